Background: an optimization exercise with open tools, aiming at small area, a short achievable clock period and few clock cycles per item. Do not read the settings as production practice.
Function was checked by simulation only, so behaviour that the tests miss may differ from the original.
The runs stand in the order in which they began. Some may have run side by side, so a run need not build on the results above it, and the first need not be the original design.
Not every run is shown, and edits may drop behaviour that the tests do not exercise.

**design.v**
```verilog
module tbc_arith (
    input  wire        clk,
    input  wire        rst,
    input  wire        start,
    input  wire [31:0] cmd,
    input  wire [31:0] arg0,
    input  wire [31:0] arg1,
    input  wire [31:0] arg2,
    input  wire [31:0] arg3,
    input  wire [31:0] arg4,
    output reg         busy,
    output reg         done,
    output reg  [3:0]  err,
    output reg  [31:0] res0,
    output reg  [31:0] res1,
    output reg  [31:0] res2,
    output reg  [31:0] res3,
    output reg  [31:0] res4,
    output reg  [31:0] res5,
    output reg  [31:0] budget_us
);
    localparam [3:0] E_NONE = 4'd0, E_ILLEGAL = 4'd1, E_RANGE = 4'd2,
                     E_VALIDATION = 4'd3, E_DIV0 = 4'd4;
    localparam [3:0] OP_ILLEGAL   = 4'd0,
                     OP_DEC_TO    = 4'd1,
                     OP_ENC_TO    = 4'd2,
                     OP_MACRO     = 4'd3,
                     OP_M2U       = 4'd4,
                     OP_U2M       = 4'd5,
                     OP_SEQ_DEC   = 4'd6,
                     OP_VCSEL_DEC = 4'd7,
                     OP_VENC_PRE  = 4'd8,
                     OP_VENC_FIN  = 4'd9,
                     OP_STEP_TO   = 4'd10,
                     OP_BUDGET_GET= 4'd11,
                     OP_BUDGET_SET= 4'd12,
                     OP_SRL_ENC   = 4'd13,
                     OP_SRL_DEC   = 4'd14;
    localparam [21:0] MACRO_NS_X1000 = 22'd3813120;   
    localparam [34:0] OVH_START_GET = 35'd1910, OVH_START_SET = 35'd1320,
                      OVH_END = 35'd960, OVH_MSRC = 35'd660, OVH_TCC = 35'd590,
                      OVH_DSS = 35'd690, OVH_PRE = 35'd660, OVH_FINAL = 35'd550;
    localparam [31:0] MIN_BUDGET_US = 32'd20000;
    localparam [1:0] ST_IDLE = 2'd0, ST_RUN = 2'd1, ST_DIV = 2'd2;
    function [16:0] dec_to;
        input [15:0] r;
        reg   [23:0] sh;
        begin
            if (r[7:0] == 8'd0)
                dec_to = {1'b0, 16'd1};
            else if (r[15:8] > 8'd15)
                dec_to = {1'b1, 16'd0};
            else begin
                sh = {16'd0, r[7:0]} << r[11:8];
                if (sh > 24'h00FFFE)
                    dec_to = {1'b1, 16'd0};
                else
                    dec_to = {1'b0, sh[15:0] + 16'd1};
            end
        end
    endfunction
    function [15:0] enc_to;
        input [15:0] t;
        reg   [15:0] ls;
        reg   [15:0] sh;
        reg   [3:0]  m;
        integer i;
        begin
            if (t == 16'd0)
                enc_to = 16'd0;
            else begin
                ls = t - 16'd1;
                m = 4'd0;
                for (i = 8; i < 16; i = i + 1)
                    if (ls[i]) m = i - 7;
                sh = ls >> m;
                enc_to = {4'd0, m, sh[7:0]};
            end
        end
    endfunction
    function [34:0] step_sum;
        input [7:0]  seq;
        input [31:0] msrc_us;
        input [31:0] pre_us;
        reg   [34:0] b;
        begin
            b = 35'd0;
            if (seq[4]) b = b + msrc_us + OVH_TCC;
            if (seq[2]) b = b + ({3'd0, msrc_us} + OVH_DSS) * 2;
            else if (seq[3]) b = b + msrc_us + OVH_MSRC;
            if (seq[6]) b = b + pre_us + OVH_PRE;
            step_sum = b;
        end
    endfunction
    reg [1:0]  state;
    reg [2:0]  step;
    reg [3:0]  op;
    reg [31:0] a0, a1, a2, a3, a4;
    reg [31:0] t0, t1, t2, t3;    
    reg [3:0] cmd_op;
    always @* begin
        case (cmd)
            32'h00000001: cmd_op = OP_DEC_TO;
            32'h00000002: cmd_op = OP_ENC_TO;
            32'h00000003: cmd_op = OP_MACRO;
            32'h00000004: cmd_op = OP_M2U;
            32'h00000005: cmd_op = OP_U2M;
            32'h00000008: cmd_op = OP_SEQ_DEC;
            32'h00000009: cmd_op = OP_VCSEL_DEC;
            32'h0000000A: cmd_op = OP_VENC_PRE;
            32'h0100000A: cmd_op = OP_VENC_FIN;
            32'h0000000B: cmd_op = OP_STEP_TO;
            32'h0000000C: cmd_op = OP_BUDGET_GET;
            32'h0000000D: cmd_op = OP_BUDGET_SET;
            32'h0000000E: cmd_op = OP_SRL_ENC;
            32'h0000000F: cmd_op = OP_SRL_DEC;
            default:      cmd_op = OP_ILLEGAL;
        endcase
    end
    reg  [51:0] dv_q;      
    reg  [19:0] dv_d;
    reg  [20:0] dv_r;
    reg  [5:0]  dv_cnt;
    wire [20:0] dv_shift = {dv_r[19:0], dv_q[51]};
    wire        dv_ge    = dv_shift >= {1'b0, dv_d};
    reg  [31:0] mul_a;
    reg  [19:0] mul_b;
    reg  [19:0] add_c;
    reg  [19:0] div_d;
    wire [51:0] dividend = mul_a * mul_b + add_c;
    wire [7:0]  seq      = a0[7:0];
    wire        en_tcc   = seq[4];
    wire        en_msrc  = seq[3];
    wire        en_dss   = seq[2];
    wire        en_pre   = seq[6];
    wire        en_final = seq[7];
    wire [16:0] dt_dec = dec_to(a0[15:0]);
    wire [7:0]  st_pre_vr  = a0[15:8];
    wire [7:0]  st_fin_vr  = a0[23:16];
    wire [8:0]  st_msrc_mc = {1'b0, a0[31:24]} + 9'd1;
    wire [8:0]  st_pre_pc  = {st_pre_vr, 1'b0} + 9'd2;
    wire [8:0]  st_fin_pc  = {st_fin_vr, 1'b0} + 9'd2;
    wire [16:0] st_pre_dec = dec_to(a1[15:0]);
    wire [16:0] st_fin_dec = dec_to(a1[31:16]);
    wire [15:0] st_pre_sub = en_pre ? st_pre_dec[15:0] : 16'd0;
    wire [16:0] st_fin_mc  = {1'b0, st_fin_dec[15:0]} - {1'b0, st_pre_sub};
    wire        st_range   = (st_pre_vr >= 8'd127) || (st_fin_vr >= 8'd127) ||
                             st_pre_dec[16] || st_fin_dec[16] || st_fin_mc[16];
    wire [34:0] bg_sum  = OVH_START_GET + OVH_END + step_sum(seq, a1, a2) +
                          (en_final ? ({3'd0, a3} + OVH_FINAL) : 35'd0);
    wire [34:0] bs_used = OVH_START_SET + OVH_END + step_sum(seq, a1, a2) + OVH_FINAL;
    wire [31:0] bs_fin_us = a4 - bs_used[31:0];
    wire [52:0] bs_fin_mc = {1'b0, dv_q} + (en_pre ? {37'd0, a3[15:0]} : 53'd0);
    wire        srl_s    = a0[31];
    wire [7:0]  srl_x    = a0[30:23];
    wire [23:0] srl_mant = {1'b1, a0[22:0]};
    wire        srl_zero = (srl_x == 8'd0) && (a0[22:0] == 23'd0);
    wire        srl_bad  = (srl_x == 8'd255) || (srl_s && !srl_zero) ||
                           (srl_x > 8'd135) ||
                           (srl_x == 8'd135 && srl_mant > 24'hFFFEB8);
    wire [7:0]  srl_shift = 8'd143 - srl_x;
    wire [23:0] srl_q     = (srl_x < 8'd120) ? 24'd0 : (srl_mant >> srl_shift[4:0]);
    reg  [3:0]  sd_k;
    integer     j;
    always @* begin
        sd_k = 4'd0;
        for (j = 0; j < 16; j = j + 1)
            if (a0[j]) sd_k = j;
    end
    wire [38:0] sd_sh  = {23'd0, a0[15:0]} << (5'd23 - {1'b0, sd_k});
    wire [31:0] sd_res = (a0[15:0] == 16'd0) ? 32'd0 :
                         {1'b0, {4'd0, sd_k} + 8'd120, sd_sh[22:0]};
    reg        fin;        
    reg [3:0]  fin_err;
    reg        issue;      
    reg [5:0]  wr_mask;    
    reg        wr_budget;
    reg [31:0] n_res0, n_res1, n_res2, n_res3, n_res4, n_res5, n_budget;
    always @* begin
        fin = 1'b0; fin_err = E_NONE; issue = 1'b0;
        wr_mask = 6'd0; wr_budget = 1'b0;
        n_res0 = 32'd0; n_res1 = 32'd0; n_res2 = 32'd0; n_res3 = 32'd0;
        n_res4 = 32'd0; n_res5 = 32'd0; n_budget = 32'd0;
        mul_a = 32'd0; mul_b = 20'd0; add_c = 20'd0; div_d = 20'd1000;
        case (op)
        OP_ILLEGAL: begin
            fin = 1'b1; fin_err = E_ILLEGAL;
        end
        OP_DEC_TO: begin
            fin = 1'b1;
            if (a0[31:16] != 16'd0 || dt_dec[16]) fin_err = E_RANGE;
            else begin wr_mask = 6'b000001; n_res0 = {16'd0, dt_dec[15:0]}; end
        end
        OP_ENC_TO: begin
            fin = 1'b1;
            if (a0[31:16] != 16'd0) fin_err = E_RANGE;
            else begin wr_mask = 6'b000001; n_res0 = {16'd0, enc_to(a0[15:0])}; end
        end
        OP_MACRO: begin
            if (step == 3'd0) begin
                if (a0[31:8] != 24'd0) begin fin = 1'b1; fin_err = E_RANGE; end
                else begin issue = 1'b1; mul_a = MACRO_NS_X1000; mul_b = a0[7:0]; add_c = 20'd500; end
            end else begin
                fin = 1'b1; wr_mask = 6'b000001; n_res0 = dv_q[31:0];
            end
        end
        OP_M2U: begin
            case (step)
            3'd0: begin
                if (a1[31:8] != 24'd0) begin fin = 1'b1; fin_err = E_RANGE; end
                else begin issue = 1'b1; mul_a = MACRO_NS_X1000; mul_b = a1[7:0]; add_c = 20'd500; end
            end
            3'd1: begin
                issue = 1'b1; mul_a = a0; mul_b = dv_q[19:0]; add_c = 20'd500;
            end
            default: begin
                fin = 1'b1;
                if (dv_q[51:32] != 20'd0) fin_err = E_RANGE;
                else begin wr_mask = 6'b000001; n_res0 = dv_q[31:0]; end
            end
            endcase
        end
        OP_U2M: begin
            case (step)
            3'd0: begin
                if (a1[31:8] != 24'd0) begin fin = 1'b1; fin_err = E_RANGE; end
                else begin issue = 1'b1; mul_a = MACRO_NS_X1000; mul_b = a1[7:0]; add_c = 20'd500; end
            end
            3'd1: begin
                if (dv_q[19:0] == 20'd0) begin fin = 1'b1; fin_err = E_DIV0; end
                else begin
                    issue = 1'b1; mul_a = a0; mul_b = 20'd1000;
                    add_c = {1'b0, dv_q[19:1]}; div_d = dv_q[19:0];
                end
            end
            default: begin
                fin = 1'b1; wr_mask = 6'b000001; n_res0 = dv_q[31:0];
            end
            endcase
        end
        OP_SEQ_DEC: begin
            fin = 1'b1;
            if (a0[31:8] != 24'd0) fin_err = E_RANGE;
            else begin
                wr_mask = 6'b000001;
                n_res0 = {27'd0, en_final, en_pre, en_dss, en_msrc, en_tcc};
            end
        end
        OP_VCSEL_DEC: begin
            fin = 1'b1;
            if (a0[31:8] != 24'd0 || a0[7:0] >= 8'd127) fin_err = E_RANGE;
            else begin wr_mask = 6'b000001; n_res0 = {23'd0, a0[7:0], 1'b0} + 32'd2; end
        end
        OP_VENC_PRE, OP_VENC_FIN: begin
            fin = 1'b1;
            if (a0[31:8] != 24'd0) fin_err = E_RANGE;
            else if ((op == OP_VENC_PRE &&
                      !(a0[7:0] == 8'd12 || a0[7:0] == 8'd14 || a0[7:0] == 8'd16 || a0[7:0] == 8'd18)) ||
                     (op == OP_VENC_FIN &&
                      !(a0[7:0] == 8'd8 || a0[7:0] == 8'd10 || a0[7:0] == 8'd12 || a0[7:0] == 8'd14)))
                fin_err = E_VALIDATION;
            else begin wr_mask = 6'b000001; n_res0 = {25'd0, a0[7:1]} - 32'd1; end
        end
        OP_STEP_TO: begin
            case (step)
            3'd0: begin
                if (st_range) begin fin = 1'b1; fin_err = E_RANGE; end
                else begin issue = 1'b1; mul_a = MACRO_NS_X1000; mul_b = st_pre_pc; add_c = 20'd500; end
            end
            3'd1: begin
                issue = 1'b1; mul_a = MACRO_NS_X1000; mul_b = st_fin_pc; add_c = 20'd500;
            end
            3'd2: begin
                issue = 1'b1; mul_a = st_msrc_mc; mul_b = t0[19:0]; add_c = 20'd500;
            end
            3'd3: begin
                issue = 1'b1; mul_a = st_pre_dec[15:0]; mul_b = t0[19:0]; add_c = 20'd500;
            end
            3'd4: begin
                issue = 1'b1; mul_a = st_fin_mc[15:0]; mul_b = t1[19:0]; add_c = 20'd500;
            end
            default: begin
                fin = 1'b1; wr_mask = 6'b111111;
                n_res0 = {7'd0, st_msrc_mc, st_fin_pc[7:0], st_pre_pc[7:0]};
                n_res1 = t2;
                n_res2 = {16'd0, st_pre_dec[15:0]};
                n_res3 = t3;
                n_res4 = {16'd0, st_fin_mc[15:0]};
                n_res5 = dv_q[31:0];
            end
            endcase
        end
        OP_BUDGET_GET: begin
            fin = 1'b1;
            if (a0[31:8] != 24'd0 || bg_sum[34:32] != 3'd0) fin_err = E_RANGE;
            else begin
                wr_mask = 6'b000001; n_res0 = bg_sum[31:0];
                wr_budget = 1'b1; n_budget = bg_sum[31:0];
            end
        end
        OP_BUDGET_SET: begin
            case (step)
            3'd0: begin
                if (a0[31:16] != 16'd0 || a3[31:16] != 16'd0) begin
                    fin = 1'b1; fin_err = E_RANGE;
                end else if (a4 < MIN_BUDGET_US) begin
                    fin = 1'b1; fin_err = E_VALIDATION;
                end else if (!en_final) begin
                    fin = 1'b1; wr_mask = 6'b001000; n_res3 = 32'd0;
                end else if (bs_used > {3'd0, a4}) begin
                    fin = 1'b1; fin_err = E_VALIDATION;
                end else begin
                    issue = 1'b1; mul_a = MACRO_NS_X1000; mul_b = a0[15:8]; add_c = 20'd500;
                end
            end
            3'd1: begin
                if (dv_q[19:0] == 20'd0) begin fin = 1'b1; fin_err = E_DIV0; end
                else begin
                    issue = 1'b1; mul_a = bs_fin_us; mul_b = 20'd1000;
                    add_c = {1'b0, dv_q[19:1]}; div_d = dv_q[19:0];
                end
            end
            default: begin
                fin = 1'b1;
                if (bs_fin_mc > 53'h0FFFF) fin_err = E_RANGE;
                else begin
                    wr_mask = 6'b001111;
                    n_res0 = {16'd0, enc_to(bs_fin_mc[15:0])};
                    n_res1 = {16'd0, bs_fin_mc[15:0]};
                    n_res2 = bs_fin_us;
                    n_res3 = 32'd1;
                    wr_budget = 1'b1; n_budget = a4;
                end
            end
            endcase
        end
        OP_SRL_ENC: begin
            fin = 1'b1;
            if (srl_bad) fin_err = E_VALIDATION;
            else begin
                wr_mask = 6'b000001;
                n_res0 = (srl_x == 8'd0) ? 32'd0 : {8'd0, srl_q};
            end
        end
        OP_SRL_DEC: begin
            fin = 1'b1;
            if (a0[31:16] != 16'd0) fin_err = E_RANGE;
            else begin wr_mask = 6'b000001; n_res0 = sd_res; end
        end
        default: begin
            fin = 1'b1; fin_err = E_ILLEGAL;
        end
        endcase
    end
    always @(posedge clk) begin
        if (rst) begin
            state <= ST_IDLE;
            step <= 3'd0;
            op <= OP_ILLEGAL;
            busy <= 1'b0;
            done <= 1'b0;
            err <= E_NONE;
            res0 <= 32'd0; res1 <= 32'd0; res2 <= 32'd0;
            res3 <= 32'd0; res4 <= 32'd0; res5 <= 32'd0;
            budget_us <= 32'd0;
        end else begin
            done <= 1'b0;
            case (state)
            ST_IDLE: begin
                if (start) begin
                    op <= cmd_op;
                    a0 <= arg0; a1 <= arg1; a2 <= arg2; a3 <= arg3; a4 <= arg4;
                    step <= 3'd0;
                    busy <= 1'b1;
                    state <= ST_RUN;
                end
            end
            ST_RUN: begin
                if (fin) begin
                    done <= 1'b1;
                    busy <= 1'b0;
                    err <= fin_err;
                    state <= ST_IDLE;
                    if (fin_err == E_NONE) begin
                        if (wr_mask[0]) res0 <= n_res0;
                        if (wr_mask[1]) res1 <= n_res1;
                        if (wr_mask[2]) res2 <= n_res2;
                        if (wr_mask[3]) res3 <= n_res3;
                        if (wr_mask[4]) res4 <= n_res4;
                        if (wr_mask[5]) res5 <= n_res5;
                        if (wr_budget) budget_us <= n_budget;
                    end
                end else if (issue) begin
                    dv_q <= dividend;
                    dv_d <= div_d;
                    dv_r <= 21'd0;
                    dv_cnt <= 6'd52;
                    step <= step + 3'd1;
                    state <= ST_DIV;
                    case (step)
                    3'd1: t0 <= dv_q[31:0];
                    3'd2: t1 <= dv_q[31:0];
                    3'd3: t2 <= dv_q[31:0];
                    3'd4: t3 <= dv_q[31:0];
                    default: ;
                    endcase
                end
            end
            ST_DIV: begin
                dv_r <= dv_ge ? dv_shift - {1'b0, dv_d} : dv_shift;
                dv_q <= {dv_q[50:0], dv_ge};
                dv_cnt <= dv_cnt - 6'd1;
                if (dv_cnt == 6'd1) state <= ST_RUN;
            end
            default: state <= ST_IDLE;
            endcase
        end
    end
endmodule
```
**run.sh**
```bash
#!/bin/bash
# synth_recipe.tcl (not shown) runs the flow's synth.tcl, then flattens the netlist and writes it again
# the make line also repeats each setting of config.mk as NAME=value (left out here)
make -C /OpenROAD-flow-scripts/flow DESIGN_CONFIG=/design/flow/config.mk WORK_HOME=/design/flow/orfs CLKGATE_MAP_FILE= SYNTH_SCRIPT=/design/flow/synth_recipe.tcl finish
```
**config.mk**
```make
export PLATFORM = sky130hd
export DESIGN_NAME = tbc_arith
export DESIGN_NICKNAME = tbc_arith
export VERILOG_FILES = /design/flow/design.v
export SDC_FILE = /design/flow/constraint.sdc
export NUM_CORES = 4
export LEC_CHECK = 0
export CAP_MARGIN = 20
export CORE_MARGIN = 2
export CORE_UTILIZATION = 30
export SLEW_MARGIN = 20
```
**constraint.sdc**
```tcl
create_clock -name core_clock -period 25.0 [get_ports {clk}]
set_input_delay 5.0000 -clock core_clock [delete_from_list [all_inputs] [get_ports {clk}]]
set_output_delay 5.0000 -clock core_clock [all_outputs]
set_load 0.01 [all_outputs]
```
==> impl_metrics.json, run 1 <==
{
  "synthArstFlopShare_pct": 0,
  "synth_area_per_cell_um2": 8.40,
  "drt_iter0_drc": 7107,
  "rows": 177,
  "cts_tree": "done",
  "ys_seq_area_share_pct": 21.8,
  "hold_end": "res3[16]",
  "tightestPinTransition_ns": 1.26,
  "layout.nets": 9837,
  "ant_nets": 0,
  "cts_resized": 0,
  "max_stage_delay_ns": 0.90,
  "viasPerCell": 5.73,
  "r2r-start": "a1[1]",
  "start_kind": "flop",
  "hold_start": "t3[16]",
  "worstPathArrival_ns": 21.17,
  "timing.rr.end": "dv_q[51]",
  "synthDistinctLibCells": 113,
  "crit_fanout": 16,
  "route.detailed.wl_per_inst_um": 27.9,
  "cts-root-buf": "clkbuf_16",
  "setup_tns_ns": 0,
  "synth_top_area_share_pct": 16.0,
  "slew_viol_final": 0,
  "post-route-util_pct": 34.5,
  "drive_gt1_share_pct": 6.50,
  "die_h_um": 488,
  "grt_pass1_vias": 65092,
  "min_path_type": "flop to flop",
  "synth_area_um2": 70200,
  "end_kind": "flop",
  "core_um2": 233000,
  "cp_common_cell": "o21ai_0",
  "drc_errors": 0,
  "grt.total_usage_pct": 26.7,
  "fin_crit_ns": 20.69,
  "rsz0062_at_grt": "no",
  "cts_setup_buffers": 0,
  "gp_congestion": 1.02,
  "reg2reg_slack_ns": 4.31,
  "drt-pass1-iter-count": 7,
  "synth_edf_count": 362,
  "status": "finished clean",
  "dieWidth_um": 488,
  "critPathSlowestCell": "nor2b_1",
  "htreeDepth": 3,
  "die_area_um2": 238000,
  "critical-path-top-delay-family": "compound AO/OA/AOI/OAI gates",
  "wl_met1_um": 134000,
  "cts_buffers": 71,
  "skew_ns": 0.0753,
  "yosys_warnings": 1,
  "wl_um": 325000,
  "clk_path_buf_depth": 3,
  "hold_violations": 0,
  "final_common_cell": "inv_1",
  "crit_buf_inv": 7,
  "synth_area_leader_cell": "fa_1",
  "holdWs_ns": 0.456,
  "cts_sinks": 584,
  "highest_layer": "met5",
  "io_buffers": 407,
  "crit_required_ns": 25.48,
  "hpwlAfterDp_um": 256000,
  "grt_overflow": 0,
  "synth-seq-cells": 584,
  "grt_first_pass_wirelength_um": 466000,
  "insertion_delay_ns": 0.76,
  "ioPinCount": 425,
  "worst-setup-path-type": "flop to flop",
  "start_util_pct": 30.2,
  "holdPathStages": 1,
  "synth_cells": 8355,
  "synth_area_leaders": "fa_1, edfxtp_1, ha_1",
  "grt_max_degree": 104,
  "num_vias": 66814,
  "relSlewSlack_pct": 16.2,
  "antenna_found_initial": 38,
  "area_growth_pct": 14.4,
  "wl_met2_um": 139000,
  "maxCapViolations": 0,
  "rr_worst_depth": 71,
  "fin_crit_sh_pct": 82.8,
  "hold_buffers": 0,
  "fmax_ghz": 0.0483,
  "clk_pin_slew_worst_paths_ns": 0.06,
  "setup_viol": 0,
  "synth_flop_cell": "edfxtp_1",
  "dr_wl_met3_um": 31600,
  "final_cell_mix": "inv_1, nand2_1, nor2_1"
}
worst reg2reg max path, delay by kind of cell, from the launching register on:
family,cells,cell delay [ns]
compound gates,31,8.24
fa+ha+maj,14,6.00
flops,1,0.62
buf+inv,7,0.69
xor+xnor,3,0.44
simple gates,13,3.18
mux,3,1.22
sequential cells by signal, summed over array words and instances (netlist names), 2 cells and up:
| name | count |
|---|---|
| dv_q | 52 |
| a0 | 32 |
| a1 | 32 |
| a2 | 32 |
| a3 | 32 |
| a4 | 32 |
| budget_us | 32 |
| res0 | 32 |
| res1 | 32 |
| res2 | 32 |
| res3 | 32 |
| res5 | 32 |
| t2 | 32 |
| t3 | 32 |
| dv_d | 20 |
| dv_r | 20 |
| t0 | 20 |
| t1 | 20 |
| res4 | 16 |
| dv_cnt | 6 |
| op | 4 |
| err | 3 |
| step | 3 |
| state | 2 |
how the worst max path moves through the flow:
stage	startpoint	endpoint	slack, ns	cells past startpoint
2_1_floorplan	a0[4]	dv_q[51]	8.23	71
3_3_place_gp	a1[1]	dv_q[47]	4.87	70
3_5_place_dp	a1[1]	dv_q[51]	4.55	70
4_1_cts	a1[2]	dv_q[51]	4.50	70
5_1_grt	a1[11]	dv_q[47]	3.15	68
6_report	a1[1]	dv_q[51]	4.31	71
routing by layer:
metal,vias up,GRT usage (%)
met4,40,14.4
met3,732,6.33
met1,33168,35.2
li1,29402,-
met5,-,0
met2,3472,40.4
cell type report:
type / count / area, um^2
timing repair buffer: 622 / 5750
inverter: 961 / 3610
fill: 24162 / 152000
tap: 3043 / 3810
multi-input combinational: 6311 / 49500
sequential: 584 / 15300
antenna: 12 / 30.0
clock buffer: 87 / 1890
clock inverter: 44 / 405
kinds of logic (layout without fill, tap and decap cells):
family | count (synthesis) | after routing | synth area share [%]
flops | 584 | 584 | 21.8
fa+ha+maj | 1091 | 1091 | 25.4
compound gates | 2024 | 2024 | 19.6
buf+inv | 1476 | 1714 | 8.21
xor+xnor | 345 | 345 | 4.30
mux | 170 | 170 | 2.81
simple gates | 2664 | 2664 | 17.9
other cells | 1 | 29 | 0.00534
through the flow:
| step | instances | setup slack, ns | cell area, um^2 |
|---|---|---|---|
| after global placement | 11515 | 4.87 | 77900 |
| after global routing | 11654 | 3.15 | 80300 |
| after detailed placement | 11518 | 4.55 | 77900 |
| after floorplan | 8371 | 8.23 | 70300 |
| final | 11664 | 4.31 | 80300 |
| after CTS | 11649 | 4.50 | 80200 |
synthesized netlist by cell type (all sizes together), types with 148 or more instances:
cell	n
a21o	148
fa	561
clkbuf	390
dfxtp	222
nand3	224
ha	530
edfxtp	362
inv	959
nor2	713
o21ai	359
a211oi	163
a21oi	566
nand2	865
xnor2	215
Testbench counts, summed over its fixed seeds: cycles 170,910, cmds 2,400.
Power of run 1 is not shown: the default activity estimate is doubtful for this run.
==> inputs of run 2 (changes only) <==
==> design.v (replaced) <==
module tbc_arith (
    input  wire        clk,
    input  wire        rst,
    input  wire        start,
    input  wire [31:0] cmd,
    input  wire [31:0] arg0,
    input  wire [31:0] arg1,
    input  wire [31:0] arg2,
    input  wire [31:0] arg3,
    input  wire [31:0] arg4,
    output reg         busy,
    output reg         done,
    output reg  [3:0]  err,
    output reg  [31:0] res0,
    output reg  [31:0] res1,
    output reg  [31:0] res2,
    output reg  [31:0] res3,
    output reg  [31:0] res4,
    output reg  [31:0] res5,
    output reg  [31:0] budget_us
);
    localparam [3:0] E_NONE = 4'd0, E_ILLEGAL = 4'd1, E_RANGE = 4'd2,
                     E_VALIDATION = 4'd3, E_DIV0 = 4'd4;
    localparam [1:0] OP_STEP = 2'd0, OP_M2U = 2'd1, OP_U2M = 2'd2, OP_SET = 2'd3;
    function [4:0] f_t;
        input [7:0] p;
        begin
            case (p)
            8'd0: f_t = 5'd0;
            8'd1: f_t = 5'd0;
            8'd2: f_t = 5'd0;
            8'd3: f_t = 5'd0;
            8'd4: f_t = 5'd0;
            8'd5: f_t = 5'd1;
            8'd6: f_t = 5'd1;
            8'd7: f_t = 5'd1;
            8'd8: f_t = 5'd1;
            8'd9: f_t = 5'd1;
            8'd10: f_t = 5'd1;
            8'd11: f_t = 5'd1;
            8'd12: f_t = 5'd1;
            8'd13: f_t = 5'd2;
            8'd14: f_t = 5'd2;
            8'd15: f_t = 5'd2;
            8'd16: f_t = 5'd2;
            8'd17: f_t = 5'd2;
            8'd18: f_t = 5'd2;
            8'd19: f_t = 5'd2;
            8'd20: f_t = 5'd2;
            8'd21: f_t = 5'd3;
            8'd22: f_t = 5'd3;
            8'd23: f_t = 5'd3;
            8'd24: f_t = 5'd3;
            8'd25: f_t = 5'd3;
            8'd26: f_t = 5'd3;
            8'd27: f_t = 5'd3;
            8'd28: f_t = 5'd3;
            8'd29: f_t = 5'd3;
            8'd30: f_t = 5'd4;
            8'd31: f_t = 5'd4;
            8'd32: f_t = 5'd4;
            8'd33: f_t = 5'd4;
            8'd34: f_t = 5'd4;
            8'd35: f_t = 5'd4;
            8'd36: f_t = 5'd4;
            8'd37: f_t = 5'd4;
            8'd38: f_t = 5'd5;
            8'd39: f_t = 5'd5;
            8'd40: f_t = 5'd5;
            8'd41: f_t = 5'd5;
            8'd42: f_t = 5'd5;
            8'd43: f_t = 5'd5;
            8'd44: f_t = 5'd5;
            8'd45: f_t = 5'd5;
            8'd46: f_t = 5'd6;
            8'd47: f_t = 5'd6;
            8'd48: f_t = 5'd6;
            8'd49: f_t = 5'd6;
            8'd50: f_t = 5'd6;
            8'd51: f_t = 5'd6;
            8'd52: f_t = 5'd6;
            8'd53: f_t = 5'd6;
            8'd54: f_t = 5'd6;
            8'd55: f_t = 5'd7;
            8'd56: f_t = 5'd7;
            8'd57: f_t = 5'd7;
            8'd58: f_t = 5'd7;
            8'd59: f_t = 5'd7;
            8'd60: f_t = 5'd7;
            8'd61: f_t = 5'd7;
            8'd62: f_t = 5'd7;
            8'd63: f_t = 5'd8;
            8'd64: f_t = 5'd8;
            8'd65: f_t = 5'd8;
            8'd66: f_t = 5'd8;
            8'd67: f_t = 5'd8;
            8'd68: f_t = 5'd8;
            8'd69: f_t = 5'd8;
            8'd70: f_t = 5'd8;
            8'd71: f_t = 5'd9;
            8'd72: f_t = 5'd9;
            8'd73: f_t = 5'd9;
            8'd74: f_t = 5'd9;
            8'd75: f_t = 5'd9;
            8'd76: f_t = 5'd9;
            8'd77: f_t = 5'd9;
            8'd78: f_t = 5'd9;
            8'd79: f_t = 5'd9;
            8'd80: f_t = 5'd10;
            8'd81: f_t = 5'd10;
            8'd82: f_t = 5'd10;
            8'd83: f_t = 5'd10;
            8'd84: f_t = 5'd10;
            8'd85: f_t = 5'd10;
            8'd86: f_t = 5'd10;
            8'd87: f_t = 5'd10;
            8'd88: f_t = 5'd11;
            8'd89: f_t = 5'd11;
            8'd90: f_t = 5'd11;
            8'd91: f_t = 5'd11;
            8'd92: f_t = 5'd11;
            8'd93: f_t = 5'd11;
            8'd94: f_t = 5'd11;
            8'd95: f_t = 5'd11;
            8'd96: f_t = 5'd12;
            8'd97: f_t = 5'd12;
            8'd98: f_t = 5'd12;
            8'd99: f_t = 5'd12;
            8'd100: f_t = 5'd12;
            8'd101: f_t = 5'd12;
            8'd102: f_t = 5'd12;
            8'd103: f_t = 5'd12;
            8'd104: f_t = 5'd12;
            8'd105: f_t = 5'd13;
            8'd106: f_t = 5'd13;
            8'd107: f_t = 5'd13;
            8'd108: f_t = 5'd13;
            8'd109: f_t = 5'd13;
            8'd110: f_t = 5'd13;
            8'd111: f_t = 5'd13;
            8'd112: f_t = 5'd13;
            8'd113: f_t = 5'd14;
            8'd114: f_t = 5'd14;
            8'd115: f_t = 5'd14;
            8'd116: f_t = 5'd14;
            8'd117: f_t = 5'd14;
            8'd118: f_t = 5'd14;
            8'd119: f_t = 5'd14;
            8'd120: f_t = 5'd14;
            8'd121: f_t = 5'd15;
            8'd122: f_t = 5'd15;
            8'd123: f_t = 5'd15;
            8'd124: f_t = 5'd15;
            8'd125: f_t = 5'd15;
            8'd126: f_t = 5'd15;
            8'd127: f_t = 5'd15;
            8'd128: f_t = 5'd15;
            8'd129: f_t = 5'd15;
            8'd130: f_t = 5'd16;
            8'd131: f_t = 5'd16;
            8'd132: f_t = 5'd16;
            8'd133: f_t = 5'd16;
            8'd134: f_t = 5'd16;
            8'd135: f_t = 5'd16;
            8'd136: f_t = 5'd16;
            8'd137: f_t = 5'd16;
            8'd138: f_t = 5'd17;
            8'd139: f_t = 5'd17;
            8'd140: f_t = 5'd17;
            8'd141: f_t = 5'd17;
            8'd142: f_t = 5'd17;
            8'd143: f_t = 5'd17;
            8'd144: f_t = 5'd17;
            8'd145: f_t = 5'd17;
            8'd146: f_t = 5'd18;
            8'd147: f_t = 5'd18;
            8'd148: f_t = 5'd18;
            8'd149: f_t = 5'd18;
            8'd150: f_t = 5'd18;
            8'd151: f_t = 5'd18;
            8'd152: f_t = 5'd18;
            8'd153: f_t = 5'd18;
            8'd154: f_t = 5'd18;
            8'd155: f_t = 5'd19;
            8'd156: f_t = 5'd19;
            8'd157: f_t = 5'd19;
            8'd158: f_t = 5'd19;
            8'd159: f_t = 5'd19;
            8'd160: f_t = 5'd19;
            8'd161: f_t = 5'd19;
            8'd162: f_t = 5'd19;
            8'd163: f_t = 5'd20;
            8'd164: f_t = 5'd20;
            8'd165: f_t = 5'd20;
            8'd166: f_t = 5'd20;
            8'd167: f_t = 5'd20;
            8'd168: f_t = 5'd20;
            8'd169: f_t = 5'd20;
            8'd170: f_t = 5'd20;
            8'd171: f_t = 5'd21;
            8'd172: f_t = 5'd21;
            8'd173: f_t = 5'd21;
            8'd174: f_t = 5'd21;
            8'd175: f_t = 5'd21;
            8'd176: f_t = 5'd21;
            8'd177: f_t = 5'd21;
            8'd178: f_t = 5'd21;
            8'd179: f_t = 5'd21;
            8'd180: f_t = 5'd22;
            8'd181: f_t = 5'd22;
            8'd182: f_t = 5'd22;
            8'd183: f_t = 5'd22;
            8'd184: f_t = 5'd22;
            8'd185: f_t = 5'd22;
            8'd186: f_t = 5'd22;
            8'd187: f_t = 5'd22;
            8'd188: f_t = 5'd23;
            8'd189: f_t = 5'd23;
            8'd190: f_t = 5'd23;
            8'd191: f_t = 5'd23;
            8'd192: f_t = 5'd23;
            8'd193: f_t = 5'd23;
            8'd194: f_t = 5'd23;
            8'd195: f_t = 5'd23;
            8'd196: f_t = 5'd24;
            8'd197: f_t = 5'd24;
            8'd198: f_t = 5'd24;
            8'd199: f_t = 5'd24;
            8'd200: f_t = 5'd24;
            8'd201: f_t = 5'd24;
            8'd202: f_t = 5'd24;
            8'd203: f_t = 5'd24;
            8'd204: f_t = 5'd24;
            8'd205: f_t = 5'd25;
            8'd206: f_t = 5'd25;
            8'd207: f_t = 5'd25;
            8'd208: f_t = 5'd25;
            8'd209: f_t = 5'd25;
            8'd210: f_t = 5'd25;
            8'd211: f_t = 5'd25;
            8'd212: f_t = 5'd25;
            8'd213: f_t = 5'd26;
            8'd214: f_t = 5'd26;
            8'd215: f_t = 5'd26;
            8'd216: f_t = 5'd26;
            8'd217: f_t = 5'd26;
            8'd218: f_t = 5'd26;
            8'd219: f_t = 5'd26;
            8'd220: f_t = 5'd26;
            8'd221: f_t = 5'd27;
            8'd222: f_t = 5'd27;
            8'd223: f_t = 5'd27;
            8'd224: f_t = 5'd27;
            8'd225: f_t = 5'd27;
            8'd226: f_t = 5'd27;
            8'd227: f_t = 5'd27;
            8'd228: f_t = 5'd27;
            8'd229: f_t = 5'd27;
            8'd230: f_t = 5'd28;
            8'd231: f_t = 5'd28;
            8'd232: f_t = 5'd28;
            8'd233: f_t = 5'd28;
            8'd234: f_t = 5'd28;
            8'd235: f_t = 5'd28;
            8'd236: f_t = 5'd28;
            8'd237: f_t = 5'd28;
            8'd238: f_t = 5'd29;
            8'd239: f_t = 5'd29;
            8'd240: f_t = 5'd29;
            8'd241: f_t = 5'd29;
            8'd242: f_t = 5'd29;
            8'd243: f_t = 5'd29;
            8'd244: f_t = 5'd29;
            8'd245: f_t = 5'd29;
            8'd246: f_t = 5'd30;
            8'd247: f_t = 5'd30;
            8'd248: f_t = 5'd30;
            8'd249: f_t = 5'd30;
            8'd250: f_t = 5'd30;
            8'd251: f_t = 5'd30;
            8'd252: f_t = 5'd30;
            8'd253: f_t = 5'd30;
            8'd254: f_t = 5'd30;
            8'd255: f_t = 5'd31;
            endcase
        end
    endfunction
    function [19:0] f_mp;
        input [7:0] p;
        begin
            f_mp = {p, 12'd0} - {4'd0, p, 8'd0} - {7'd0, p, 5'd0} + {10'd0, p, 2'd0}
                 + {12'd0, p} + {15'd0, f_t(p)};
        end
    endfunction
    function [16:0] f_dec;
        input [15:0] r;
        reg   [23:0] sh;
        begin
            sh = {16'd0, r[7:0]} << r[11:8];
            if (r[7:0] == 8'd0)
                f_dec = {1'b0, 16'd1};
            else if (r[15:12] != 4'd0 || sh[23:16] != 8'd0 || sh[15:0] == 16'hFFFF)
                f_dec = {1'b1, 16'd0};
            else
                f_dec = {1'b0, sh[15:0] + 16'd1};
        end
    endfunction
    function [15:0] f_enc;
        input [15:0] t;
        reg   [15:0] ls;
        reg   [15:0] sh;
        reg   [3:0]  m;
        integer i;
        begin
            ls = t - 16'd1;
            m = 4'd0;
            for (i = 8; i < 16; i = i + 1)
                if (ls[i]) m = i - 7;
            sh = ls >> m;
            f_enc = (t == 16'd0) ? 16'd0 : {4'd0, m, sh[7:0]};
        end
    endfunction
    function [5:0] f_blen32;
        input [31:0] v;
        integer i;
        begin
            f_blen32 = 6'd0;
            for (i = 0; i < 32; i = i + 1)
                if (v[i]) f_blen32 = i + 1;
        end
    endfunction
    function [3:0] f_blen8;
        input [7:0] v;
        integer i;
        begin
            f_blen8 = 4'd0;
            for (i = 0; i < 8; i = i + 1)
                if (v[i]) f_blen8 = i + 1;
        end
    endfunction
    function [37:0] f_div1000;
        input [35:0] x;
        reg [31:0] e;
        reg [27:0] qe;
        reg [10:0] r;
        begin
            e = {2'd0, x[35:6]} + {7'd0, x[35:11]} - {9'd0, x[35:13]} + {13'd0, x[35:17]}
              + {16'd0, x[35:20]} + {18'd0, x[35:22]} - {21'd0, x[35:25]} - {24'd0, x[35:28]}
              + {26'd0, x[35:30]} + {28'd0, x[35:32]} - {30'd0, x[35:34]} - 32'd4;
            qe = e[31:4];
            r = x[10:0] - {qe[0], 10'd0} + {qe[6:0], 4'd0} + {qe[7:0], 3'd0};
            if (r >= 11'd1000)
                f_div1000 = {r[9:0] - 10'd1000, qe + 28'd1};
            else
                f_div1000 = {r[9:0], qe};
        end
    endfunction
    wire c_dec   = cmd == 32'h00000001;
    wire c_enc   = cmd == 32'h00000002;
    wire c_macro = cmd == 32'h00000003;
    wire c_m2u   = cmd == 32'h00000004;
    wire c_u2m   = cmd == 32'h00000005;
    wire c_seq   = cmd == 32'h00000008;
    wire c_vdec  = cmd == 32'h00000009;
    wire c_vpre  = cmd == 32'h0000000A;
    wire c_vfin  = cmd == 32'h0100000A;
    wire c_step  = cmd == 32'h0000000B;
    wire c_get   = cmd == 32'h0000000C;
    wire c_set   = cmd == 32'h0000000D;
    wire c_srle  = cmd == 32'h0000000E;
    wire c_srld  = cmd == 32'h0000000F;
    wire accept = start && !busy;
    wire [7:0] s_in = arg0[7:0];
    reg [7:0] p_in;
    always @* begin
        case (cmd[3:0])
            4'h4, 4'h5: p_in = arg1[7:0];
            4'hB:       p_in = {arg0[14:8] + 7'd1, 1'b0};
            4'hD:       p_in = arg0[15:8];
            default:    p_in = arg0[7:0];
        endcase
    end
    wire [19:0] mp_in = f_mp(p_in);
    wire [16:0] dt_in = f_dec(arg0[15:0]);
    wire [16:0] st_pre_dec = f_dec(arg1[15:0]);
    wire [16:0] st_fin_dec = f_dec(arg1[31:16]);
    wire [15:0] st_pre_sub = s_in[6] ? st_pre_dec[15:0] : 16'd0;
    wire [16:0] st_fin_mc  = {1'b0, st_fin_dec[15:0]} - {1'b0, st_pre_sub};
    wire        st_range   = (arg0[15:8] >= 8'd127) || (arg0[23:16] >= 8'd127) ||
                             st_pre_dec[16] || st_fin_dec[16] || st_fin_mc[16];
    wire        en_tcc = s_in[4], en_msrc = s_in[3], en_dss = s_in[2],
                en_pre = s_in[6], en_fin = s_in[7];
    reg  [11:0] k_steps;
    always @* begin
        k_steps = 12'd0;
        if (en_tcc) k_steps = k_steps + 12'd590;
        if (en_dss) k_steps = k_steps + 12'd1380;
        else if (en_msrc) k_steps = k_steps + 12'd660;
        if (en_pre) k_steps = k_steps + 12'd660;
    end
    wire [12:0] k_tot = {1'b0, k_steps} + (c_get ? (en_fin ? 13'd3420 : 13'd2870) : 13'd2830);
    wire [34:0] sum_in = (en_tcc ? {3'd0, arg1} : 35'd0)
                       + (en_dss ? {2'd0, arg1, 1'b0} : en_msrc ? {3'd0, arg1} : 35'd0)
                       + (en_pre ? {3'd0, arg2} : 35'd0)
                       + ((c_get && en_fin) ? {3'd0, arg3} : 35'd0)
                       + {22'd0, k_tot};
    wire        srl_s    = arg0[31];
    wire [7:0]  srl_x    = arg0[30:23];
    wire [23:0] srl_mant = {1'b1, arg0[22:0]};
    wire        srl_zero = (srl_x == 8'd0) && (arg0[22:0] == 23'd0);
    wire        srl_bad  = (srl_x == 8'd255) || (srl_s && !srl_zero) ||
                           (srl_x > 8'd135) ||
                           (srl_x == 8'd135 && srl_mant > 24'hFFFEB8);
    wire [7:0]  srl_shift = 8'd143 - srl_x;
    wire [23:0] srl_q     = (srl_x < 8'd120) ? 24'd0 : (srl_mant >> srl_shift[4:0]);
    reg  [3:0]  sd_k;
    integer     j;
    always @* begin
        sd_k = 4'd0;
        for (j = 0; j < 16; j = j + 1)
            if (arg0[j]) sd_k = j;
    end
    wire [38:0] sd_sh  = {23'd0, arg0[15:0]} << (5'd23 - {1'b0, sd_k});
    wire [31:0] sd_res = (arg0[15:0] == 16'd0) ? 32'd0 :
                         {1'b0, {4'd0, sd_k} + 8'd120, sd_sh[22:0]};
    reg        i_fin;       
    reg [3:0]  i_err;
    reg        i_w0, i_w3, i_wb;
    reg [31:0] i_res0;
    reg [1:0]  i_op;        
    always @* begin
        i_fin = 1'b1; i_err = E_NONE; i_w0 = 1'b0; i_w3 = 1'b0; i_wb = 1'b0;
        i_res0 = 32'd0; i_op = OP_STEP;
        if (c_dec) begin
            if (arg0[31:16] != 16'd0 || dt_in[16]) i_err = E_RANGE;
            else begin i_w0 = 1'b1; i_res0 = {16'd0, dt_in[15:0]}; end
        end else if (c_enc) begin
            if (arg0[31:16] != 16'd0) i_err = E_RANGE;
            else begin i_w0 = 1'b1; i_res0 = {16'd0, f_enc(arg0[15:0])}; end
        end else if (c_macro) begin
            if (arg0[31:8] != 24'd0) i_err = E_RANGE;
            else begin i_w0 = 1'b1; i_res0 = {12'd0, mp_in}; end
        end else if (c_m2u) begin
            i_op = OP_M2U;
            if (arg1[31:8] != 24'd0) i_err = E_RANGE;
            else i_fin = 1'b0;
        end else if (c_u2m) begin
            i_op = OP_U2M;
            if (arg1[31:8] != 24'd0) i_err = E_RANGE;
            else if (arg1[7:0] == 8'd0) i_err = E_DIV0;
            else i_fin = 1'b0;
        end else if (c_seq) begin
            if (arg0[31:8] != 24'd0) i_err = E_RANGE;
            else begin i_w0 = 1'b1; i_res0 = {27'd0, en_fin, en_pre, en_dss, en_msrc, en_tcc}; end
        end else if (c_vdec) begin
            if (arg0[31:8] != 24'd0 || arg0[7:0] >= 8'd127) i_err = E_RANGE;
            else begin i_w0 = 1'b1; i_res0 = {23'd0, arg0[7:0] + 8'd1, 1'b0}; end
        end else if (c_vpre || c_vfin) begin
            if (arg0[31:8] != 24'd0) i_err = E_RANGE;
            else if ((c_vpre && !(arg0[7:0] == 8'd12 || arg0[7:0] == 8'd14 ||
                                  arg0[7:0] == 8'd16 || arg0[7:0] == 8'd18)) ||
                     (c_vfin && !(arg0[7:0] == 8'd8 || arg0[7:0] == 8'd10 ||
                                  arg0[7:0] == 8'd12 || arg0[7:0] == 8'd14)))
                i_err = E_VALIDATION;
            else begin i_w0 = 1'b1; i_res0 = {25'd0, arg0[7:1]} - 32'd1; end
        end else if (c_step) begin
            i_op = OP_STEP;
            if (st_range) i_err = E_RANGE;
            else i_fin = 1'b0;
        end else if (c_get) begin
            if (arg0[31:8] != 24'd0 || sum_in[34:32] != 3'd0) i_err = E_RANGE;
            else begin i_w0 = 1'b1; i_res0 = sum_in[31:0]; i_wb = 1'b1; end
        end else if (c_set) begin
            i_op = OP_SET;
            if (arg0[31:16] != 16'd0 || arg3[31:16] != 16'd0) i_err = E_RANGE;
            else if (arg4 < 32'd20000) i_err = E_VALIDATION;
            else if (!en_fin) i_w3 = 1'b1;
            else i_fin = 1'b0;
        end else if (c_srle) begin
            if (srl_bad) i_err = E_VALIDATION;
            else begin i_w0 = 1'b1; i_res0 = (srl_x == 8'd0) ? 32'd0 : {8'd0, srl_q}; end
        end else if (c_srld) begin
            if (arg0[31:16] != 16'd0) i_err = E_RANGE;
            else begin i_w0 = 1'b1; i_res0 = sd_res; end
        end else begin
            i_err = E_ILLEGAL;
        end
    end
    localparam integer DB = 5;           
    localparam integer NX = 7 * DB;      
    reg [1:0]  op;
    reg [2:0]  ph;
    reg        big;         
    reg [31:0] ra0;         
    reg [31:0] ra1;         
    reg [34:0] ra2;         
    reg [15:0] ra3;         
    reg [19:0] mp_r;        
    reg [35:0] y;           
    reg [31:0] qq;          
    reg [NX-1:0] nx;        
    reg [19:0] rr;          
    reg [2:0]  dcnt;        
    wire [7:0]  st_pre_p  = {ra0[14:8] + 7'd1, 1'b0};
    wire [7:0]  st_fin_p  = {ra0[22:16] + 7'd1, 1'b0};
    wire [8:0]  st_msrc_m = {1'b0, ra0[31:24]} + 9'd1;
    reg  [15:0] mul_a;
    reg  [25:0] mul_c;
    wire [35:0] mul_y = mul_a * mp_r + {10'd0, mul_c};
    wire [37:0] dv   = f_div1000(y);
    wire [27:0] dv_q = dv[27:0];
    wire [9:0]  dv_r = dv[37:28];
    wire [34:0] fin_us_w = {3'd0, ra1} - ra2;       
    wire [31:0] u_w      = (op == OP_SET) ? fin_us_w[31:0] : ra0;
    wire [41:0] n_w      = {u_w, 10'd0} - {5'd0, u_w, 4'd0} - {7'd0, u_w, 3'd0} + {23'd0, mp_r[19:1]};
    wire [3:0]  bp_w     = f_blen8((op == OP_SET) ? ra0[15:8] : ra1[7:0]);
    wire [5:0]  bu_w     = f_blen32(u_w);
    wire [6:0]  nq_w     = {1'b0, bu_w} - {3'd0, bp_w} + 7'd1;
    reg  [2:0]  ncyc_w;
    reg  [19:0] r0_w;
    reg  [NX-1:0] nx0_w;
    integer c;
    always @* begin
        ncyc_w = 3'd7;
        for (c = 6; c >= 1; c = c - 1)
            if (nq_w[6] || nq_w <= c * DB) ncyc_w = c;
        r0_w = 20'd0;
        nx0_w = {NX{1'b0}};
        for (c = 1; c <= 7; c = c + 1)
            if (ncyc_w == c) begin
                r0_w = n_w >> (c * DB);
                nx0_w = n_w << (NX - c * DB);
            end
    end
    reg [19:0] rs;
    reg [DB-1:0] qb;
    reg [21:0] dtry;
    integer k;
    always @* begin
        rs = rr;
        for (k = DB - 1; k >= 0; k = k - 1) begin
            dtry = {1'b0, rs, nx[NX - DB + k]} - {2'd0, mp_r};
            if (!dtry[21]) begin rs = dtry[19:0]; qb[k] = 1'b1; end
            else begin rs = {rs[18:0], nx[NX - DB + k]}; qb[k] = 1'b0; end
        end
    end
    wire [31:0] qq_next = {qq[31-DB:0], qb};
    wire [32:0] set_fm = {1'b0, qq} + (ra0[6] ? {17'd0, ra3} : 33'd0);
    wire [42:0] m2u_big = {qq[25:0], 16'd0} + {15'd0, nx[27:0]};
    reg        m_fin;
    reg [3:0]  m_err;
    reg [5:0]  m_wm;
    reg        m_wb;
    reg [31:0] m_res0, m_res1;
    always @* begin
        m_fin = 1'b0; m_err = E_NONE; m_wm = 6'd0; m_wb = 1'b0;
        m_res0 = 32'd0; m_res1 = 32'd0;
        mul_a = ra0[15:0]; mul_c = 26'd500;
        case (op)
        OP_STEP: begin
            case (ph)
            3'd1: mul_a = {7'd0, st_msrc_m};
            3'd2: mul_a = ra1[15:0];
            3'd3: mul_a = ra1[31:16];
            default: begin
                m_fin = 1'b1; m_wm = 6'b111111;
                m_res0 = {7'd0, st_msrc_m, st_fin_p, st_pre_p};
                m_res1 = qq;
            end
            endcase
        end
        OP_M2U: begin
            case (ph)
            3'd1: begin
                if (big) begin mul_a = ra0[31:16]; mul_c = 26'd0; end
            end
            3'd2: begin
                if (!big) begin
                    m_fin = 1'b1; m_wm = 6'b000001; m_res0 = {4'd0, dv_q};
                end else if (y >= 36'd65536000) begin
                    m_fin = 1'b1; m_err = E_RANGE;
                end
            end
            3'd3: mul_c = {nx[9:0], 16'd0} + 26'd500;
            3'd4: ;
            default: begin
                m_fin = 1'b1;
                if (m2u_big[42:32] != 11'd0) m_err = E_RANGE;
                else begin m_wm = 6'b000001; m_res0 = m2u_big[31:0]; end
            end
            endcase
        end
        OP_U2M: begin
            if (ph != 3'd1 && dcnt == 3'd1) begin
                m_fin = 1'b1; m_wm = 6'b000001; m_res0 = qq_next;
            end
        end
        default: begin  
            if (ph == 3'd1) begin
                if (ra2 > {3'd0, ra1}) begin m_fin = 1'b1; m_err = E_VALIDATION; end
                else if (mp_r == 20'd0) begin m_fin = 1'b1; m_err = E_DIV0; end
            end else if (ph == 3'd3) begin
                m_fin = 1'b1;
                if (set_fm[32:16] != 17'd0) m_err = E_RANGE;
                else begin
                    m_wm = 6'b001111; m_wb = 1'b1;
                    m_res0 = {16'd0, f_enc(set_fm[15:0])};
                    m_res1 = {16'd0, set_fm[15:0]};
                end
            end
        end
        endcase
    end
    wire        fin     = accept ? i_fin : (busy && m_fin);
    wire [3:0]  fin_err = accept ? i_err : m_err;
    wire        ok      = fin && fin_err == E_NONE;
    always @(posedge clk) begin
        if (rst) begin
            busy <= 1'b0;
            done <= 1'b0;
            err <= E_NONE;
            res0 <= 32'd0; res1 <= 32'd0; res2 <= 32'd0;
            res3 <= 32'd0; res4 <= 32'd0; res5 <= 32'd0;
            budget_us <= 32'd0;
        end else begin
            done <= fin;
            busy <= accept ? !i_fin : (busy && !m_fin);
            if (fin) err <= fin_err;
            if (accept) begin
                if (ok && i_w0) res0 <= i_res0;
                if (ok && i_w3) res3 <= 32'd0;
                if (ok && i_wb) budget_us <= sum_in[31:0];
            end else if (ok) begin
                if (m_wm[0]) res0 <= m_res0;
                if (m_wm[1]) res1 <= m_res1;
                if (m_wm[2]) res2 <= (op == OP_STEP) ? {16'd0, ra1[15:0]} : ra2[31:0];
                if (m_wm[3]) res3 <= (op == OP_STEP) ? {6'd0, nx[25:0]} : 32'd1;
                if (m_wm[4]) res4 <= {16'd0, ra1[31:16]};
                if (m_wm[5]) res5 <= {4'd0, dv_q};
                if (m_wb) budget_us <= ra1;
            end
        end
    end
    always @(posedge clk) begin
        if (accept) begin
            op <= i_op;
            ph <= 3'd1;
            ra0 <= arg0;
            ra1 <= c_step ? {st_fin_mc[15:0], st_pre_dec[15:0]} : c_set ? arg4 : arg1;
            ra2 <= sum_in;
            ra3 <= arg3[15:0];
            mp_r <= mp_in;
            big <= arg0[31:16] != 16'd0;
        end else if (busy) begin
            ph <= ph + 3'd1;
            y <= mul_y;
            case (op)
            OP_STEP: begin
                if (ph == 3'd2) begin qq <= {4'd0, dv_q}; mp_r <= f_mp(st_fin_p); end
                if (ph == 3'd3) nx <= dv_q;
            end
            OP_M2U: begin
                if (ph == 3'd2) begin qq <= {4'd0, dv_q}; nx <= dv_r; end
                if (ph == 3'd4) nx <= dv_q;
            end
            default: begin
                if (ph == 3'd1) begin
                    if (op == OP_SET) ra2 <= fin_us_w;
                    nx <= nx0_w;
                    rr <= r0_w;
                    qq <= 32'd0;
                    dcnt <= ncyc_w;
                end else if (ph == 3'd2) begin
                    rr <= rs;
                    qq <= qq_next;
                    nx <= nx << DB;
                    dcnt <= dcnt - 3'd1;
                    if (dcnt != 3'd1) ph <= ph;
                end
            end
            endcase
        end
    end
endmodule
==> run 2 against run 1 <==
Effect of this change:
- final area increased by 1.3%
- highest routed layer unchanged
- register-to-register slack improved by 2.8 ns
- maximum frequency up 15%
- wire length rose by 3.2%
- critical path depth shrank 13
- non-clock buffer count shrank 45
- clock skew shrank 0.041 ns
==> impl_metrics.json, run 2 <==
{
  "drc_errors": 0,
  "end_kind": "flop",
  "drt-pass1-iter-count": 21,
  "fin_area_um2": 81300,
  "synth_top_area_share_pct": 14.4,
  "cts_tree": "done",
  "grt.total_usage_pct": 26.6,
  "tightestPinTransition_ns": 1.32,
  "antenna_found_initial": 20,
  "htreeDepth": 2,
  "cts_resized": 0,
  "clk_pin_slew_worst_paths_ns": 0.07,
  "final_cell_mix": "nand2_1, inv_1, ha_1",
  "viasPerCell": 5.75,
  "drive_gt1_share_pct": 5.99,
  "grt_first_pass_wirelength_um": 481000,
  "crit_required_ns": 25.46,
  "cts_sinks": 470,
  "max_stage_delay_ns": 0.97,
  "hold_violations": 0,
  "setup_tns_ns": 0,
  "ant_nets": 0,
  "fin_crit_sh_pct": 71.7,
  "yosys_warnings": 1,
  "crit_fanout": 31,
  "relSlewSlack_pct": 11.3,
  "hold_buffers": 0,
  "insertion_delay_ns": 0.75,
  "min_path_type": "flop to flop",
  "synth_area_um2": 71800,
  "core_um2": 238000,
  "regMostFlops": "y",
  "cts_buffers": 58,
  "synth_area_leader_cell": "fa_1",
  "synth_area_leaders": "fa_1, ha_1, edfxtp_1",
  "worstPathArrival_ns": 18.40,
  "synthDistinctLibCells": 130,
  "area_growth_pct": 13.3,
  "synth_most_common_cell": "nand2_1",
  "num_vias": 70150,
  "gp_congestion": 1.04,
  "drt_iter0_drc": 8193,
  "synth_area_per_cell_um2": 8.16,
  "maxCapViolations": 0,
  "grt_overflow": 0,
  "final_common_cell": "nand2_1",
  "placed_cell_area_um2": 79300,
  "ioPinCount": 425,
  "netlist_top_cells_count": "nand2_1, inv_1, ha_1",
  "cp_common_cell": "ha_1",
  "io_buffers": 397,
  "synth_cells": 8796,
  "grt_pass1_vias": 68627,
  "layout.nets": 10416,
  "cts-root-buf": "clkbuf_16",
  "rows": 179,
  "synth_flop_cell": "edfxtp_1",
  "rsz0062_at_grt": "no",
  "reg_top3": "y: 36 flops, nx: 35 flops, ra2: 35 flops",
  "ys_seq_area_share_pct": 16.8,
  "start_kind": "flop",
  "die_area_um2": 243000,
  "pre_cts_ws_ns": 7.42,
  "dieWidth_um": 493,
  "seq_area_um2": 12100,
  "route.detailed.wl_per_inst_um": 27.5,
  "synth-seq-cells": 470,
  "die_h_um": 493,
  "multiInputGateArea_um2": 54400,
  "hold_start": "res3[20]",
  "fin_crit_ns": 17.93,
  "critPathSlowestCell": "a311oi_2",
  "crit_start": "mp_r[4]",
  "clk_path_buf_depth": 3,
  "synth_edf_count": 264,
  "status": "finished clean",
  "slew_viol_final": 0,
  "hpwlAfterDp_um": 270000,
  "nFillCells": 24902,
  "cts_setup_buffers": 0,
  "skew_ns": 0.0343,
  "setup_ws_ns": 7.07,
  "wl_um": 335000,
  "grt_max_degree": 83,
  "worst-setup-path-type": "flop to flop",
  "fmax_ghz": 0.0558,
  "largest_reg_flops": 36,
  "synthArstFlopShare_pct": 0,
  "setup_viol": 0,
  "start_util_pct": 30.2,
  "r2r-start": "mp_r[4]"
}
==> run 2: logic make-up after synthesis <==
logic type,after synthesis,synth area share (%)
AO/OA/AOI/OAI,2253,20.9
XOR/XNOR,413,5.13
adder cells (fa/ha/maj),1238,27.0
buffers and inverters,1415,7.82
flip-flops,470,16.8
multiplexers,274,4.19
other,1,0.00522
AND/OR/NAND/NOR,2732,18.2
==> run 2: path summary, 6_finish.rpt <==
kind	endpoint	cells after the start	slack, ns
worst max register to register	rr[0]	58	7.07
worst min register to register	res3[20]	2	0.45
worst min-delay path	res3[20]	2	0.45
worst max-delay path	rr[0]	58	7.07
==> run 2: routing by layer <==
metal / global-route usage [%] / wire, um / vias to the layer above / share of wire, %
met5: 0 / 158 / - / 0.047
met4: 14.3 / 22000 / 18 / 6.6
met3: 5.63 / 30700 / 752 / 9.1
met2: 42.2 / 149000 / 3767 / 44
met1: 33.8 / 134000 / 34309 / 40
li1: - / - / 31304 / -
==> run 2: area by class of cell <==
| cell class | instances | share of cell area, % |
|---|---|---|
| clock buffers | 80 | 2.09 |
| diodes | 7 | 0.0215 |
| well taps | 3167 | 4.87 |
| flip-flops and latches | 470 | 14.8 |
| repair buffers | 577 | 6.51 |
| clock inverters | 28 | 0.423 |
| multi-input cells | 6937 | 66.9 |
| inverters | 939 | 4.34 |
==> run 2: per-stage QoR <==
stage	std cells	util (%)	hold slack, ns
6_report	12205	34.2	0.449
5_1_grt	12198	34.2	0.478
4_1_cts	12196	34.2	0.453
3_5_place_dp	12088	33.3	0.447
3_3_place_gp	12088	33.3	0.441
2_1_floorplan	8822	-	0.476
==> run 2: worst max-delay path, delay by kind of cell, from the launching register on <==
| kind | cells | cell delay [ns] |
|---|---|---|
| compound gates | 36 | 10.89 |
| fa+ha+maj | 5 | 1.59 |
| buf+inv | 5 | 1.24 |
| flops | 1 | 0.77 |
| simple gates | 8 | 1.53 |
| mux | 4 | 1.57 |
Testbench counts for the RTL of run 2, summed over its fixed seeds: cycles 6,033, cmds 2,400.
Power of run 2 is not shown: default switching activity piles up to over one toggle a cycle in this logic, so the estimate is an artifact.
==> inputs of run 3 (changes only) <==
--- a/design.v
+++ b/design.v
@@ -400,3 +400,3 @@
     end
-    wire [12:0] k_tot = {1'b0, k_steps} + (c_get ? (en_fin ? 13'd3420 : 13'd2870) : 13'd2830);
+    wire [12:0] k_tot = {1'b0, k_steps} + (en_fin ? 13'd3420 : 13'd2870);
     wire [34:0] sum_in = (en_tcc ? {3'd0, arg1} : 35'd0)
@@ -404,3 +404,3 @@
                        + (en_pre ? {3'd0, arg2} : 35'd0)
-                       + ((c_get && en_fin) ? {3'd0, arg3} : 35'd0)
+                       + (en_fin ? {3'd0, arg3} : 35'd0)
                        + {22'd0, k_tot};
@@ -488,4 +488,5 @@
     end
-    localparam integer DB = 5;           
-    localparam integer NX = 7 * DB;      
+    localparam integer DB = 4;           
+    localparam integer NC = (32 + DB - 1) / DB;    
+    localparam integer NX = NC * DB;     
     reg [1:0]  op;
@@ -502,3 +503,3 @@
     reg [19:0] rr;          
-    reg [2:0]  dcnt;        
+    reg [3:0]  dcnt;        
     wire [7:0]  st_pre_p  = {ra0[14:8] + 7'd1, 1'b0};
@@ -512,3 +513,3 @@
     wire [9:0]  dv_r = dv[37:28];
-    wire [34:0] fin_us_w = {3'd0, ra1} - ra2;       
+    wire [34:0] fin_us_w = {3'd0, ra1} + {19'd0, ra3} + 35'd590 - ra2;   
     wire [31:0] u_w      = (op == OP_SET) ? fin_us_w[31:0] : ra0;
@@ -518,3 +519,3 @@
     wire [6:0]  nq_w     = {1'b0, bu_w} - {3'd0, bp_w} + 7'd1;
-    reg  [2:0]  ncyc_w;
+    reg  [3:0]  ncyc_w;
     reg  [19:0] r0_w;
@@ -523,4 +524,4 @@
     always @* begin
-        ncyc_w = 3'd7;
-        for (c = 6; c >= 1; c = c - 1)
+        ncyc_w = NC;
+        for (c = NC - 1; c >= 1; c = c - 1)
             if (nq_w[6] || nq_w <= c * DB) ncyc_w = c;
@@ -528,3 +529,3 @@
         nx0_w = {NX{1'b0}};
-        for (c = 1; c <= 7; c = c + 1)
+        for (c = 1; c <= NC; c = c + 1)
             if (ncyc_w == c) begin
@@ -593,3 +594,3 @@
         OP_U2M: begin
-            if (ph != 3'd1 && dcnt == 3'd1) begin
+            if (ph != 3'd1 && dcnt == 4'd1) begin
                 m_fin = 1'b1; m_wm = 6'b000001; m_res0 = qq_next;
@@ -599,3 +600,3 @@
             if (ph == 3'd1) begin
-                if (ra2 > {3'd0, ra1}) begin m_fin = 1'b1; m_err = E_VALIDATION; end
+                if (fin_us_w[34]) begin m_fin = 1'b1; m_err = E_VALIDATION; end
                 else if (mp_r == 20'd0) begin m_fin = 1'b1; m_err = E_DIV0; end
@@ -613,5 +614,4 @@
     end
-    wire        fin     = accept ? i_fin : (busy && m_fin);
-    wire [3:0]  fin_err = accept ? i_err : m_err;
-    wire        ok      = fin && fin_err == E_NONE;
+    wire        i_ok = i_fin && i_err == E_NONE;
+    wire        m_ok = m_fin && m_err == E_NONE;
     always @(posedge clk) begin
@@ -625,17 +625,18 @@
         end else begin
-            done <= fin;
+            done <= accept ? i_fin : (busy && m_fin);
             busy <= accept ? !i_fin : (busy && !m_fin);
-            if (fin) err <= fin_err;
             if (accept) begin
-                if (ok && i_w0) res0 <= i_res0;
-                if (ok && i_w3) res3 <= 32'd0;
-                if (ok && i_wb) budget_us <= sum_in[31:0];
-            end else if (ok) begin
-                if (m_wm[0]) res0 <= m_res0;
-                if (m_wm[1]) res1 <= m_res1;
-                if (m_wm[2]) res2 <= (op == OP_STEP) ? {16'd0, ra1[15:0]} : ra2[31:0];
-                if (m_wm[3]) res3 <= (op == OP_STEP) ? {6'd0, nx[25:0]} : 32'd1;
-                if (m_wm[4]) res4 <= {16'd0, ra1[31:16]};
-                if (m_wm[5]) res5 <= {4'd0, dv_q};
-                if (m_wb) budget_us <= ra1;
+                if (i_fin) err <= i_err;
+                if (i_ok && i_w0) res0 <= i_res0;
+                if (i_ok && i_w3) res3 <= 32'd0;
+                if (i_ok && i_wb) budget_us <= sum_in[31:0];
+            end else if (busy) begin
+                if (m_fin) err <= m_err;
+                if (m_ok && m_wm[0]) res0 <= m_res0;
+                if (m_ok && m_wm[1]) res1 <= m_res1;
+                if (m_ok && m_wm[2]) res2 <= (op == OP_STEP) ? {16'd0, ra1[15:0]} : ra2[31:0];
+                if (m_ok && m_wm[3]) res3 <= (op == OP_STEP) ? {6'd0, nx[25:0]} : 32'd1;
+                if (m_ok && m_wm[4]) res4 <= {16'd0, ra1[31:16]};
+                if (m_ok && m_wm[5]) res5 <= {4'd0, dv_q};
+                if (m_ok && m_wb) budget_us <= ra1;
             end
@@ -676,4 +677,4 @@
                     nx <= nx << DB;
-                    dcnt <= dcnt - 3'd1;
-                    if (dcnt != 3'd1) ph <= ph;
+                    dcnt <= dcnt - 4'd1;
+                    if (dcnt != 4'd1) ph <= ph;
                 end
==> run 3 against run 2 <==
Effect of this change:
- clock skew rose by 0.025 ns
- non-clock buffer count shrank 6
- clock-buffer cell count decreased by 7
- utilization grew 0.17 points
- final cell count down 2.9%
- critical path type unchanged
- critical endpoint is now rr[1]
- largest cell class unchanged
==> impl_metrics.json, run 3 <==
{
  "rsz0062_at_grt": "no",
  "synthDistinctLibCells": 110,
  "min_path_type": "flop to flop",
  "synthArstFlopShare_pct": 0,
  "num_vias": 68798,
  "setup_viol": 0,
  "cts_setup_buffers": 0,
  "skew_ns": 0.0598,
  "cts_buffers": 58,
  "slew_viol_final": 0,
  "grt.total_usage_pct": 26.2,
  "clk_pin_slew_worst_paths_ns": 0.07,
  "hold_violations": 0,
  "setup_tns_ns": 0,
  "start_util_pct": 30.2,
  "cts_tree": "done",
  "io_buffers": 397,
  "worst-setup-path-type": "flop to flop",
  "dieWidth_um": 488,
  "end_kind": "flop",
  "maxCapViolations": 0,
  "synth_edf_count": 262,
  "area_growth_pct": 13.9,
  "critPathSlowestCell": "o32ai_1",
  "drt_iter0_drc": 8671,
  "htreeDepth": 2,
  "synth_cells": 8549,
  "grt_pass1_vias": 66582,
  "ioPinCount": 425,
  "drc_errors": 0,
  "die_h_um": 488,
  "status": "finished clean",
  "ant_nets": 0,
  "final_cell_mix": "nand2_1, inv_1, ha_1",
  "layout.nets": 10229,
  "core_um2": 233000,
  "fin_crit_sh_pct": 54.9,
  "fmax_ghz": 0.0728,
  "grt_first_pass_wirelength_um": 463000,
  "viasPerCell": 5.80,
  "rows": 177,
  "yosys_warnings": 1,
  "die_area_um2": 238000,
  "drive_gt1_share_pct": 5.74,
  "worstPathArrival_ns": 14.15,
  "fin_crit_ns": 13.73,
  "cts-root-buf": "clkbuf_16",
  "grt_max_degree": 85,
  "netlist_top_cells_count": "nand2_1, inv_1, ha_1",
  "crit_required_ns": 25.42,
  "ys_seq_area_share_pct": 17.1,
  "largest_reg_flops": 36,
  "clk_path_buf_depth": 3,
  "hpwlAfterDp_um": 261000,
  "antenna_found_initial": 44,
  "reg_top3": "y: 36 flops, ra2: 35 flops",
  "grt_overflow": 0,
  "synth_area_leaders": "fa_1, ha_1, edfxtp_1",
  "relSlewSlack_pct": 15.4,
  "cts_sinks": 468,
  "wl_um": 321000,
  "final_common_cell": "nand2_1",
  "cts_resized": 0,
  "synth_area_leader_cell": "fa_1",
  "synth_area_per_cell_um2": 8.21,
  "drt-pass1-iter-count": 8,
  "synth_most_common_cell": "nand2_1",
  "regMostFlops": "y",
  "crit_buf_inv": 6,
  "start_kind": "flop",
  "tightestPinTransition_ns": 1.27,
  "hold_buffers": 0,
  "synth-seq-cells": 468,
  "critical-path-top-delay-family": "compound AO/OA/AOI/OAI gates",
  "synth_area_um2": 70200,
  "max_stage_delay_ns": 0.69,
  "synth_top_area_share_pct": 15.1,
  "gp_congestion": 1.03,
  "route.detailed.wl_per_inst_um": 27.0,
  "insertion_delay_ns": 0.73,
  "crit_fanout": 36,
  "synth_flop_cell": "edfxtp_1"
}
## run 3: cell type report
class / instances / area, um^2
inverter: 960 / 3610
clock inverter: 36 / 410
multi-input combinational: 6691 / 53100
sequential: 468 / 12000
clock buffer: 73 / 1740
timing repair buffer: 571 / 5250
antenna: 15 / 37.5
fill: 24341 / 153000
tap: 3043 / 3810
## run 3: final timing paths
kind / startpoint / end / slack (ns) / cells after the start
setup reg to reg: mp_r[2] / rr[1] / 11.27 / 51
hold reg to reg: res3[5] / res3[5] / 0.45 / 2
hold / removal: res3[5] / res3[5] / 0.45 / 2
setup / recovery: mp_r[2] / rr[1] / 11.27 / 51
## run 3: cell families after synthesis
kind of cell               share of synthesized area [%]
buffers and inverters                               7.83
muxes                                               4.15
adders and majority gates                           28.6
AOI/OAI and AO/OA                                   19.4
DFF                                                 17.1
xor gates and xnor gates                            5.08
and+or+nand+nor                                     17.9
other                                            0.00534
## run 3: tightest hold or removal path: stages, from the launching register on
cell and delay [ns]:
dfxtp_1 0.31, nand2_1 0.05, a21oi_1 0.05
## run 3: per-stage QoR
step           hold slack, ns  std cells  cell area (um^2)  utilization, %  worst slack (ns)
2_1_floorplan           0.466       8575             70300               -             13.10
3_5_place_dp            0.444      11733             77700            33.4             10.95
6_report                0.450      11857             79900            34.4             11.27
4_1_cts                 0.452      11842             79900            34.3             11.60
3_3_place_gp            0.442      11731             77700            33.4             10.89
5_1_grt                 0.470      11847             79900            34.4             10.61
## run 3: metal layers
| layer | vias up | wire length, um | track usage, % |
|---|---|---|---|
| li1 | 30481 | - | - |
| met1 | 33721 | 130000 | 34.0 |
| met2 | 3762 | 137000 | 39.8 |
| met3 | 788 | 32700 | 6.56 |
| met4 | 46 | 20600 | 14.1 |
| met5 | - | 295 | 0 |
Testbench counts for the RTL of run 3, summed over its fixed seeds: cycles 6,370, cmds 2,400.
Power of run 3 is not shown: the default activity estimate is doubtful for this run.
==> inputs of run 4 (changes only) <==
--- a/config.mk
+++ b/config.mk
@@ -9,3 +9,4 @@
 export CORE_MARGIN = 2
-export CORE_UTILIZATION = 30
+export CORE_UTILIZATION = 60
+export PLACE_DENSITY = 0.72
 export SLEW_MARGIN = 20
==> run 4 against run 3 <==
Effect of this change:
- global-route usage rose by 23 points
- final area fell by 2.9%
- sequential cell count did not move
- first-iteration DRC count rose by 16%
- clock skew fell by 0.033 ns
- non-clock buffer count fell by 26
- area after synthesis did not move
- utilization rose by 32 points
- highest routed layer unchanged
==> impl_metrics.json, run 4 <==
{
  "final_cell_mix": "nand2_1, inv_1, ha_1",
  "setup_viol": 0,
  "rr_worst_depth": 49,
  "io_buffers": 397,
  "drc_errors": 0,
  "holdWs_ns": 0.455,
  "grt_first_pass_wirelength_um": 442000,
  "start_kind": "flop",
  "gp_congestion": 1.13,
  "wl_um": 302000,
  "holdPathStages": 2,
  "synth_area_per_cell_um2": 8.21,
  "max_stage_delay_ns": 0.65,
  "netlist_top_cells_count": "nand2_1, inv_1, ha_1",
  "final_common_cell": "nand2_1",
  "yosys_warnings": 1,
  "worstPathArrival_ns": 14.29,
  "rows": 125,
  "grt_pass1_vias": 68800,
  "hold_end": "res3[2]",
  "synth_area_leaders": "fa_1, ha_1, edfxtp_1",
  "synthDistinctLibCells": 110,
  "route.detailed.wl_per_inst_um": 29.3,
  "min_path_type": "flop to flop",
  "ys_seq_area_share_pct": 17.1,
  "synth_most_common_cell": "nand2_1",
  "cts_tree": "done",
  "synth_cells": 8549,
  "rsz0062_at_grt": "no",
  "layout.nets": 10199,
  "end_kind": "flop",
  "core_um2": 116000,
  "start_util_pct": 60.5,
  "synth_area_um2": 70200,
  "synth-seq-cells": 468,
  "reg_top3": "y: 36 flops, ra2: 35 flops",
  "synth_area_leader_cell": "fa_1",
  "hold_start": "res3[2]",
  "multiInputGateArea_um2": 53100,
  "synthArstFlopShare_pct": 0,
  "cts_sinks": 468,
  "drive_gt1_share_pct": 5.34,
  "area_growth_pct": 10.6,
  "reg2reg_slack_ns": 11.12,
  "hold_violations": 0,
  "fmax_ghz": 0.0721,
  "clk_pin_slew_worst_paths_ns": 0.06,
  "regMostFlops": "y",
  "synth_flop_cell": "edfxtp_1",
  "hold_buffers": 0,
  "fin_crit_sh_pct": 55.5,
  "setup_tns_ns": 0,
  "fin_crit_ns": 13.88,
  "slew_viol_final": 0,
  "ant_nets": 0,
  "cts-root-buf": "clkbuf_16",
  "drt_iter0_drc": 10042,
  "antenna_found_initial": 22,
  "synth_edf_count": 262,
  "die_h_um": 346,
  "seq_area_um2": 12000,
  "dieWidth_um": 346,
  "r2r-start": "mp_r[1]",
  "synth_top_area_share_pct": 15.1,
  "cts_setup_buffers": 0,
  "cts_buffers": 54,
  "drt-pass1-iter-count": 10,
  "largest_reg_flops": 36,
  "crit_required_ns": 25.42,
  "insertion_delay_ns": 0.68,
  "post-route-util_pct": 66.8,
  "clk_path_buf_depth": 3,
  "cts_resized": 0,
  "tightestPinTransition_ns": 1.30,
  "num_vias": 70606,
  "relSlewSlack_pct": 13.6,
  "critPathSlowestCell": "o32ai_1",
  "maxCapViolations": 0,
  "die_area_um2": 120000,
  "grt.total_usage_pct": 49.1,
  "viasPerCell": 6.86,
  "skew_ns": 0.0272,
  "worst-setup-path-type": "flop to flop",
  "ioPinCount": 425,
  "crit_fanout": 34,
  "htreeDepth": 2,
  "grt_overflow": 0,
  "hpwlAfterDp_um": 239000,
  "grt_max_degree": 131,
  "status": "finished clean",
  "nFillCells": 9524,
  "timing.rr.end": "rr[1]"
}
[run 4: cells by family (layout without fill, tap and decap cells)]
family / Yosys count / after routing / synth area share, %
buffers and inverters: 1416 / 1607 / 7.83
and+or+nand+nor: 2680 / 2680 / 17.9
muxes: 254 / 254 / 4.15
other: 1 / 35 / 0.00534
xor gates and xnor gates: 403 / 403 / 5.08
adders and majority gates: 1284 / 1284 / 28.6
DFF: 468 / 468 / 17.1
AOI/OAI and AO/OA: 2043 / 2043 / 19.4
[run 4: metrics by stage]
stage	instances	setup slack, ns	area [um^2]
floorplan	8575	13.10	70300
global route	10290	10.56	77600
finish	10298	11.12	77600
CTS	10288	11.50	77500
detailed placement	10186	10.85	75600
global placement	10186	11.15	75600
[run 4: metal layers]
metal	up-vias	wire length, um	global-route usage [%]
met5	-	178	0.320
met4	22	33200	42.6
met3	1518	39400	15.0
met2	5344	128000	74.1
met1	33329	101000	56.8
li1	30393	-	-
[run 4: layout make-up]
type,instances,share of cell area (%)
antenna,8,0.0258
sequential,468,15.5
clock inverter,29,0.424
timing repair buffer,545,6.52
inverter,960,4.65
clock buffer,73,2.05
tap,1524,2.46
multi-input combinational,6691,68.4
[run 4: critical path: cells and delay by family, from the launching register on]
family	cells	cell delay, ns
and+or+nand+nor	13	2.32
DFF	1	0.32
muxes	2	0.79
adders and majority gates	4	1.30
AOI/OAI and AO/OA	24	6.71
buffers and inverters	6	2.09
[run 4: worst max-delay path by stage]
stage          depth (start not counted)  slack, ns    start       endpoint
6_report                              49      11.12  mp_r[1]          rr[1]
3_5_place_dp                          29      10.85  arg0[3]   budget_us[3]
2_1_floorplan                         28      13.10  arg0[3]  budget_us[22]
5_1_grt                               51      10.56  mp_r[1]         rr[10]
4_1_cts                               29      11.50  arg0[3]   budget_us[3]
3_3_place_gp                          29      11.15  arg0[3]   budget_us[3]
Power of run 4 is not shown: the default activity estimate is doubtful for this run.
==> inputs of run 5 (changes only) <==
--- a/design.v
+++ b/design.v
@@ -383,4 +383,4 @@
     wire [19:0] mp_in = f_mp(p_in);
-    wire [16:0] dt_in = f_dec(arg0[15:0]);
-    wire [16:0] st_pre_dec = f_dec(arg1[15:0]);
+    wire [16:0] dt_in = f_dec(cmd[3] ? arg1[15:0] : arg0[15:0]);
+    wire [16:0] st_pre_dec = dt_in;
     wire [16:0] st_fin_dec = f_dec(arg1[31:16]);
@@ -438,3 +438,3 @@
             if (arg0[31:16] != 16'd0) i_err = E_RANGE;
-            else begin i_w0 = 1'b1; i_res0 = {16'd0, f_enc(arg0[15:0])}; end
+            else begin i_w0 = 1'b1; i_res0 = {16'd0, enc_out}; end
         end else if (c_macro) begin
@@ -549,2 +549,3 @@
     wire [32:0] set_fm = {1'b0, qq} + (ra0[6] ? {17'd0, ra3} : 33'd0);
+    wire [15:0] enc_out = f_enc(busy ? set_fm[15:0] : arg0[15:0]);
     wire [42:0] m2u_big = {qq[25:0], 16'd0} + {15'd0, nx[27:0]};
@@ -607,3 +608,3 @@
                     m_wm = 6'b001111; m_wb = 1'b1;
-                    m_res0 = {16'd0, f_enc(set_fm[15:0])};
+                    m_res0 = {16'd0, enc_out};
                     m_res1 = {16'd0, set_fm[15:0]};
==> flow/run.sh (new file) <==
#!/bin/bash
# Layout: the standard ORFS flow (standard synthesis, same SDC), with the
# timing repair steps asked to leave a setup margin, so that they size the
# critical paths for a period below the constraint's. Make's output goes to
# flow_make.log here; each ORFS step keeps its own log under orfs/logs/.
set -euo pipefail
bash standard.sh SETUP_SLACK_MARGIN=12 finish > flow_make.log 2>&1
==> standard.sh (new file) <==
#!/bin/bash
# synth_recipe.tcl (not shown) runs the flow's synth.tcl, then flattens the netlist and writes it again
# the make line also repeats each setting of config.mk as NAME=value (left out here)
make -C /OpenROAD-flow-scripts/flow DESIGN_CONFIG=/design/flow/config.mk WORK_HOME=/design/flow/orfs CLKGATE_MAP_FILE= SYNTH_SCRIPT=/design/flow/synth_recipe.tcl "${@:-finish}"
--- a/config.mk
+++ b/config.mk
@@ -9,4 +9,3 @@
 export CORE_MARGIN = 2
-export CORE_UTILIZATION = 60
-export PLACE_DENSITY = 0.72
+export CORE_UTILIZATION = 30
 export SLEW_MARGIN = 20
removed: run.sh
==> run 5 against run 4 <==
Effect of this change:
- still clean on timing, DRC and antenna
- clock-buffer cell count up 3
- final cell count grew 15%
- via count shrank 2.9%
- largest cell class unchanged
- clock skew up 0.028 ns
- register-to-register slack better by 1.5 ns
- wire length increased by 13%
- synthesized cell count is 0.47% lower
- hold slack got worse by 0.0029 ns
- die area increased by 97%
==> impl_metrics.json, run 5 <==
{
  "critical-path-top-delay-family": "compound AO/OA/AOI/OAI gates",
  "synth_flop_cell": "edfxtp_1",
  "holdPathStages": 2,
  "multiInputGateArea_um2": 52800,
  "grt_pass1_vias": 67545,
  "largest_reg_flops": 36,
  "drc_errors": 0,
  "ys_seq_area_share_pct": 17.2,
  "dpl.cell_count": 11681,
  "io_buffers": 397,
  "synth_area_leader_cell": "fa_1",
  "netlist_top_cells_count": "nand2_1, inv_1, ha_1",
  "setup_viol": 0,
  "layout.nets": 10217,
  "rr_worst_depth": 53,
  "core_um2": 231000,
  "insertion_delay_ns": 0.73,
  "reg2reg_slack_ns": 12.65,
  "synth_cells": 8509,
  "synth_most_common_cell": "nand2_1",
  "viasPerCell": 5.79,
  "ioPinCount": 425,
  "cts_buffers": 58,
  "num_vias": 68586,
  "grt_max_degree": 98,
  "clk_path_buf_depth": 3,
  "fin_crit_ns": 12.55,
  "cp_common_cell": "o21ai_0",
  "synth_area_leaders": "fa_1, ha_1, edfxtp_1",
  "synth_area_per_cell_um2": 8.19,
  "rsz0062_at_grt": "yes",
  "dieWidth_um": 486,
  "clk_pin_slew_worst_paths_ns": 0.06,
  "final_common_cell": "nand2_1",
  "r2r-start": "mp_r[3]",
  "status": "finished clean",
  "timing.rr.end": "rr[2]",
  "yosys_warnings": 1,
  "grt_overflow": 0,
  "reg_top3": "y: 36 flops, ra2: 35 flops",
  "htreeDepth": 2,
  "hold_start": "res1[20]",
  "pre_cts_ws_ns": 10.41,
  "skew_ns": 0.0554,
  "grt.total_usage_pct": 27.9,
  "slew_viol_final": 0,
  "finalNonFillerCells": 11839,
  "seq_area_um2": 12000,
  "synth_area_um2": 69700,
  "grt_first_pass_wirelength_um": 483000,
  "start_util_pct": 30.2,
  "wl_um": 340000,
  "crit_fanout": 10,
  "ant_nets": 0,
  "final_cell_mix": "nand2_1, inv_1, ha_1",
  "drt-pass1-iter-count": 8,
  "hold_end": "res1[20]",
  "min_path_type": "flop to flop",
  "rows": 176,
  "route.detailed.wl_per_inst_um": 28.7,
  "synthDistinctLibCells": 118,
  "setup_tns_ns": 0,
  "fin_area_um2": 79800,
  "setup_ws_ns": 12.45,
  "nFillCells": 23930,
  "area_growth_pct": 14.5,
  "cts_sinks": 468,
  "hold_buffers": 0,
  "crit_buf_inv": 1,
  "tightestPinTransition_ns": 1.24,
  "cts-root-buf": "clkbuf_16",
  "max_stage_delay_ns": 0.81,
  "fmax_ghz": 0.0797,
  "crit_required_ns": 25.59,
  "synthArstFlopShare_pct": 0,
  "worstPathArrival_ns": 13.15,
  "die_h_um": 486,
  "relSlewSlack_pct": 16.9,
  "fin_crit_sh_pct": 50.2,
  "drt_iter0_drc": 7397,
  "gp_congestion": 1.03,
  "drive_gt1_share_pct": 6.72,
  "placed_cell_area_um2": 77200,
  "start_kind": "input pin",
  "hpwlAfterDp_um": 273000,
  "synth_edf_count": 262,
  "end_kind": "flop",
  "hold_violations": 0,
  "synth_top_area_share_pct": 15.2,
  "maxCapViolations": 0,
  "critPathSlowestCell": "clkdlybuf4s50_1",
  "antenna_found_initial": 39,
  "synth-seq-cells": 468,
  "cts_tree": "done",
  "regMostFlops": "y",
  "worst-setup-path-type": "input pin to flop",
  "die_area_um2": 236000
}
-- run 5: cell count changes after synthesis, sizes merged, moves of 21 or more --
| cell | delta |
|---|---|
| inv | -30 |
| o21ai | +24 |
| nand2 | +75 |
| buf | +29 |
| nor3 | -26 |
| o221ai | +26 |
| a21oi | +30 |
| nand3 | +29 |
| clkbuf | -23 |
| xnor2 | -25 |
| nand4 | -31 |
| and2 | +37 |
| and3 | -21 |
| nor4 | -45 |
-- run 5: logic make-up (layout without fill, tap and decap cells) --
family | after synthesis | count (layout) | synth area share, %
buffers and inverters | 1385 | 1641 | 7.77
and+or+nand+nor | 2659 | 2661 | 17.6
DFF | 468 | 468 | 17.2
other | 1 | 47 | 0.00538
AOI/OAI and AO/OA | 2097 | 2097 | 20.1
muxes | 238 | 238 | 3.79
xor gates and xnor gates | 382 | 382 | 4.85
adders and majority gates | 1279 | 1279 | 28.7
-- run 5: worst min-delay path, stage by stage, from the launching register on --
cell and delay, ns:
dfxtp_1 0.31, nand2_1 0.05, a21oi_1 0.05
-- run 5: what timing repair did --
| action | CTS | global route |
|---|---|---|
| gates resized for setup | 34 | 35 |
| gates cloned | 2 | 3 |
| pin swaps | 2 | 7 |
| setup endpoints to repair | 82 | 83 |
| setup buffers | 7 | 13 |
-- run 5: stage by stage --
step                hold slack (ns)  utilization, %
global placement              0.444            33.5
finish                        0.453            34.6
detailed placement            0.446            33.5
CTS                           0.454            34.4
floorplan                     0.466               -
global route                  0.474            34.6
-- run 5: per-layer routing --
layer | up-vias | global-route usage (%) | part of all wire, %
li1 | 30268 | - | -
met1 | 33743 | 33.9 | 38
met2 | 3627 | 44.2 | 44
met3 | 916 | 6.18 | 8.9
met4 | 32 | 18.8 | 8.1
met5 | - | 0.0204 | 0.065
-- run 5: final cells by class --
class	count	area share (%)
tap	3026	4.74
multi-input combinational	6684	66.2
inverter	923	4.38
antenna	20	0.0627
sequential	468	15.0
clock buffer	76	2.08
timing repair buffer	608	7.12
clock inverter	34	0.433
-- run 5: worst max-delay path by stage --
stage | slack, ns | startpoint | end | cells past startpoint
floorplan | 12.83 | mp_r[1] | rr[2] | 55
global placement | 10.61 | arg0[3] | res0[6] | 37
detailed placement | 10.41 | mp_r[4] | rr[2] | 50
CTS | 12.02 | arg0[3] | res0[6] | 37
global route | 11.97 | mp_r[1] | rr[2] | 53
finish | 12.45 | arg1[9] | err[1] | 26
Testbench counts for the RTL of run 5, summed over its fixed seeds: cycles 6,370, cmds 2,400.
Power of run 5 is not shown: the default activity estimate is doubtful for this run.
==> inputs of run 6 (changes only) <==
--- a/design.v
+++ b/design.v
@@ -392,11 +392,39 @@
                 en_pre = s_in[6], en_fin = s_in[7];
-    reg  [11:0] k_steps;
+    reg  [12:0] k_tot;
     always @* begin
-        k_steps = 12'd0;
-        if (en_tcc) k_steps = k_steps + 12'd590;
-        if (en_dss) k_steps = k_steps + 12'd1380;
-        else if (en_msrc) k_steps = k_steps + 12'd660;
-        if (en_pre) k_steps = k_steps + 12'd660;
+        case ({en_fin, en_pre, en_dss, en_msrc, en_tcc})
+            5'd0: k_tot = 13'd2870;
+            5'd1: k_tot = 13'd3460;
+            5'd2: k_tot = 13'd3530;
+            5'd3: k_tot = 13'd4120;
+            5'd4: k_tot = 13'd4250;
+            5'd5: k_tot = 13'd4840;
+            5'd6: k_tot = 13'd4250;
+            5'd7: k_tot = 13'd4840;
+            5'd8: k_tot = 13'd3530;
+            5'd9: k_tot = 13'd4120;
+            5'd10: k_tot = 13'd4190;
+            5'd11: k_tot = 13'd4780;
+            5'd12: k_tot = 13'd4910;
+            5'd13: k_tot = 13'd5500;
+            5'd14: k_tot = 13'd4910;
+            5'd15: k_tot = 13'd5500;
+            5'd16: k_tot = 13'd3420;
+            5'd17: k_tot = 13'd4010;
+            5'd18: k_tot = 13'd4080;
+            5'd19: k_tot = 13'd4670;
+            5'd20: k_tot = 13'd4800;
+            5'd21: k_tot = 13'd5390;
+            5'd22: k_tot = 13'd4800;
+            5'd23: k_tot = 13'd5390;
+            5'd24: k_tot = 13'd4080;
+            5'd25: k_tot = 13'd4670;
+            5'd26: k_tot = 13'd4740;
+            5'd27: k_tot = 13'd5330;
+            5'd28: k_tot = 13'd5460;
+            5'd29: k_tot = 13'd6050;
+            5'd30: k_tot = 13'd5460;
+            5'd31: k_tot = 13'd6050;
+        endcase
     end
-    wire [12:0] k_tot = {1'b0, k_steps} + (en_fin ? 13'd3420 : 13'd2870);
     wire [34:0] sum_in = (en_tcc ? {3'd0, arg1} : 35'd0)
@@ -507,5 +535,24 @@
     wire [8:0]  st_msrc_m = {1'b0, ra0[31:24]} + 9'd1;
-    reg  [15:0] mul_a;
+    reg  [15:0] ma;
     reg  [25:0] mul_c;
-    wire [35:0] mul_y = mul_a * mp_r + {10'd0, mul_c};
+    wire [35:0] mul_y;
+    reg  [35:0] bo_sum;
+    reg  [21:0] bo_m;
+    reg         bo_neg, bo_one, bo_two;
+    reg  [2:0]  bo_d;
+    integer bi;
+    always @* begin
+        bo_sum = {10'd0, mul_c} + 36'hAAAC00000;
+        for (bi = 0; bi < 9; bi = bi + 1) begin
+            bo_d   = {(2*bi+1 < 16) ? ma[2*bi+1] : 1'b0, (2*bi < 16) ? ma[2*bi] : 1'b0,
+                      (bi == 0) ? 1'b0 : ma[2*bi-1]};
+            bo_neg = bo_d[2] && !(bo_d[1] && bo_d[0]);
+            bo_one = bo_d[1] ^ bo_d[0];
+            bo_two = (bo_d[2] && !bo_d[1] && !bo_d[0]) || (!bo_d[2] && bo_d[1] && bo_d[0]);
+            bo_m   = bo_one ? {2'd0, mp_r} : bo_two ? {1'b0, mp_r, 1'b0} : 22'd0;
+            if (bo_neg) bo_m = ~bo_m;
+            bo_sum = bo_sum + ({13'd0, ~bo_m[21], bo_m} << (2*bi)) + ({35'd0, bo_neg} << (2*bi));
+        end
+    end
+    assign mul_y = bo_sum;
     wire [37:0] dv   = f_div1000(y);
@@ -559,3 +606,3 @@
         m_res0 = 32'd0; m_res1 = 32'd0;
-        mul_a = ra0[15:0]; mul_c = 26'd500;
+        mul_c = 26'd500;
         case (op)
@@ -563,5 +610,3 @@
             case (ph)
-            3'd1: mul_a = {7'd0, st_msrc_m};
-            3'd2: mul_a = ra1[15:0];
-            3'd3: mul_a = ra1[31:16];
+            3'd1, 3'd2, 3'd3: ;
             default: begin
@@ -576,3 +621,3 @@
             3'd1: begin
-                if (big) begin mul_a = ra0[31:16]; mul_c = 26'd0; end
+                if (big) mul_c = 26'd0;
             end
@@ -655,2 +700,4 @@
             big <= arg0[31:16] != 16'd0;
+            ma <= c_step ? {7'd0, {1'b0, arg0[31:24]} + 9'd1} :
+                  (arg0[31:16] != 16'd0) ? arg0[31:16] : arg0[15:0];
         end else if (busy) begin
@@ -660,3 +707,4 @@
             OP_STEP: begin
-                if (ph == 3'd2) begin qq <= {4'd0, dv_q}; mp_r <= f_mp(st_fin_p); end
+                if (ph == 3'd1) ma <= ra1[15:0];
+                if (ph == 3'd2) begin qq <= {4'd0, dv_q}; mp_r <= f_mp(st_fin_p); ma <= ra1[31:16]; end
                 if (ph == 3'd3) nx <= dv_q;
@@ -664,3 +712,3 @@
             OP_M2U: begin
-                if (ph == 3'd2) begin qq <= {4'd0, dv_q}; nx <= dv_r; end
+                if (ph == 3'd2) begin qq <= {4'd0, dv_q}; nx <= dv_r; ma <= ra0[15:0]; end
                 if (ph == 3'd4) nx <= dv_q;
==> run 6 against run 5 <==
Effect of this change:
- final area down 1.0%
- utilization grew 0.070 points
- critical path type unchanged
- via count rose by 0.12%
- sequential share of layout area rose by 0.76 points
- maximum frequency is 0.49% higher
- still clean
- area after synthesis down 1.2%
- sequential cell count up 16
==> impl_metrics.json, run 6 <==
{
  "dieWidth_um": 483,
  "reg_top3": "y: 36 flops, ra2: 35 flops",
  "grt_first_pass_wirelength_um": 468000,
  "synth-seq-cells": 484,
  "synthArstFlopShare_pct": 0,
  "relSlewSlack_pct": 7.24,
  "rr_worst_depth": 50,
  "gp_congestion": 1.02,
  "grt_overflow": 0,
  "holdPathStages": 2,
  "num_vias": 68666,
  "setup_tns_ns": 0,
  "synth_most_common_cell": "nand2_1",
  "cts-root-buf": "clkbuf_16",
  "synth_area_um2": 68800,
  "grt.total_usage_pct": 27.0,
  "cts_sinks": 484,
  "area_growth_pct": 14.7,
  "drive_gt1_share_pct": 6.70,
  "cts_tree": "done",
  "slew_viol_final": 0,
  "hold_start": "res3[16]",
  "hold_buffers": 0,
  "r2r-start": "mp_r[3]",
  "clk_pin_slew_worst_paths_ns": 0.07,
  "clk_path_buf_depth": 3,
  "tightestPinTransition_ns": 1.39,
  "grt_max_degree": 77,
  "core_um2": 228000,
  "grt_pass1_vias": 65664,
  "largest_reg_flops": 36,
  "hpwlAfterDp_um": 265000,
  "cts_buffers": 60,
  "insertion_delay_ns": 0.75,
  "worstPathArrival_ns": 13.14,
  "status": "finished clean",
  "fin_crit_ns": 12.49,
  "route.detailed.wl_per_inst_um": 28.3,
  "final_cell_mix": "nand2_1, inv_1, ha_1",
  "synth_top_area_share_pct": 13.5,
  "final_common_cell": "nand2_1",
  "ys_seq_area_share_pct": 18.1,
  "rows": 175,
  "io_buffers": 397,
  "fmax_ghz": 0.0800,
  "crit_required_ns": 25.64,
  "drc_errors": 0,
  "synth_cells": 8403,
  "layout.nets": 9971,
  "htreeDepth": 2,
  "reg2reg_slack_ns": 12.66,
  "end_kind": "flop",
  "regMostFlops": "y",
  "drt_iter0_drc": 8852,
  "synth_area_per_cell_um2": 8.19,
  "drt-pass1-iter-count": 8,
  "ant_nets": 0,
  "viasPerCell": 5.87,
  "fin_crit_sh_pct": 50.0,
  "synth_flop_cell": "edfxtp_1",
  "wl_um": 330000,
  "synthDistinctLibCells": 102,
  "worst-setup-path-type": "input pin to flop",
  "setup_viol": 0,
  "skew_ns": 0.103,
  "start_util_pct": 30.2,
  "synth_area_leaders": "ha_1, edfxtp_1, fa_1",
  "start_kind": "input pin",
  "hold_end": "res3[16]",
  "synth_area_leader_cell": "ha_1",
  "die_h_um": 483,
  "timing.rr.end": "rr[7]",
  "netlist_top_cells_count": "nand2_1, inv_1, ha_1",
  "crit_fanout": 54,
  "rsz0062_at_grt": "no",
  "yosys_warnings": 1,
  "hold_violations": 0,
  "synth_edf_count": 278,
  "antenna_found_initial": 37,
  "maxCapViolations": 0,
  "ioPinCount": 425,
  "die_area_um2": 233000,
  "min_path_type": "flop to flop"
}
run 6: changes by cell type after synthesis, moves of 43 or more:
cell	change
o21ai_0	+43
xnor2_1	+104
nand2_1	-209
a22oi_1	+148
clkbuf_1	+60
and2_1	-89
fa_1	-117
nand3_1	-50
inv_1	-151
run 6: logic make-up after synthesis:
logic type / count (synthesis) / share of synthesized area, %
AND/OR/NAND/NOR: 2422 / 16.4
AO/OA/AOI/OAI: 2259 / 21.7
buffers and inverters: 1285 / 7.19
adder cells (fa/ha/maj): 1155 / 25.5
XOR/XNOR: 521 / 6.69
flip-flops: 484 / 18.1
multiplexers: 276 / 4.45
other: 1 / 0.00545
run 6: metrics by stage:
step                      setup WS, ns  util [%]  instance area (um^2)  hold WS (ns)  cells
after floorplan                  12.95         -                 68900         0.466   8429
after global placement           11.18      33.6                 76500         0.442  11550
after detailed placement         11.17      33.6                 76500         0.449  11551
after CTS                        12.01      34.6                 78700         0.458  11672
after global routing             11.94      34.7                 79000         0.474  11683
final                            12.51      34.7                 79000         0.454  11696
run 6: timing repair:
item | CTS | global route
gates cloned | 0 | 0
setup endpoints to repair | 24 | 87
pin swaps | 0 | 3
setup buffers | 8 | 9
gates resized for setup | 7 | 36
run 6: area by class of cell:
| cell class | count | area, um^2 |
|---|---|---|
| tap | 3009 | 3760 |
| timing repair buffer | 630 | 5760 |
| multi-input combinational | 6660 | 51900 |
| inverter | 785 | 2960 |
| antenna | 15 | 37.5 |
| clock buffer | 81 | 1760 |
| clock inverter | 32 | 335 |
| fill | 23824 | 149000 |
| sequential | 484 | 12500 |
run 6: worst max-delay path by stage:
stage	start	end	slack, ns
after floorplan	mp_r[8]	rr[17]	12.95
after global routing	mp_r[1]	rr[16]	11.94
after CTS	mp_r[1]	rr[7]	12.01
final	arg0[3]	res0[5]	12.51
after global placement	mp_r[8]	res0[0]	11.18
after detailed placement	cmd[0]	res0[18]	11.17
run 6: critical path: stages:
cell and delay, ns:
clkdlybuf4s50_1 0.45, buf_4 0.38, clkinvlp_4 0.27, nor2_2 0.14, buf_4 0.38, a22oi_1 0.17
fa_1 0.54, inv_1 0.05, fa_1 0.50, fa_1 0.52, ha_1 0.32, a21o_1 0.18
a21oi_1 0.29, o21ai_0 0.22, a311oi_1 0.50, o211ai_1 0.26, a31oi_1 0.33, a21oi_1 0.14
o31ai_1 0.33, o21ai_0 0.22, nor3_1 0.32, a41o_1 0.28, a41oi_1 0.23, nand2_4 0.54
o21ai_0 0.23, o221a_2 0.27
run 6: routing by layer:
| layer | part of all wire, % | global-route usage [%] |
|---|---|---|
| met1 | 42 | 36.7 |
| met4 | 5.2 | 12.1 |
| met5 | 0.021 | 0 |
| met3 | 11 | 6.60 |
| met2 | 42 | 40.2 |
Testbench counts for the RTL of run 6, summed over its fixed seeds: cycles 6,370, cmds 2,400.
Power of run 6 is not shown: the default activity estimate is doubtful for this run.
==> inputs of run 7 (changes only) <==
--- a/design.v
+++ b/design.v
@@ -294,2 +294,95 @@
     endfunction
+    function [37:0] f_wh;
+        input [3:0] i;
+        begin
+            case (i)
+            4'd0: f_wh = 38'd0;
+            4'd1: f_wh = 38'd16376710288;
+            4'd2: f_wh = 38'd32753420576;
+            4'd3: f_wh = 38'd49130130864;
+            4'd4: f_wh = 38'd65506841152;
+            4'd5: f_wh = 38'd81883551440;
+            4'd6: f_wh = 38'd98260261728;
+            4'd7: f_wh = 38'd114636972016;
+            4'd8: f_wh = 38'd131013682304;
+            4'd9: f_wh = 38'd147390392592;
+            4'd10: f_wh = 38'd163767102880;
+            4'd11: f_wh = 38'd180143813168;
+            4'd12: f_wh = 38'd196520523456;
+            4'd13: f_wh = 38'd212897233744;
+            4'd14: f_wh = 38'd229273944032;
+            4'd15: f_wh = 38'd245650654320;
+            endcase
+        end
+    endfunction
+    function [33:0] f_wl;
+        input [3:0] i;
+        begin
+            case (i)
+            4'd0: f_wl = 34'd0;
+            4'd1: f_wl = 34'd1023544393;
+            4'd2: f_wl = 34'd2047088786;
+            4'd3: f_wl = 34'd3070633179;
+            4'd4: f_wl = 34'd4094177572;
+            4'd5: f_wl = 34'd5117721965;
+            4'd6: f_wl = 34'd6141266358;
+            4'd7: f_wl = 34'd7164810751;
+            4'd8: f_wl = 34'd8188355144;
+            4'd9: f_wl = 34'd9211899537;
+            4'd10: f_wl = 34'd10235443930;
+            4'd11: f_wl = 34'd11258988323;
+            4'd12: f_wl = 34'd12282532716;
+            4'd13: f_wl = 34'd13306077109;
+            4'd14: f_wl = 34'd14329621502;
+            4'd15: f_wl = 34'd15353165895;
+            endcase
+        end
+    endfunction
+    function [23:0] f_wt;
+        input [4:0] i;
+        begin
+            case (i)
+            5'd0: f_wt = 24'd0;
+            5'd1: f_wt = 24'd268435;
+            5'd2: f_wt = 24'd536870;
+            5'd3: f_wt = 24'd805305;
+            5'd4: f_wt = 24'd1073740;
+            5'd5: f_wt = 24'd1342175;
+            5'd6: f_wt = 24'd1610610;
+            5'd7: f_wt = 24'd1879045;
+            5'd8: f_wt = 24'd2147480;
+            5'd9: f_wt = 24'd2415915;
+            5'd10: f_wt = 24'd2684350;
+            5'd11: f_wt = 24'd2952785;
+            5'd12: f_wt = 24'd3221220;
+            5'd13: f_wt = 24'd3489655;
+            5'd14: f_wt = 24'd3758090;
+            5'd15: f_wt = 24'd4026525;
+            5'd16: f_wt = 24'd4294960;
+            5'd17: f_wt = 24'd4563395;
+            5'd18: f_wt = 24'd4831830;
+            5'd19: f_wt = 24'd5100265;
+            5'd20: f_wt = 24'd5368700;
+            5'd21: f_wt = 24'd5637135;
+            5'd22: f_wt = 24'd5905570;
+            5'd23: f_wt = 24'd6174005;
+            5'd24: f_wt = 24'd6442440;
+            5'd25: f_wt = 24'd6710875;
+            5'd26: f_wt = 24'd6979310;
+            5'd27: f_wt = 24'd7247745;
+            5'd28: f_wt = 24'd7516180;
+            5'd29: f_wt = 24'd7784615;
+            5'd30: f_wt = 24'd8053050;
+            5'd31: f_wt = 24'd8321485;
+            endcase
+        end
+    endfunction
+    function [27:0] f_w;
+        input [7:0] p;
+        reg [37:0] v;
+        begin
+            v = f_wh(p[7:4]) + {4'd0, f_wl(p[3:0])} + {14'd0, f_wt(f_t(p))};
+            f_w = v[37:10];
+        end
+    endfunction
     function [16:0] f_dec;
@@ -322,35 +415,18 @@
     endfunction
-    function [5:0] f_blen32;
-        input [31:0] v;
+    function [5:0] f_blen42;
+        input [41:0] v;
         integer i;
         begin
-            f_blen32 = 6'd0;
-            for (i = 0; i < 32; i = i + 1)
-                if (v[i]) f_blen32 = i + 1;
+            f_blen42 = 6'd0;
+            for (i = 0; i < 42; i = i + 1)
+                if (v[i]) f_blen42 = i + 1;
         end
     endfunction
-    function [3:0] f_blen8;
-        input [7:0] v;
+    function [4:0] f_blen20;
+        input [19:0] v;
         integer i;
         begin
-            f_blen8 = 4'd0;
-            for (i = 0; i < 8; i = i + 1)
-                if (v[i]) f_blen8 = i + 1;
-        end
-    endfunction
-    function [37:0] f_div1000;
-        input [35:0] x;
-        reg [31:0] e;
-        reg [27:0] qe;
-        reg [10:0] r;
-        begin
-            e = {2'd0, x[35:6]} + {7'd0, x[35:11]} - {9'd0, x[35:13]} + {13'd0, x[35:17]}
-              + {16'd0, x[35:20]} + {18'd0, x[35:22]} - {21'd0, x[35:25]} - {24'd0, x[35:28]}
-              + {26'd0, x[35:30]} + {28'd0, x[35:32]} - {30'd0, x[35:34]} - 32'd4;
-            qe = e[31:4];
-            r = x[10:0] - {qe[0], 10'd0} + {qe[6:0], 4'd0} + {qe[7:0], 3'd0};
-            if (r >= 11'd1000)
-                f_div1000 = {r[9:0] - 10'd1000, qe + 28'd1};
-            else
-                f_div1000 = {r[9:0], qe};
+            f_blen20 = 5'd0;
+            for (i = 0; i < 20; i = i + 1)
+                if (v[i]) f_blen20 = i + 1;
         end
@@ -372,2 +448,3 @@
     wire accept = start && !busy;
+    reg [31:0] ra0;         
     wire [7:0] s_in = arg0[7:0];
@@ -382,3 +459,6 @@
     end
+    wire [7:0]  p_w  = busy ? {ra0[22:16] + 7'd1, 1'b0} :
+                       cmd[3] ? {arg0[14:8] + 7'd1, 1'b0} : arg1[7:0];
     wire [19:0] mp_in = f_mp(p_in);
+    wire [27:0] w_w  = f_w(p_w);
     wire [16:0] dt_in = f_dec(cmd[3] ? arg1[15:0] : arg0[15:0]);
@@ -522,3 +602,3 @@
     reg        big;         
-    reg [31:0] ra0;         
+    reg        ovf;         
     reg [31:0] ra1;         
@@ -527,3 +607,3 @@
     reg [19:0] mp_r;        
-    reg [35:0] y;           
+    reg [27:0] w_r;         
     reg [31:0] qq;          
@@ -535,7 +615,8 @@
     wire [8:0]  st_msrc_m = {1'b0, ra0[31:24]} + 9'd1;
+    wire [10:0] st_fin_mp = {3'd0, st_fin_p} + {1'd0, st_fin_p, 2'd0} - {st_fin_p[5:0], 5'd0}
+                          - {st_fin_p[2:0], 8'd0} + {6'd0, f_t(st_fin_p)};
     reg  [15:0] ma;
-    reg  [25:0] mul_c;
-    wire [35:0] mul_y;
-    reg  [35:0] bo_sum;
-    reg  [21:0] bo_m;
+    reg         f_c;
+    reg  [43:0] bo_sum;
+    reg  [29:0] bo_m;
     reg         bo_neg, bo_one, bo_two;
@@ -544,3 +625,3 @@
     always @* begin
-        bo_sum = {10'd0, mul_c} + 36'hAAAC00000;
+        bo_sum = (f_c ? 44'h20000 : 44'd0) + 44'hAAAC0000000;
         for (bi = 0; bi < 9; bi = bi + 1) begin
@@ -551,11 +632,16 @@
             bo_two = (bo_d[2] && !bo_d[1] && !bo_d[0]) || (!bo_d[2] && bo_d[1] && bo_d[0]);
-            bo_m   = bo_one ? {2'd0, mp_r} : bo_two ? {1'b0, mp_r, 1'b0} : 22'd0;
+            bo_m   = bo_one ? {2'd0, w_r} : bo_two ? {1'b0, w_r, 1'b0} : 30'd0;
             if (bo_neg) bo_m = ~bo_m;
-            bo_sum = bo_sum + ({13'd0, ~bo_m[21], bo_m} << (2*bi)) + ({35'd0, bo_neg} << (2*bi));
+            bo_sum = bo_sum + ({13'd0, ~bo_m[29], bo_m} << (2*bi)) + ({43'd0, bo_neg} << (2*bi));
         end
     end
-    assign mul_y = bo_sum;
-    wire [37:0] dv   = f_div1000(y);
-    wire [27:0] dv_q = dv[27:0];
-    wire [9:0]  dv_r = dv[37:28];
+    wire [25:0] fq_e  = bo_sum[43:18];
+    wire [21:0] f_lo  = ma[10:0] * mp_r[10:0];
+    wire [10:0] f_s11 = f_lo[10:0] + (f_c ? 11'd500 : 11'd0)
+                      + {fq_e[6:0], 4'd0} + {fq_e[7:0], 3'd0};
+    wire [10:0] f_r11 = f_s11 ^ {fq_e[0], 10'd0};
+    wire        f_ge  = f_r11 >= 11'd1000;
+    wire [25:0] fq_e1 = fq_e + 26'd1;
+    wire [25:0] fq    = f_ge ? fq_e1 : fq_e;
+    wire [9:0]  fr    = f_ge ? f_r11[9:0] - 10'd1000 : f_r11[9:0];
     wire [34:0] fin_us_w = {3'd0, ra1} + {19'd0, ra3} + 35'd590 - ra2;   
@@ -563,5 +649,5 @@
     wire [41:0] n_w      = {u_w, 10'd0} - {5'd0, u_w, 4'd0} - {7'd0, u_w, 3'd0} + {23'd0, mp_r[19:1]};
-    wire [3:0]  bp_w     = f_blen8((op == OP_SET) ? ra0[15:8] : ra1[7:0]);
-    wire [5:0]  bu_w     = f_blen32(u_w);
-    wire [6:0]  nq_w     = {1'b0, bu_w} - {3'd0, bp_w} + 7'd1;
+    wire [5:0]  bn_w     = f_blen42(n_w);
+    wire [4:0]  bm_w     = f_blen20(mp_r);
+    wire [6:0]  nq_w     = {1'b0, bn_w} - {2'd0, bm_w} + 7'd1;
     reg  [3:0]  ncyc_w;
@@ -597,3 +683,5 @@
     wire [15:0] enc_out = f_enc(busy ? set_fm[15:0] : arg0[15:0]);
-    wire [42:0] m2u_big = {qq[25:0], 16'd0} + {15'd0, nx[27:0]};
+    wire [10:0] m2u_rs  = {1'b0, nx[9:0]} + {1'b0, ra3[9:0]};
+    wire [33:0] m2u_big = {2'd0, nx[25:10], 16'd0} + {18'd0, rr[15:0]} + {8'd0, qq[25:0]}
+                        + {33'd0, m2u_rs >= 11'd1000};
     reg        m_fin;
@@ -606,8 +694,6 @@
         m_res0 = 32'd0; m_res1 = 32'd0;
-        mul_c = 26'd500;
+        f_c = 1'b1;
         case (op)
         OP_STEP: begin
-            case (ph)
-            3'd1, 3'd2, 3'd3: ;
-            default: begin
+            if (ph == 3'd3) begin
                 m_fin = 1'b1; m_wm = 6'b111111;
@@ -616,3 +702,2 @@
             end
-            endcase
         end
@@ -621,16 +706,14 @@
             3'd1: begin
-                if (big) mul_c = 26'd0;
-            end
-            3'd2: begin
                 if (!big) begin
-                    m_fin = 1'b1; m_wm = 6'b000001; m_res0 = {4'd0, dv_q};
-                end else if (y >= 36'd65536000) begin
-                    m_fin = 1'b1; m_err = E_RANGE;
+                    m_fin = 1'b1; m_wm = 6'b000001; m_res0 = {6'd0, fq};
                 end
             end
-            3'd3: mul_c = {nx[9:0], 16'd0} + 26'd500;
-            3'd4: ;
+            3'd2: f_c = 1'b0;
+            3'd3: begin
+                f_c = 1'b0;
+                if (ovf) begin m_fin = 1'b1; m_err = E_RANGE; end
+            end
             default: begin
                 m_fin = 1'b1;
-                if (m2u_big[42:32] != 11'd0) m_err = E_RANGE;
+                if (m2u_big[33:32] != 2'd0) m_err = E_RANGE;
                 else begin m_wm = 6'b000001; m_res0 = m2u_big[31:0]; end
@@ -685,3 +768,3 @@
                 if (m_ok && m_wm[4]) res4 <= {16'd0, ra1[31:16]};
-                if (m_ok && m_wm[5]) res5 <= {4'd0, dv_q};
+                if (m_ok && m_wm[5]) res5 <= {6'd0, fq};
                 if (m_ok && m_wb) budget_us <= ra1;
@@ -699,17 +782,23 @@
             mp_r <= mp_in;
+            w_r <= w_w;
             big <= arg0[31:16] != 16'd0;
-            ma <= c_step ? {7'd0, {1'b0, arg0[31:24]} + 9'd1} :
-                  (arg0[31:16] != 16'd0) ? arg0[31:16] : arg0[15:0];
+            ma <= c_step ? {7'd0, {1'b0, arg0[31:24]} + 9'd1} : arg0[15:0];
         end else if (busy) begin
             ph <= ph + 3'd1;
-            y <= mul_y;
             case (op)
             OP_STEP: begin
-                if (ph == 3'd1) ma <= ra1[15:0];
-                if (ph == 3'd2) begin qq <= {4'd0, dv_q}; mp_r <= f_mp(st_fin_p); ma <= ra1[31:16]; end
-                if (ph == 3'd3) nx <= dv_q;
+                if (ph == 3'd1) begin qq <= {6'd0, fq}; ma <= ra1[15:0]; end
+                if (ph == 3'd2) begin
+                    nx <= {6'd0, fq}; ma <= ra1[31:16];
+                    mp_r[10:0] <= st_fin_mp; w_r <= w_w;
+                end
             end
             OP_M2U: begin
-                if (ph == 3'd2) begin qq <= {4'd0, dv_q}; nx <= dv_r; ma <= ra0[15:0]; end
-                if (ph == 3'd4) nx <= dv_q;
+                if (ph == 3'd1) begin qq <= {6'd0, fq}; nx[9:0] <= fr; ma <= ra0[31:16]; end
+                if (ph == 3'd2) begin
+                    nx[25:10] <= fq[15:0]; ma <= {6'd0, fr};
+                    ovf <= fq[25:16] != 10'd0;
+                    w_r <= 28'd17179869; mp_r <= 20'h10000;
+                end
+                if (ph == 3'd3) begin rr[15:0] <= fq[15:0]; ra3[9:0] <= fr; end
             end
==> flow/run.sh (replaced) <==
#!/bin/bash
# Layout: the standard ORFS flow (standard synthesis, same SDC), with
# - the timing repair steps asked to leave a setup margin, so that they size
#   the critical paths for a period below the constraint's;
# - every input and output port still buffered, with a plain buf_1 cell.
# Make's output goes to flow_make.log here; each ORFS step keeps its own log
# under orfs/logs/.
set -euo pipefail
export BUFFER_PORTS_ARGS="-buffer_cell sky130_fd_sc_hd__buf_1"
bash standard.sh SETUP_SLACK_MARGIN=12 finish > flow_make.log 2>&1
==> run 7 against run 6 <==
Effect of this change:
- global-route usage rose by 2.3 points
- maximum frequency is 3.3% lower
- area after synthesis increased by 4.7%
- utilization increased by 0.078 points
- clock skew shrank 0.014 ns
- largest cell class unchanged
- final cell count up 7.1%
- non-clock buffer count grew 197
- via count grew 9.7%
- sequential share of layout area fell by 1.0 points
- sequential cell count fell by 9
==> impl_metrics.json, run 7 <==
{
  "status": "finished clean",
  "multiInputGateArea_um2": 56200,
  "core_um2": 238000,
  "worstPathArrival_ns": 13.43,
  "cts_buffers": 60,
  "reg2reg_slack_ns": 12.08,
  "nFillCells": 25021,
  "netlist_top_cells_count": "nand2_1, inv_1, nor2_1",
  "num_vias": 75335,
  "fmax_ghz": 0.0774,
  "largest_reg_flops": 35,
  "seq_area_um2": 12200,
  "maxCapViolations": 0,
  "fin_crit_ns": 12.92,
  "grt.total_usage_pct": 29.3,
  "clk_path_buf_depth": 3,
  "synthArstFlopShare_pct": 0,
  "dieWidth_um": 494,
  "regMostFlops": "ra2",
  "ys_seq_area_share_pct": 17.0,
  "tightestPinTransition_ns": 1.30,
  "r2r-start": "ma[9]",
  "synth_area_um2": 72100,
  "drive_gt1_share_pct": 10.7,
  "insertion_delay_ns": 0.75,
  "hpwlAfterDp_um": 290000,
  "drt_iter0_drc": 8988,
  "synth_area_per_cell_um2": 8.03,
  "synthDistinctLibCells": 131,
  "io_buffers": 395,
  "drt-pass1-iter-count": 7,
  "synth_area_leader_cell": "ha_1",
  "rsz0062_at_grt": "yes",
  "grt_max_degree": 149,
  "setup_tns_ns": 0,
  "viasPerCell": 6.01,
  "layout.nets": 10595,
  "synth-seq-cells": 475,
  "hold_end": "res4[11]",
  "crit_required_ns": 25.51,
  "gp_congestion": 1.08,
  "critPathSlowestCell": "fa_2",
  "ant_nets": 0,
  "ioPinCount": 425,
  "synth_most_common_cell": "nand2_1",
  "hold_violations": 0,
  "yosys_warnings": 1,
  "pre_cts_ws_ns": 10.11,
  "start_util_pct": 30.2,
  "skew_ns": 0.0892,
  "cts-root-buf": "clkbuf_16",
  "clk_pin_slew_worst_paths_ns": 0.06,
  "relSlewSlack_pct": 13.0,
  "die_h_um": 494,
  "wl_um": 377000,
  "setup_viol": 0,
  "end_kind": "flop",
  "max_stage_delay_ns": 0.59,
  "timing.rr.end": "res0[1]",
  "finalNonFillerCells": 12528,
  "dpl.cell_count": 12219,
  "placed_cell_area_um2": 77300,
  "htreeDepth": 2,
  "cts_tree": "done",
  "final_common_cell": "nand2_1",
  "area_growth_pct": 15.0,
  "start_kind": "flop",
  "fin_area_um2": 82800,
  "holdPathStages": 2,
  "min_path_type": "flop to flop",
  "setup_ws_ns": 12.08,
  "drc_errors": 0,
  "synth_edf_count": 271,
  "rr_worst_depth": 51,
  "rows": 179,
  "synth_area_leaders": "ha_1, fa_1, edfxtp_1",
  "worst-setup-path-type": "flop to flop",
  "hold_start": "res4[11]",
  "die_area_um2": 244000,
  "grt_overflow": 0,
  "cts_sinks": 475,
  "grt_pass1_vias": 71296,
  "fin_crit_sh_pct": 51.7,
  "antenna_found_initial": 46,
  "crit_fanout": 8,
  "synth_flop_cell": "edfxtp_1",
  "grt_first_pass_wirelength_um": 524000,
  "synth_top_area_share_pct": 12.1,
  "cp_common_cell": "fa_1",
  "route.detailed.wl_per_inst_um": 30.1,
  "final_cell_mix": "nand2_1, inv_1, nor2_1",
  "slew_viol_final": 0,
  "synth_cells": 8976
}
==> run 7: worst max path at each step <==
stage                 start  endpoint
floorplan           mp_r[3]     rr[7]
global placement      ma[3]  res0[15]
detailed placement    ma[5]  res0[17]
CTS                   ma[9]     ma[7]
global route          ma[9]  res0[13]
finish                ma[9]   res0[1]
==> run 7: cell type report <==
type                            instances  area share [%]
Antenna cell                           21          0.0634
Clock buffer                           75            2.07
Clock inverter                         38           0.409
Inverter                              732            3.39
Multi-Input combinational cell       7193            67.9
Sequential cell                       475            14.8
Tap cell                             3167            4.78
Timing Repair Buffer                  827            6.67
==> run 7: timing repair <==
item,CTS,global route
endpoints found under the setup margin,145,123
gates cloned,4,18
hold buffers,0,0
gates resized for setup,103,224
setup buffers,33,120
pin swaps,21,118
==> run 7: stage by stage <==
stage	util (%)	hold slack [ns]
finish	34.8	0.456
floorplan	-	0.466
global route	34.7	0.477
detailed placement	32.4	0.448
global placement	32.4	0.447
CTS	33.7	0.457
==> run 7: metal layers <==
metal | part of all wire, % | track usage (%)
met4 | 9.5 | 22.5
met3 | 11 | 7.37
met5 | 0.082 | 0
met2 | 42 | 43.6
met1 | 38 | 36.3
==> run 7: cell families after synthesis <==
family,share of synthesized area [%]
flops,17.0
mux,4.03
fa+ha+maj,23.6
other cells,0.00520
buf+inv,7.35
simple gates,17.1
xor+xnor,7.98
compound gates,22.9
==> run 7: critical path, delay by kind of cell, from the launching register on <==
kind                     cells  cell delay [ns]
multiplexers                 1             0.19
adder cells (fa/ha/maj)     12             5.25
AND/OR/NAND/NOR              3             0.70
buffers and inverters       12             1.34
flip-flops                   1             0.41
XOR/XNOR                     4             1.07
AO/OA/AOI/OAI               19             3.68
Testbench counts for the RTL of run 7, summed over its fixed seeds: cycles 5,697, cmds 2,400.
Power of run 7 is not shown: default switching activity piles up to over one toggle a cycle in this logic, so the estimate is an artifact.
==> inputs of run 8 (changes only) <==
--- a/design.v
+++ b/design.v
@@ -449,2 +449,3 @@
     reg [31:0] ra0;         
+    reg [31:0] ra1;         
     wire [7:0] s_in = arg0[7:0];
@@ -463,9 +464,6 @@
     wire [27:0] w_w  = f_w(p_w);
-    wire [16:0] dt_in = f_dec(cmd[3] ? arg1[15:0] : arg0[15:0]);
+    wire [16:0] dt_in = f_dec(busy ? ra1[31:16] : cmd[3] ? arg1[15:0] : arg0[15:0]);
     wire [16:0] st_pre_dec = dt_in;
-    wire [16:0] st_fin_dec = f_dec(arg1[31:16]);
-    wire [15:0] st_pre_sub = s_in[6] ? st_pre_dec[15:0] : 16'd0;
-    wire [16:0] st_fin_mc  = {1'b0, st_fin_dec[15:0]} - {1'b0, st_pre_sub};
     wire        st_range   = (arg0[15:8] >= 8'd127) || (arg0[23:16] >= 8'd127) ||
-                             st_pre_dec[16] || st_fin_dec[16] || st_fin_mc[16];
+                             st_pre_dec[16];
     wire        en_tcc = s_in[4], en_msrc = s_in[3], en_dss = s_in[2],
@@ -603,3 +601,2 @@
     reg        ovf;         
-    reg [31:0] ra1;         
     reg [34:0] ra2;         
@@ -615,2 +612,3 @@
     wire [8:0]  st_msrc_m = {1'b0, ra0[31:24]} + 9'd1;
+    wire [16:0] st_fin_mc = {1'b0, dt_in[15:0]} - {1'b0, ra0[6] ? ra1[15:0] : 16'd0};
     wire [10:0] st_fin_mp = {3'd0, st_fin_p} + {1'd0, st_fin_p, 2'd0} - {st_fin_p[5:0], 5'd0}
@@ -697,2 +695,5 @@
         OP_STEP: begin
+            if (ph == 3'd1 && (dt_in[16] || st_fin_mc[16])) begin
+                m_fin = 1'b1; m_err = E_RANGE;
+            end
             if (ph == 3'd3) begin
@@ -778,3 +779,3 @@
             ra0 <= arg0;
-            ra1 <= c_step ? {st_fin_mc[15:0], st_pre_dec[15:0]} : c_set ? arg4 : arg1;
+            ra1 <= c_step ? {arg1[31:16], st_pre_dec[15:0]} : c_set ? arg4 : arg1;
             ra2 <= sum_in;
@@ -789,3 +790,3 @@
             OP_STEP: begin
-                if (ph == 3'd1) begin qq <= {6'd0, fq}; ma <= ra1[15:0]; end
+                if (ph == 3'd1) begin qq <= {6'd0, fq}; ma <= ra1[15:0]; ra1[31:16] <= st_fin_mc[15:0]; end
                 if (ph == 3'd2) begin
==> run 8 against run 7 <==
Effect of this change:
- clock skew decreased by 0.024 ns
- global-route usage about the same
- hold slack got worse by 0.0064 ns
- maximum frequency increased by 1.6%
- non-clock buffer count decreased by 105
- synthesized cell count decreased by 0.56%
- worst setup slack improved by 0.20 ns
==> impl_metrics.json, run 8 <==
{
  "timing.rr.end": "rr[19]",
  "worstPathArrival_ns": 13.15,
  "area_growth_pct": 13.6,
  "grt_overflow": 0,
  "path_depth": 50,
  "ys_seq_area_share_pct": 17.1,
  "final_cell_mix": "nand2_1, nor2_1, inv_1",
  "drive_gt1_share_pct": 8.71,
  "grt_max_degree": 112,
  "synth-seq-cells": 475,
  "grt.total_usage_pct": 29.3,
  "yosys_warnings": 1,
  "rows": 179,
  "max_stage_delay_ns": 0.73,
  "synth_flop_cell": "edfxtp_1",
  "start_kind": "flop",
  "setup_viol": 0,
  "hold_end": "res1[27]",
  "skew_ns": 0.0655,
  "tightestPinTransition_ns": 1.20,
  "cts-root-buf": "clkbuf_16",
  "fmax_ghz": 0.0786,
  "wl_um": 372000,
  "core_um2": 238000,
  "synthArstFlopShare_pct": 0,
  "regMostFlops": "ra2",
  "viasPerCell": 5.99,
  "relSlewSlack_pct": 19.7,
  "min_path_type": "flop to flop",
  "layout.nets": 10475,
  "critPathSlowestCell": "a222oi_1",
  "gp_congestion": 1.06,
  "drt_iter0_drc": 9191,
  "rsz0062_at_grt": "yes",
  "maxCapViolations": 0,
  "dpl.cell_count": 12181,
  "crit_buf_inv": 7,
  "r2r-start": "ra1[2]",
  "start_util_pct": 30.2,
  "synth_most_common_cell": "nand2_1",
  "cts_sinks": 475,
  "synth_top_area_share_pct": 12.2,
  "crit_required_ns": 25.43,
  "synth_edf_count": 271,
  "hold_violations": 0,
  "die_h_um": 493,
  "worst-setup-path-type": "flop to flop",
  "drc_errors": 0,
  "status": "finished clean",
  "die_area_um2": 243000,
  "synthDistinctLibCells": 123,
  "cts_tree": "done",
  "nFillCells": 24940,
  "synth_area_per_cell_um2": 8.03,
  "clk_path_buf_depth": 3,
  "setup_tns_ns": 0,
  "finalNonFillerCells": 12410,
  "htreeDepth": 3,
  "io_buffers": 395,
  "reg2reg_slack_ns": 12.27,
  "final_common_cell": "nand2_1",
  "holdPathStages": 2,
  "cts_buffers": 66,
  "dieWidth_um": 493,
  "netlist_top_cells_count": "nand2_1, nor2_1, inv_1",
  "largest_reg_flops": 35,
  "drt-pass1-iter-count": 8,
  "fin_crit_sh_pct": 50.9,
  "critical-path-top-delay-family": "compound AO/OA/AOI/OAI gates",
  "seq_area_um2": 12200,
  "synth_area_leaders": "ha_1, fa_1, edfxtp_1",
  "antenna_found_initial": 26,
  "synth_area_um2": 71700,
  "ant_nets": 0,
  "holdWs_ns": 0.450,
  "insertion_delay_ns": 0.75,
  "synth_cells": 8926,
  "clk_pin_slew_worst_paths_ns": 0.07,
  "hpwlAfterDp_um": 293000,
  "num_vias": 74351,
  "hold_start": "res1[27]",
  "ioPinCount": 425,
  "multiInputGateArea_um2": 55700,
  "route.detailed.wl_per_inst_um": 30.0,
  "grt_pass1_vias": 71181,
  "synth_area_leader_cell": "ha_1",
  "slew_viol_final": 0,
  "fin_crit_ns": 12.73,
  "rr_worst_depth": 50,
  "crit_fanout": 9,
  "grt_first_pass_wirelength_um": 522000,
  "end_kind": "flop"
}
[run 8: cell types whose count changed in the layout (fill, tap and decap cells not counted), moves of 21 or more]
cell,change
buf_4,-75
nor2_1,+66
o21ai_0,-65
mux2i_1,+55
nand2_1,-43
a21o_1,+36
nand4_1,-27
nand3_1,+25
inv_1,+22
xnor2_1,-22
mux2_2,-21
nand2b_1,-21
[run 8: logic make-up after synthesis]
family / after synthesis / share of synthesized area (%)
simple gates: 2644 / 17.0
compound gates: 2476 / 23.0
buf+inv: 1321 / 7.25
fa+ha+maj: 1110 / 23.7
xor+xnor: 617 / 7.65
flops: 475 / 17.1
mux: 282 / 4.30
other cells: 1 / 0.00523
[run 8: what timing repair did]
item                       4_1_cts  5_1_grt
pin swaps                        9       43
setup buffers                   18       58
gates cloned                     0       12
setup endpoints to repair      154      201
hold buffers                     0        0
resized for setup               85      174
[run 8: stage by stage]
stage	setup WS, ns	utilization [%]	instance area, um^2
after floorplan	12.56	-	71800
after global placement	10.36	32.4	76900
after CTS	11.90	33.6	79700
after global routing	11.91	34.2	81300
final	12.27	34.2	81400
after detailed placement	10.39	32.4	76900
[run 8: cell type report]
class	instances	share of cell area, %
timing repair buffer	722	5.38
antenna	21	0.0646
inverter	744	3.49
sequential	475	15.0
clock inverter	37	0.526
multi-input combinational	7161	68.4
tap	3167	4.87
clock buffer	83	2.24
[run 8: worst max-delay path by stage]
stage | start | end | slack (ns)
floorplan | arg0[8] | w_r[27] | 12.56
global placement | mp_r[3] | res0[0] | 10.36
detailed placement | mp_r[3] | res0[0] | 10.39
CTS | mp_r[1] | res0[0] | 11.90
global route | mp_r[1] | res0[0] | 11.91
finish | ra1[2] | rr[19] | 12.27
[run 8: per-layer routing]
metal	wire length, um	GRT usage, %
met5	134	0.254
met4	27300	17.4
met3	37900	6.92
met2	158000	44.4
met1	149000	37.8
[run 8: worst register-to-register path: cells and delay by family, from the launching register on]
family                     cells  cell delay (ns)
AOI/OAI and AO/OA             22             4.96
xor gates and xnor gates       3             0.91
adders and majority gates      9             3.28
buffers and inverters          7             0.92
DFF                            1             0.47
muxes                          1             0.40
and+or+nand+nor                8             1.45
Testbench counts for the RTL of run 8, summed over its fixed seeds: cycles 5,697, cmds 2,400.
Power of run 8 is left out for the same reason.
==> inputs of run 9 (changes only) <==
==> design.v: back to that of run 6 <==
==> run 9 against run 8 <==
Effect of this change:
- final area down 5.7%
- global-route usage decreased by 2.7 points
- die area decreased by 3.9%
- worst setup slack improved by 0.11 ns
- register-to-register slack better by 0.33 ns
- still clean on timing, DRC and antenna
- clock skew rose by 0.035 ns
- first-iteration DRC count is 3.6% lower
- via count shrank 7.6%
- critical endpoint is now budget_us[4]
==> impl_metrics.json, run 9 <==
{
  "grt_overflow": 0,
  "setup_viol": 0,
  "htreeDepth": 2,
  "synth_edf_count": 278,
  "clk_pin_slew_worst_paths_ns": 0.07,
  "drt-pass1-iter-count": 7,
  "drt_iter0_drc": 8856,
  "yosys.area_share.xor_xnor_pct": 6.69,
  "drc_errors": 0,
  "hold_start": "res3[16]",
  "synthArstFlopShare_pct": 0,
  "hold_violations": 0,
  "synth_fa_ha_area_share_pct": 25.5,
  "synth_top_area_share_pct": 13.5,
  "start_kind": "input pin",
  "clk_path_buf_depth": 3,
  "synth-seq-cells": 484,
  "fin_crit_ns": 12.61,
  "layout.nets": 9980,
  "cts-root-buf": "clkbuf_16",
  "holdPathStages": 2,
  "rows": 175,
  "crit_required_ns": 25.59,
  "yosys.area_share.simple_pct": 16.4,
  "route.detailed.wl_per_inst_um": 27.8,
  "synth_area_leaders": "ha_1, edfxtp_1, fa_1",
  "cp_common_cell": "fa_1",
  "synthMuxAreaShare_pct": 4.45,
  "die_h_um": 483,
  "core_um2": 228000,
  "dieWidth_um": 483,
  "wl_um": 325000,
  "synth_cells": 8403,
  "reg_top3": "y: 36 flops, ra2: 35 flops",
  "crit_fanout": 60,
  "slew_viol_final": 0,
  "grt_max_degree": 95,
  "cts_sinks": 484,
  "largest_reg_flops": 36,
  "skew_ns": 0.100,
  "setup_tns_ns": 0,
  "area_growth_pct": 11.4,
  "ant_nets": 0,
  "fmax_ghz": 0.0793,
  "grt_pass1_vias": 65152,
  "synth_area_leader_cell": "ha_1",
  "fin_crit_sh_pct": 50.4,
  "end_kind": "flop",
  "ys_seq_area_share_pct": 18.1,
  "start_util_pct": 30.2,
  "drive_gt1_share_pct": 6.81,
  "antenna_found_initial": 48,
  "io_buffers": 397,
  "synth_compound_area_share_pct": 21.7,
  "ioPinCount": 425,
  "hpwlAfterDp_um": 260000,
  "grt.total_usage_pct": 26.6,
  "final_common_cell": "nand2_1",
  "yosys_warnings": 1,
  "final_cell_mix": "nand2_1, inv_1, ha_1",
  "timing.rr.end": "res0[0]",
  "viasPerCell": 5.87,
  "cts_tree": "done",
  "netlist_top_cells_count": "nand2_1, inv_1, ha_1",
  "synthDistinctLibCells": 102,
  "critical-path-top-delay-family": "compound AO/OA/AOI/OAI gates",
  "maxCapViolations": 0,
  "worst-setup-path-type": "input pin to flop",
  "min_path_type": "flop to flop",
  "synth_area_per_cell_um2": 8.19,
  "regMostFlops": "y",
  "crit_buf_inv": 7,
  "hold_buffers": 0,
  "tightestPinTransition_ns": 1.29,
  "synth_comb_area_leader": "adder cells",
  "num_vias": 68731,
  "grt_first_pass_wirelength_um": 461000,
  "die_area_um2": 233000,
  "insertion_delay_ns": 0.75,
  "rsz0062_at_grt": "no",
  "cts_buffers": 61,
  "synth_area_um2": 68800,
  "synth_flop_cell": "edfxtp_1",
  "synth_most_common_cell": "nand2_1",
  "reg2reg_slack_ns": 12.60,
  "max_stage_delay_ns": 0.63,
  "r2r-start": "mp_r[2]",
  "status": "finished clean",
  "hold_end": "res3[16]",
  "rr_worst_depth": 53,
  "worstPathArrival_ns": 13.20,
  "critPathSlowestCell": "o31ai_1",
  "gp_congestion": 1.05,
  "relSlewSlack_pct": 13.7
}
## run 9: cell types whose count changed in the layout (fill, tap and decap cells not counted), sizes merged, moves of 50 or more
cell   previous run  this run
nand2           872       822
buf             701       631
nor2            781       626
nand3           203       147
a21oi           663       558
xnor2           429       361
## run 9: layer usage
layer  part of all wire (%)  vias to the layer above  track usage (%)
met5                   0.16                        -             1.14
met4                    5.7                       36             12.5
met3                     12                      824             7.81
met2                     41                     4256             39.0
met1                     41                    33278             35.6
li1                       -                    30337                -
## run 9: final cells by class
class                           count  area (um^2)
Fill cell                       23899       151000
Multi-Input combinational cell   6660        51900
Sequential cell                   484        12500
Tap cell                         3009         3760
Timing Repair Buffer              638         3400
Inverter                          785         2960
Clock buffer                       69         1620
Clock inverter                     47          577
Antenna cell                       11         27.5
## run 9: timing repair
action,4_1_cts,5_1_grt
setup endpoints to repair,22,89
pin swaps,0,3
resized for setup,13,28
setup buffers,12,12
endpoints found under the hold margin,0,0
## run 9: how the worst max path moves through the flow
stage | from | end | slack [ns] | cells past startpoint
2_1_floorplan | mp_r[8] | rr[17] | 12.95 | 57
3_3_place_gp | mp_r[8] | res0[0] | 10.72 | 55
3_5_place_dp | mp_r[8] | res0[0] | 10.37 | 55
4_1_cts | mp_r[1] | res0[0] | 12.04 | 57
5_1_grt | mp_r[2] | res0[0] | 11.96 | 54
6_report | arg0[3] | budget_us[4] | 12.39 | 29
## run 9: cells by family (layout without fill, tap and decap cells)
logic type | after synthesis | in the layout
DFF | 484 | 484
xor gates and xnor gates | 521 | 521
adders and majority gates | 1155 | 1155
muxes | 276 | 276
AOI/OAI and AO/OA | 2259 | 2259
other | 1 | 38
buffers and inverters | 1285 | 1539
and+or+nand+nor | 2422 | 2422
## run 9: worst min-delay path: stages, from the launching register on
cell     delay [ns]
dfxtp_1        0.30
nand2_1        0.05
a21oi_1        0.05
## run 9: per-stage QoR
step	utilization (%)	cell area [um^2]	worst slack, ns	hold slack, ns	cells
6_report	33.7	76700	12.39	0.450	11703
5_1_grt	33.7	76700	11.96	0.466	11693
4_1_cts	33.6	76400	12.04	0.453	11677
3_5_place_dp	32.5	74100	10.37	0.445	11549
3_3_place_gp	32.5	74000	10.72	0.441	11548
2_1_floorplan	-	68900	12.95	0.466	8429
Testbench counts for the RTL of run 9, summed over its fixed seeds: cycles 6,370, cmds 2,400.
Power of run 9 is not shown: the default activity estimate is doubtful for this run.
==> inputs of run 10 (changes only) <==
==> design.v: back to that of run 8 <==
--- a/config.mk
+++ b/config.mk
@@ -7,5 +7,5 @@
 export LEC_CHECK = 0
-export CAP_MARGIN = 20
+export CAP_MARGIN = 10
 export CORE_MARGIN = 2
 export CORE_UTILIZATION = 30
-export SLEW_MARGIN = 20
+export SLEW_MARGIN = 10
==> run 10 against run 9 <==
Effect of this change:
- first-iteration DRC count rose by 5.7%
- clock-buffer cell count rose by 14
- area after synthesis rose by 4.1%
- final area rose by 6.2%
- via count rose by 8.1%
- synthesized cell count rose by 6.2%
==> impl_metrics.json, run 10 <==
{
  "synthDistinctLibCells": 123,
  "hold_buffers": 0,
  "drc_errors": 0,
  "die_area_um2": 243000,
  "fin_crit_sh_pct": 51.4,
  "cts_buffers": 67,
  "cts_sinks": 475,
  "synth_area_leaders": "ha_1, fa_1, edfxtp_1",
  "htreeDepth": 3,
  "final_cell_mix": "nand2_1, nor2_1, inv_1",
  "largest_reg_flops": 35,
  "grt.total_usage_pct": 29.3,
  "hpwlAfterDp_um": 292000,
  "ys_seq_area_share_pct": 17.1,
  "synth_flop_cell": "edfxtp_1",
  "core_um2": 238000,
  "reg2reg_slack_ns": 12.42,
  "end_kind": "flop",
  "area_growth_pct": 13.7,
  "seq_area_um2": 12200,
  "cts-root-buf": "clkbuf_16",
  "gp_congestion": 1.06,
  "synth_edf_count": 271,
  "start_kind": "input pin",
  "crit_buf_inv": 7,
  "grt_busiest_layer": "met2",
  "timing.rr.end": "rr[8]",
  "multiInputGateArea_um2": 55700,
  "grt_overflow": 0,
  "status": "finished clean",
  "dieWidth_um": 493,
  "clk_pin_slew_worst_paths_ns": 0.06,
  "crit_required_ns": 25.64,
  "fmax_ghz": 0.0778,
  "grt_first_pass_wirelength_um": 522000,
  "drive_gt1_share_pct": 8.95,
  "synth-seq-cells": 475,
  "synth_area_leader_cell": "ha_1",
  "start_util_pct": 30.2,
  "hold_start": "res1[27]",
  "min_path_type": "flop to flop",
  "synth_area_per_cell_um2": 8.03,
  "regMostFlops": "ra2",
  "rows": 179,
  "critical-path-top-delay-family": "compound AO/OA/AOI/OAI gates",
  "num_vias": 74278,
  "crit_fanout": 51,
  "nFillCells": 24966,
  "setup_tns_ns": 0,
  "die_h_um": 493,
  "skew_ns": 0.0662,
  "fin_crit_ns": 12.86,
  "holdPathStages": 2,
  "layout.nets": 10482,
  "worstPathArrival_ns": 13.49,
  "antenna_found_initial": 36,
  "critPathSlowestCell": "a211oi_1",
  "io_buffers": 395,
  "netlist_top_cells_count": "nand2_1, nor2_1, inv_1",
  "yosys_warnings": 1,
  "ioPinCount": 425,
  "cts_tree": "done",
  "grt_max_degree": 112,
  "max_stage_delay_ns": 0.66,
  "grt_use_met3_pct": 6.86,
  "rsz0062_at_grt": "yes",
  "tightestPinTransition_ns": 1.39,
  "final_common_cell": "nand2_1",
  "gr-usage-met2_pct": 44.3,
  "slew_viol_final": 0,
  "synth_top_area_share_pct": 12.2,
  "insertion_delay_ns": 0.73,
  "setup_viol": 0,
  "relSlewSlack_pct": 7.16,
  "synth_area_um2": 71700,
  "worst-setup-path-type": "input pin to flop",
  "r2r-start": "ra1[2]",
  "clk_path_buf_depth": 3,
  "drt_iter0_drc": 9363,
  "drt-pass1-iter-count": 13,
  "rr_worst_depth": 52,
  "wl_um": 373000,
  "synthArstFlopShare_pct": 0,
  "maxCapViolations": 0,
  "synth_cells": 8926,
  "crit_start": "cmd[3]",
  "route.detailed.wl_per_inst_um": 30.0,
  "grt_pass1_vias": 71161,
  "hold_violations": 0,
  "use_met1_pct": 37.9,
  "viasPerCell": 5.98,
  "synth_most_common_cell": "nand2_1",
  "ant_nets": 0,
  "hold_end": "res1[27]"
}
## run 10: changes by cell type after synthesis, sizes merged, moves of 30 or more
cell,change
o31ai,-31
inv,-36
nand2,+50
xnor2,+68
a21oi,+105
nand2b,-35
o22ai,+30
nor2,+155
buf,+55
nand3,+56
a21o,+47
ha,-47
## run 10: worst max-delay path by stage
stage,depth (start not counted),endpoint
after CTS,51,res0[0]
final,31,res2[16]
after detailed placement,51,res0[0]
after global routing,46,res0[15]
after global placement,51,res0[0]
after floorplan,36,w_r[27]
## run 10: cells by family (layout without fill, tap and decap cells)
kind of cell,count (synthesis),in the layout,synth area share [%]
fa+ha+maj,1110,1110,23.7
flops,475,475,17.1
simple gates,2644,2644,17.0
buf+inv,1321,1595,7.25
other cells,1,48,0.00523
xor+xnor,617,617,7.65
mux,282,284,4.30
compound gates,2476,2477,23.0
## run 10: worst register-to-register path, delay by kind of cell (launching register included)
family | cells | cell delay [ns]
AO/OA/AOI/OAI | 22 | 4.55
XOR/XNOR | 3 | 0.91
adder cells (fa/ha/maj) | 9 | 3.27
buffers and inverters | 8 | 1.08
flip-flops | 1 | 0.45
multiplexers | 1 | 0.42
AND/OR/NAND/NOR | 9 | 1.62
## run 10: layer usage
metal | vias up | wire [um] | part of all wire, %
met5 | - | 187 | 0.050
met4 | 28 | 27700 | 7.4
met3 | 1014 | 39600 | 11
met2 | 4599 | 158000 | 42
met1 | 36340 | 148000 | 40
li1 | 32297 | - | -
## run 10: final cells by class
cell class	count	share of cell area, %
multi-input cells	7161	68.4
repair buffers	727	5.41
repair inverters	1	0.00614
well taps	3167	4.86
flip-flops and latches	475	15.0
inverters	744	3.49
clock inverters	40	0.508
clock buffers	83	2.27
diodes	19	0.0584
## run 10: what timing repair did
item / in CTS / in global routing
gates cloned: 1 / 12
setup buffers: 18 / 62
pin swaps: 7 / 46
resized for setup: 87 / 183
endpoints found under the setup margin: 175 / 209
## run 10: metrics by stage
step                      worst slack, ns  hold slack [ns]  cells  utilization (%)  instance area (um^2)
final                               12.14            0.457  12417             34.3                 81500
after global routing                11.91            0.473  12399             34.3                 81400
after CTS                           11.91            0.454  12324             33.6                 79800
after detailed placement            10.29            0.447  12182             32.4                 76900
after global placement              10.36            0.445  12180             32.4                 76900
after floorplan                     12.56            0.466   8954                -                 71800
Testbench counts for the RTL of run 10, summed over its fixed seeds: cycles 5,697, cmds 2,400.
Power of run 10 is not shown: default switching activity piles up to over one toggle a cycle in this logic, so the estimate is an artifact.

static timing again, ports no longer ideal:
Ports are ideal in the flow. The routed layouts listed here were re-timed in OpenROAD. Step 1, drivers: a clkbuf_16 drives clk and a buf_2 each remaining input, both assumed. Step 2 times the ports against the registers' clock, not the clock port: input delays grow and output delays shrink by t, the midpoint of the rising clock arrivals with the driver on. Three values: ideal ports, drivers, drivers and shift; two values: the first two.
run | shift t [ns] | slack for setup (ns) | slew at the worst register clock pin (ns) | worst slew at a driven data input, ns | pins driven straight from the clock port
run 1 | 0.825 | 4.308 / 4.308 / 4.308 | 0.07 / 0.07 | 0.18 | 1
run 2 | 0.814 | 7.065 / 7.065 / 7.065 | 0.07 / 0.07 | 0.09 | 1
run 3 | 0.794 | 11.269 / 11.269 / 10.690 | 0.08 / 0.08 | 0.16 | 1
run 4 | 0.752 | 11.123 / 11.123 / 10.871 | 0.08 / 0.08 | 0.08 | 1
run 5 | 0.788 | 12.446 / 12.503 / 11.715 | 0.07 / 0.07 | 0.16 | 1
run 6 | 0.809 | 12.507 / 12.581 / 11.772 | 0.08 / 0.08 | 0.12 | 1
run 7 | 0.801 | 12.077 / 12.077 / 11.438 | 0.08 / 0.08 | 0.14 | 1
run 8 | 0.823 | 12.275 / 12.275 / 11.574 | 0.07 / 0.07 | 0.08 | 1
run 9 | 0.804 | 12.388 / 12.468 / 11.664 | 0.07 / 0.07 | 0.13 | 1
run 10 | 0.802 | 12.145 / 12.227 / 11.425 | 0.07 / 0.07 | 0.09 | 1
After both steps every run listed still meets setup and hold. For run 6, which loses most, drivers alone change the setup slack by +0.074 ns; drivers and shift together by -0.735 ns.
